Context: an optimization exercise on an open-source flow, tuned for small area, a short achievable clock period and few clock cycles per item. The choices shown serve that exercise and are no tape-out recipe.
RTL that was checked went through simulation tests only; none was proved equivalent to the original.
The runs stand in the order in which they began. Some may have run side by side, so a run need not build on the results above it, and the first need not be the original design.
The series may have gaps, and a smaller design here may also do less where the tests do not look.
Only the layout flow was run in runs 2 to 7 and 12; the RTL was not checked for function there.
No activity file was given, so power comes from the tool's default toggle rates.

`flow/config.mk`:
```
export PLATFORM = sky130hd
export DESIGN_NAME = pqce_hyb_dec
export DESIGN_NICKNAME = pqce_hyb_dec
export VERILOG_FILES = /design/flow/design.v
export SDC_FILE = /design/flow/constraint.sdc
export NUM_CORES = 4
export LEC_CHECK = 0
export CAP_MARGIN = 20
export CORE_MARGIN = 2
export CORE_UTILIZATION = 40
export SLEW_MARGIN = 20
```
`flow/constraint.sdc`:
```
create_clock -name core_clock -period 7.0 [get_ports {clk}]
set_input_delay 1.4000 -clock core_clock [delete_from_list [all_inputs] [get_ports {clk}]]
set_output_delay 1.4000 -clock core_clock [all_outputs]
set_load 0.01 [all_outputs]
```
`flow/design.v`:
```
module pqce_hyb_dec (
    input  wire        clk,
    input  wire        rst,
    input  wire        cmd_valid,
    output wire        cmd_ready,
    input  wire        cmd_dict,        
    input  wire [5:0]  cmd_bw,          
    input  wire        cmd_dis_env,     
    input  wire        cmd_len_valid,   
    input  wire [15:0] cmd_count,       
    input  wire [15:0] cmd_buf_len,     
    input  wire [15:0] cmd_length,      
    input  wire        in_valid,
    input  wire [7:0]  in_data,
    output wire        in_ready,
    output wire        out_valid,
    output wire [31:0] out_data,
    input  wire        out_ready,
    output wire        done,
    output wire [1:0]  done_cause,      
    output wire        done_space,      
    output wire        done_cbm         
);
    localparam [3:0] S_IDLE     = 4'd0,
                     S_ENV      = 4'd1,
                     S_WIDTH    = 4'd2,
                     S_LOOP     = 4'd3,
                     S_HDR      = 4'd4,
                     S_RLE_PAY  = 4'd5,
                     S_RLE_CHK  = 4'd6,
                     S_RLE_EMIT = 4'd7,
                     S_BP       = 4'd8,
                     S_FINISH   = 4'd9,
                     S_DONE     = 4'd10;
    reg [3:0]  state;
    reg [5:0]  bw;
    reg        len_valid;
    reg [15:0] length;
    reg [15:0] n_want;
    reg [15:0] avail;       
    reg [15:0] body_cnt;    
    reg [15:0] seen;        
    reg [2:0]  env_cnt;
    reg [31:0] hdr;
    reg [5:0]  hdr_shift;
    reg [31:0] rle_val;
    reg [2:0]  rle_idx;
    reg [30:0] rle_left;
    reg [39:0] bitbuf;
    reg [5:0]  nbits;
    reg [15:0] bp_left;
    reg [1:0]  cause;
    reg        space;
    reg        cbm;
    wire [5:0]  rle_nb6 = (bw + 6'd7) >> 3;                  
    wire [2:0]  rle_nb  = rle_nb6[2:0];
    wire [32:0] wmask33 = (33'd1 << bw) - 33'd1;
    wire [31:0] wmask   = wmask33[31:0];
    wire [15:0] room    = n_want - seen;
    wire [38:0] grp_shifted = {32'd0, in_data[6:0]} << hdr_shift;
    wire [31:0] hdr_next    = (hdr_shift < 6'd32) ? (hdr | grp_shifted[31:0]) : hdr;
    wire [31:0] rle_end  = {16'd0, seen} + {1'b0, hdr[31:1]};
    wire need_byte = (state == S_ENV) || (state == S_WIDTH) || (state == S_HDR) ||
                     (state == S_RLE_PAY && rle_idx != rle_nb) ||
                     (state == S_BP && bp_left != 16'd0 && nbits < bw);
    assign in_ready  = need_byte && (avail != 16'd0);
    wire   take      = in_ready && in_valid;
    assign out_valid = (state == S_RLE_EMIT && rle_left != 31'd0) ||
                       (state == S_BP && bp_left != 16'd0 && nbits >= bw);
    assign out_data  = (state == S_RLE_EMIT) ? rle_val : (bitbuf[31:0] & wmask);
    wire   give      = out_valid && out_ready;
    assign cmd_ready  = (state == S_IDLE);
    assign done       = (state == S_DONE);
    assign done_cause = cause;
    assign done_space = space;
    assign done_cbm   = cbm;
    always @(posedge clk) begin
        if (rst) begin
            state <= S_IDLE;
        end else begin
            if (take) begin
                avail <= avail - 16'd1;
                if (state != S_ENV)
                    body_cnt <= body_cnt + 16'd1;
            end
            case (state)
            S_IDLE: begin
                if (cmd_valid) begin
                    bw        <= cmd_bw;
                    len_valid <= cmd_len_valid & ~cmd_dict;
                    length    <= cmd_length;
                    n_want    <= cmd_count;
                    avail     <= cmd_buf_len;
                    body_cnt  <= 16'd0;
                    seen      <= 16'd0;
                    env_cnt   <= 3'd0;
                    cause     <= 2'd0;
                    space     <= 1'b0;
                    cbm       <= 1'b0;
                    if (cmd_dict) begin
                        state <= S_WIDTH;
                    end else if (cmd_bw > 6'd32) begin
                        cause <= 2'd2;
                        state <= S_DONE;
                    end else if (!cmd_dis_env) begin
                        if (cmd_buf_len < 16'd4) begin
                            cause <= 2'd1;
                            state <= S_DONE;
                        end else begin
                            state <= S_ENV;
                        end
                    end else begin
                        state <= S_LOOP;
                    end
                end
            end
            S_ENV: begin
                if (take) begin
                    env_cnt <= env_cnt + 3'd1;
                    if (env_cnt == 3'd3)
                        state <= S_LOOP;
                end
            end
            S_WIDTH: begin
                if (avail == 16'd0) begin
                    cause <= 2'd1;
                    state <= S_DONE;
                end else if (take) begin
                    bw <= in_data[5:0];
                    if (in_data[7] || in_data[6:0] > 7'd32) begin
                        cause <= 2'd2;
                        state <= S_DONE;
                    end else begin
                        state <= S_LOOP;
                    end
                end
            end
            S_LOOP: begin
                if (seen == n_want) begin
                    state <= S_FINISH;
                end else if (avail == 16'd0) begin
                    cause <= 2'd3;
                    state <= S_DONE;
                end else begin
                    hdr       <= 32'd0;
                    hdr_shift <= 6'd0;
                    state     <= S_HDR;
                end
            end
            S_HDR: begin
                if (avail == 16'd0) begin
                    cause <= 2'd1;
                    state <= S_DONE;
                end else if (take) begin
                    hdr <= hdr_next;
                    if (hdr_shift < 6'd35)
                        hdr_shift <= hdr_shift + 6'd7;
                    if (!in_data[7]) begin
                        if (hdr_next[0]) begin
                            bitbuf <= 40'd0;
                            nbits  <= 6'd0;
                            state  <= S_BP;
                        end else begin
                            rle_val <= 32'd0;
                            rle_idx <= 3'd0;
                            state   <= S_RLE_PAY;
                        end
                    end
                end
            end
            S_RLE_PAY: begin
                if (rle_idx == rle_nb) begin
                    state <= S_RLE_CHK;
                end else if (avail == 16'd0) begin
                    cause <= 2'd1;
                    state <= S_DONE;
                end else if (take) begin
                    rle_val <= rle_val | ({24'd0, in_data} << {rle_idx[1:0], 3'b000});
                    rle_idx <= rle_idx + 3'd1;
                end
            end
            S_RLE_CHK: begin
                if (rle_end > {16'd0, n_want}) begin
                    cause <= 2'd1;
                    space <= 1'b1;
                    state <= S_DONE;
                end else begin
                    rle_left <= hdr[31:1];
                    state    <= S_RLE_EMIT;
                end
            end
            S_RLE_EMIT: begin
                if (rle_left == 31'd0) begin
                    state <= S_LOOP;
                end else if (give) begin
                    rle_left <= rle_left - 31'd1;
                    seen     <= seen + 16'd1;
                end
            end
            S_BP: begin
                if (bp_left == 16'd0) begin
                    state <= S_LOOP;
                end else if (nbits >= bw) begin
                    if (give) begin
                        bitbuf  <= bitbuf >> bw;
                        nbits   <= nbits - bw;
                        bp_left <= bp_left - 16'd1;
                        seen    <= seen + 16'd1;
                    end
                end else if (avail == 16'd0) begin
                    cause <= 2'd1;
                    state <= S_DONE;
                end else if (take) begin
                    bitbuf <= bitbuf | ({32'd0, in_data} << nbits);
                    nbits  <= nbits + 6'd8;
                end
            end
            S_FINISH: begin
                cbm   <= len_valid && (body_cnt != length);
                state <= S_DONE;
            end
            S_DONE: begin
                state <= S_IDLE;
            end
            default: state <= S_IDLE;
            endcase
            if (state == S_HDR && take && !in_data[7] && hdr_next[0])
                bp_left <= ((hdr_next[31:1] >= 31'd8192) || ({hdr_next[31:1], 3'b000} >= {18'd0, room}))
                           ? room : {1'b0, hdr_next[12:1], 3'b000};
        end
    end
endmodule
```
`flow/run.sh`:
```
#!/bin/bash
# synth_recipe.tcl (not shown) runs the flow's synth.tcl, then flattens the netlist and writes it again
# the make line also repeats each setting of config.mk as NAME=value (left out here)
make -C /OpenROAD-flow-scripts/flow DESIGN_CONFIG=/design/flow/config.mk WORK_HOME=/design/flow/orfs CLKGATE_MAP_FILE= SYNTH_SCRIPT=/design/flow/synth_recipe.tcl finish
```
==> impl_metrics.csv, run 1 <==
group,metric,value,unit
final_layout,multiInputGateArea,11800,sq um
sta,tns,0,ps
floorplan,die_x,230.8,um
sta,tightest_slew,1165,ps
synthesis,ys_ff_latch,264,
drt,dr.pass1.iters,6,
floorplan,core,51090,sq um
global_route,grt_max_degree,62,
final_layout,layout_commonest_cell,"nand2_1",
clock_network,clk_pin_slew,50,ps
power_and_ir_drop,comb_power_share,46.8,%
clock_network,ctsResizeCount,0,
synthesis,ys_warn_count,1,
final_layout,fillers,5046,
drt,vias_per_cell,6.053,
drt,routed_wl,68700,um
clock_network,cts.htree.levels,2,
sta,whs,558.2,ps
setup_path,reg2reg_depth,18,
synthesis,ys.flop_type,"edfxtp_1",
setup_path,critPathMostFrequentCell,"nand3_1",
drt,num_vias,18776,
clock_network,post-cts-setup-buffer-count,0,
sta,layout_min_cycle_time,6007,ps
synthesis,synth_cell_types,87,
global_route,antenna_found_initial,0,
sta,hold_violations,0,
power_and_ir_drop,p_int,0.004642,W
power_and_ir_drop,peakVddDrop,0.0001828,V
final_layout,fin_cells,3102,
sta,fin_crit_sh,85.82,%
floorplan,die_area,53270,sq um
synthesis,synth_cells,2360,
setup_path,path_class,"flop to output pin",
global_route,grt_usage,25.30,%
global_route,overflow,0,
clock_network,cts_sinks,264,
setup_path,cp_slowest_cell,"edfxtp_1",
setup_path,cp-end-kind,"output pin",
placement,place_inst,3039,
synthesis,synthArstFlopShare,0,%
global_route,grt_pass1_vias,17744,
min_path,whs_path_depth,1,
sta,skew,52.20,ps
sta,setup_viol_count_final,0,
outcome,status,"timing/DRC/antenna clean",
clock_network,numCtsBuffers,35,
clock_network,holdBufCountCts,0,
sta,fmax,166.5,MHz
power_and_ir_drop,clock_power_share,23.0,%
floorplan,die_h,230.8,um
setup_path,start_kind,"flop",
setup_path,required,5600,ps
sta,slew_viol_final,0,
setup_path,max_stage_delay,600,ps
clock_network,cts.path.max_buffers,3,
synthesis,ys_seq_area_share,38.33,%
setup_path,worstPathMaxFanout,17,
final_layout,final_cell_mix,"nand2_1, nor2_1, edfxtp_1",
final_layout,seq_area,7888,sq um
sta,max-slew-margin-rel,21.62,%
clock_network,ctsRootBufferMaster,"clkbuf_16",
placement,io_buffers,109,
synthesis,syn-num-nets,2512,
placement,dpl.hpwl,50290,um
power_and_ir_drop,seq_power_share,30.3,%
drt,ant_nets,0,
setup_path,crit_chain,"or3_1 -> nor2_1 -> nand3_1 -> ha_1 -> o31ai_1 -> nand3_1 -> nor4_1 -> a21oi_1 -> o21ai_0 -> nand3_1 -> nand2_1 -> clkdlybuf4s50_1",
setup_path,crit_arrival,4610,ps
power_and_ir_drop,leakage,8.403,nW
floorplan,start_util,40.27,%
final_layout,finalNetCount,2548,
synthesis,netlist_area,20580,sq um
synthesis,synth_edf_count,260,
drt,initialDrtViolationCount,2051,
drt,wl_per_cell,22.15,um
sta,rsz0062_at_grt,"no",
global_route,grt_pass1_wl,105300,um
final_layout,drive_gt1_share,8.096,%
power_and_ir_drop,switchingPower,0.003319,W
clock_network,cts_tree,"built",
floorplan,rows,83,
power_and_ir_drop,p_total,0.007960,W
final_layout,area_growth,13.66,%
floorplan,num_io_pins,110,
clock_network,clk_latency,580,ps
synthesis,avgSynthCellArea,8.719,sq um
drt,drc,0,
placement,place_congestion,0.9491,
final_layout,final_util,45.77,%
run,maxCapViolations,0,
power_and_ir_drop,power_density,340.4,nW/um^2
power_and_ir_drop,power_switching_share,41.69,%
min_path,hp-class,"flop to flop",
worst paths after layout:
kind,slack [ps],end,start
worst max-delay path,990,out_data[28],bw[2]$_DFFE_PP_
worst min-delay path,560,cbm$_SDFFCE_PN0P_,len_valid$_DFFE_PP_
worst min register to register,560,cbm$_SDFFCE_PN0P_,len_valid$_DFFE_PP_
worst max register to register,1410,rle_left[30]$_DFFE_PP_,hdr[2]$_SDFFCE_PN0P_
cell families after synthesis:
kind of cell,after synthesis,share of synthesized area (%)
multiplexers,117,7.376
flip-flops,264,38.33
AND/OR/NAND/NOR,901,20.80
AO/OA/AOI/OAI,628,18.18
adder cells (fa/ha/maj),82,5.095
buffers and inverters,237,4.645
XOR/XNOR,131,5.576
power groups by stage:
stage	Clock [W]	Sequential [W]	Combinational (W)
after floorplan	0	0.00228	0.00263
after global placement	0	0.00242	0.00361
after detailed placement	0	0.00243	0.00364
after CTS	0.00187	0.00240	0.00367
after global routing	0.00191	0.00244	0.00410
final	0.00183	0.00241	0.00372
layer usage:
metal  global-route usage, %  wire, um
met2                   39.01     30530
met4                   8.044      2101
met3                   4.051      5597
met1                   36.19     30470
met5                       0         0
worst max-delay path, delay by kind of cell, from the launching register on:
kind                       cells  cell delay, ps
buffers and inverters          1             540
and+or+nand+nor                7            1920
AOI/OAI and AO/OA              3             560
adders and majority gates      1             410
DFF                            1             600
stage by stage:
step           setup slack, ps  instance area [sq um]
2_1_floorplan            775.0                  20590
3_3_place_gp              1039                  22240
3_5_place_dp             940.3                  22240
4_1_cts                   1061                  23380
5_1_grt                  662.9                  23380
6_report                 992.5                  23390
synth_stat cells, drive strengths merged (6+ instances only):
library cell,n,share of area (%)
a211oi,24,0.90
a21o,17,0.62
a21oi,208,5.1
a221oi,13,0.55
a22oi,10,0.39
a31oi,24,0.73
and2,19,0.58
and3,15,0.46
buf,35,0.96
clkbuf,112,2.0
edfxtp,260,38
ha,79,4.8
inv,87,1.6
mux2,43,2.5
mux2i,53,2.6
mux4,21,2.3
nand2,273,5.0
nand2b,14,0.43
nand3,66,1.6
nand3b,9,0.33
nand4,33,1.0
nand4b,6,0.26
nor2,268,4.9
nor2b,27,0.82
nor3,62,1.6
nor4,38,1.3
o2111ai,6,0.26
o211ai,6,0.22
o21a,16,0.58
o21ai,200,4.9
o22ai,37,1.1
o31a,6,0.26
o31ai,12,0.44
or2,7,0.21
or3,30,0.94
or4,14,0.53
xnor2,66,2.8
xor2,65,2.8
cell type report:
cell class | instances | share of cell area [%]
Antenna cell | 1 | 0.01070
Clock buffer | 44 | 3.980
Clock inverter | 18 | 0.9148
Inverter | 90 | 1.444
Multi-Input combinational cell | 1859 | 50.43
Sequential cell | 264 | 33.73
Tap cell | 680 | 3.638
Timing Repair Buffer | 146 | 5.853
state kept, by name, indices dropped and copies added (netlist names), 16 cells and up:
| register | count |
|---|---|
| bitbuf | 40 |
| avail | 16 |
| bp_left | 16 |
| body_cnt | 16 |
| hdr | 32 |
| rle_left | 31 |
| seen | 16 |
| n_want | 16 |
| length | 16 |
| rle_val | 32 |
Testbench counts, summed over its fixed seeds: cycles 70,621, items 36,721.
==> inputs of run 2 (changes only) <==
==> flow/design.v (replaced) <==
module pqce_hyb_dec (
    input  wire        clk,
    input  wire        rst,
    input  wire        cmd_valid,
    output wire        cmd_ready,
    input  wire        cmd_dict,        
    input  wire [5:0]  cmd_bw,          
    input  wire        cmd_dis_env,     
    input  wire        cmd_len_valid,   
    input  wire [15:0] cmd_count,       
    input  wire [15:0] cmd_buf_len,     
    input  wire [15:0] cmd_length,      
    input  wire        in_valid,
    input  wire [7:0]  in_data,
    output wire        in_ready,
    output wire        out_valid,
    output wire [31:0] out_data,
    input  wire        out_ready,
    output wire        done,
    output wire [1:0]  done_cause,      
    output wire        done_space,      
    output wire        done_cbm         
);
    localparam [2:0] S_IDLE  = 3'd0,
                     S_ENV   = 3'd1,
                     S_WIDTH = 3'd2,
                     S_HDR   = 3'd3,
                     S_RPAY  = 3'd4,
                     S_CHK   = 3'd5,
                     S_RLE   = 3'd6,
                     S_BP    = 3'd7;
    localparam integer C = 6;           
    reg [2:0]  state;
    reg        fin;                     
    reg [5:0]  bw;
    reg        len_valid;
    reg [15:0] lrem;                    
    reg [15:0] n_left;                  
    reg [15:0] avail;                   
    reg [15:0] cnt;                     
    reg        htyp;                    
    reg        hbig;                    
    reg [2:0]  hidx;                    
    reg [4:0]  phase;                   
    reg [5:0]  cvb;                     
    reg [7:0]  fb [0:C-1];
    reg [2:0]  fill;
    reg [2:0]  off;                     
    reg [2:0]  skip;                    
    reg [1:0]  cause;
    reg        space;
    wire [2:0] nb     = bw[5:3] + {2'd0, (bw[2:0] != 3'd0)};    
    wire       av_nz  = (avail != 16'd0);
    wire       room   = (fill != C[2:0]) || (skip != 3'd0);
    wire need_byte = (state == S_ENV) || (state == S_WIDTH) || (state == S_HDR) ||
                     ((state == S_RPAY || (state == S_BP && cnt != 16'd0)) && room);
    assign in_ready = need_byte && av_nz;
    wire   take     = in_ready && in_valid;
    wire   push     = take && (state == S_RPAY || state == S_BP);
    wire rle_v = (state == S_RLE) && (cnt != 16'd0) && (skip == 3'd0);
    wire bp_v  = (state == S_BP) && (cvb != 6'd0) && (skip == 3'd0);
    assign out_valid = rle_v || bp_v;
    wire   give      = out_valid && out_ready;
    wire [39:0] win  = {fb[4], fb[3], fb[2], fb[1], fb[0]} >> off;
    wire [5:0]  mw   = (state == S_RLE) ? {nb, 3'b000} : bw;
    wire [32:0] m33  = (33'd1 << mw) - 33'd1;
    assign out_data  = win[31:0] & m33[31:0];
    assign cmd_ready  = (state == S_IDLE) || fin;
    assign done       = fin;
    assign done_cause = cause;
    assign done_space = space;
    assign done_cbm   = len_valid && (lrem != 16'd0);
    wire [15:0] sub_b = htyp ? {cnt[12:0], 3'b000} : cnt;
    wire [16:0] diff  = {1'b0, n_left} - {1'b0, sub_b};
    wire        rle_over = hbig || diff[16];
    wire        bp_sat   = hbig || (cnt[15:13] != 3'd0) || diff[16];
    wire [15:0] bp_m     = bp_sat ? n_left : {cnt[12:0], 3'b000};
    reg  [3:0]  k;
    reg  [4:0]  phase_n;
    wire [5:0]  ps8 = {1'b0, phase} + 6'd8;
    always @* begin
        if (bw[5:3] != 3'd0) begin
            k       = (ps8 >= bw) ? 4'd1 : 4'd0;
            phase_n = (ps8 >= bw) ? (ps8[4:0] - bw[4:0]) : ps8[4:0];
        end else begin
            case ({bw[2:0], phase[2:0]})
            6'o10: begin k = 4'd8; phase_n = 5'd0; end
            6'o20: begin k = 4'd4; phase_n = 5'd0; end
            6'o21: begin k = 4'd4; phase_n = 5'd1; end
            6'o30: begin k = 4'd2; phase_n = 5'd2; end
            6'o31: begin k = 4'd3; phase_n = 5'd0; end
            6'o32: begin k = 4'd3; phase_n = 5'd1; end
            6'o40: begin k = 4'd2; phase_n = 5'd0; end
            6'o41: begin k = 4'd2; phase_n = 5'd1; end
            6'o42: begin k = 4'd2; phase_n = 5'd2; end
            6'o43: begin k = 4'd2; phase_n = 5'd3; end
            6'o50: begin k = 4'd1; phase_n = 5'd3; end
            6'o51: begin k = 4'd1; phase_n = 5'd4; end
            6'o52: begin k = 4'd2; phase_n = 5'd0; end
            6'o53: begin k = 4'd2; phase_n = 5'd1; end
            6'o54: begin k = 4'd2; phase_n = 5'd2; end
            6'o60: begin k = 4'd1; phase_n = 5'd2; end
            6'o61: begin k = 4'd1; phase_n = 5'd3; end
            6'o62: begin k = 4'd1; phase_n = 5'd4; end
            6'o63: begin k = 4'd1; phase_n = 5'd5; end
            6'o64: begin k = 4'd2; phase_n = 5'd0; end
            6'o65: begin k = 4'd2; phase_n = 5'd1; end
            6'o70: begin k = 4'd1; phase_n = 5'd1; end
            6'o71: begin k = 4'd1; phase_n = 5'd2; end
            6'o72: begin k = 4'd1; phase_n = 5'd3; end
            6'o73: begin k = 4'd1; phase_n = 5'd4; end
            6'o74: begin k = 4'd1; phase_n = 5'd5; end
            6'o75: begin k = 4'd1; phase_n = 5'd6; end
            6'o76: begin k = 4'd2; phase_n = 5'd0; end
            default: begin k = 4'd0; phase_n = 5'd0; end
            endcase
        end
    end
    wire        k_all = (cnt <= {12'd0, k});
    wire [3:0]  k_eff = k_all ? cnt[3:0] : k;
    wire        bp_last = (cnt == 16'd0) && (cvb == 6'd1);
    wire [5:0]  pos     = {3'd0, off} + bw;
    wire [5:0]  posr    = bp_last ? (pos + 6'd7) : pos;
    wire        rle_end = (state == S_RLE) && (cnt == 16'd1);
    wire        rle_z   = (state == S_RLE) && (cnt == 16'd0) && (skip == 3'd0);
    wire [2:0]  npop    = (state == S_RLE) ? (rle_end ? nb : 3'd0) : posr[5:3];
    wire        pop     = (skip != 3'd0) || (give && npop != 3'd0) || (rle_z && nb != 3'd0);
    wire [2:0] wpos = fill - {2'd0, pop};
    integer i;
    always @(posedge clk) begin
        for (i = 0; i < C; i = i + 1) begin
            if (push && wpos == i[2:0])
                fb[i] <= in_data;
            else if (pop && i < C - 1)
                fb[i] <= fb[i + 1];
        end
    end
    always @(posedge clk) begin
        if (rst) begin
            state <= S_IDLE;
            fin   <= 1'b0;
        end else begin
            fin <= 1'b0;
            if (take) begin
                avail <= avail - 16'd1;
                if (state != S_ENV)
                    lrem <= lrem - 16'd1;
            end
            fill <= wpos + {2'd0, push};
            if (skip != 3'd0)
                skip <= skip - 3'd1;
            if (give) begin
                if (state == S_BP) begin
                    off <= bp_last ? 3'd0 : pos[2:0];
                end
                if (npop != 3'd0)
                    skip <= npop - 3'd1;
            end
            case (state)
            S_IDLE: ;
            S_ENV: begin
                if (take) begin
                    hidx <= hidx + 3'd1;
                    if (hidx == 3'd3) begin
                        hidx  <= 3'd0;
                        if (n_left == 16'd0) begin
                            fin   <= 1'b1;
                            state <= S_IDLE;
                        end else
                            state <= S_HDR;
                    end
                end
            end
            S_WIDTH: begin
                if (!av_nz) begin
                    cause <= 2'd1;
                    fin   <= 1'b1;
                    state <= S_IDLE;
                end else if (take) begin
                    bw <= in_data[5:0];
                    if (in_data[7] || in_data[6:0] > 7'd32) begin
                        cause <= 2'd2;
                        fin   <= 1'b1;
                        state <= S_IDLE;
                    end else if (n_left == 16'd0) begin
                        fin   <= 1'b1;
                        state <= S_IDLE;
                    end else
                        state <= S_HDR;
                end
            end
            S_HDR: begin
                if (!av_nz) begin
                    cause <= (hidx == 3'd0) ? 2'd3 : 2'd1;
                    fin   <= 1'b1;
                    state <= S_IDLE;
                end else if (take) begin
                    if (hidx != 3'd5)
                        hidx <= hidx + 3'd1;
                    case (hidx)
                    3'd0: begin
                        htyp <= in_data[0];
                        cnt  <= {10'd0, in_data[6:1]};
                        hbig <= 1'b0;
                    end
                    3'd1: cnt[12:6]  <= in_data[6:0];
                    3'd2: begin
                        cnt[15:13] <= in_data[2:0];
                        hbig       <= hbig | (in_data[6:3] != 4'd0);
                    end
                    3'd3: hbig <= hbig | (in_data[6:0] != 7'd0);
                    3'd4: hbig <= hbig | (in_data[3:0] != 4'd0);
                    default: ;
                    endcase
                    if (!in_data[7]) begin
                        hidx <= 3'd0;
                        if (((hidx == 3'd0) ? in_data[0] : htyp) || nb == 3'd0)
                            state <= S_CHK;
                        else
                            state <= S_RPAY;
                    end
                end
            end
            S_RPAY: begin
                if (!av_nz) begin
                    cause <= 2'd1;
                    fin   <= 1'b1;
                    state <= S_IDLE;
                end else if (take) begin
                    hidx <= hidx + 3'd1;
                    if (hidx + 3'd1 == nb) begin
                        hidx <= 3'd0;
                        if (rle_over) begin
                            cause <= 2'd1;
                            space <= 1'b1;
                            fin   <= 1'b1;
                            state <= S_IDLE;
                        end else begin
                            n_left <= diff[15:0];
                            state  <= S_RLE;
                        end
                    end
                end
            end
            S_CHK: begin
                if (!htyp) begin
                    if (rle_over) begin
                        cause <= 2'd1;
                        space <= 1'b1;
                        fin   <= 1'b1;
                        state <= S_IDLE;
                    end else begin
                        n_left <= diff[15:0];
                        state  <= S_RLE;
                    end
                end else begin
                    cnt    <= bp_m;
                    n_left <= bp_sat ? 16'd0 : diff[15:0];
                    phase  <= 5'd0;
                    cvb    <= 6'd0;
                    if (bp_m == 16'd0) begin
                        if (bp_sat) begin
                            fin   <= 1'b1;
                            state <= S_IDLE;
                        end else
                            state <= S_HDR;
                    end else if (bw == 6'd0)
                        state <= S_RLE;
                    else
                        state <= S_BP;
                end
            end
            S_RLE: begin
                if (rle_z || (give && rle_end)) begin
                    if (rle_z && nb != 3'd0)
                        skip <= nb - 3'd1;
                    if (n_left == 16'd0) begin
                        fin   <= 1'b1;
                        state <= S_IDLE;
                    end else
                        state <= S_HDR;
                end
                if (give)
                    cnt <= cnt - 16'd1;
            end
            S_BP: begin
                if (cnt != 16'd0 && !av_nz) begin
                    cause <= 2'd1;
                    fin   <= 1'b1;
                    state <= S_IDLE;
                end else begin
                    if (push) begin
                        cnt   <= cnt - {12'd0, k_eff};
                        phase <= phase_n;
                    end
                    cvb <= cvb + (push ? {2'd0, k_eff} : 6'd0) - {5'd0, give};
                    if (give && bp_last) begin
                        if (n_left == 16'd0) begin
                            fin   <= 1'b1;
                            state <= S_IDLE;
                        end else
                            state <= S_HDR;
                    end
                end
            end
            endcase
            if (cmd_valid && cmd_ready) begin
                bw        <= cmd_bw;
                len_valid <= cmd_len_valid & ~cmd_dict;
                lrem      <= cmd_length;
                n_left    <= cmd_count;
                avail     <= cmd_buf_len;
                cause     <= 2'd0;
                space     <= 1'b0;
                hidx      <= 3'd0;
                fill      <= 3'd0;
                skip      <= 3'd0;
                off       <= 3'd0;
                cvb       <= 6'd0;
                fin       <= 1'b0;
                if (cmd_dict) begin
                    state <= S_WIDTH;
                end else if (cmd_bw > 6'd32) begin
                    cause <= 2'd2;
                    fin   <= 1'b1;
                    state <= S_IDLE;
                end else if (!cmd_dis_env) begin
                    if (cmd_buf_len < 16'd4) begin
                        cause <= 2'd1;
                        fin   <= 1'b1;
                        state <= S_IDLE;
                    end else
                        state <= S_ENV;
                end else if (cmd_count == 16'd0) begin
                    fin   <= 1'b1;
                    state <= S_IDLE;
                end else begin
                    state <= S_HDR;
                end
            end
        end
    end
endmodule
==> run 2 against run 1 <==
Register-to-register slack got worse by 150 ps. Setup slack got worse by 440 ps. Count of clock-buffer cells in the layout decreased by 27. Worst hold slack got worse by 14 ps. Final area decreased by 34%. Critical path depth increased by 5. Critical endpoint is now out_data[22]. Largest cell class unchanged. Highest routed layer unchanged.
==> impl_metrics.csv, run 2 <==
group,metric,value,unit
synthesis,synth_comb_area_leader,"simple AND/OR/NAND/NOR gates",
clock_network,cts.path.max_buffers,2,
setup_path,worstPathMaxFanout,8,
global_route,grt_pass1_wl,63030,um
sta,tns,0,ps
floorplan,die_area,35040,sq um
synthesis,syn-num-nets,1649,
setup_path,ff2ff_setup_slack,1260,ps
floorplan,core,33280,sq um
placement,io_buffers,109,
synthesis,synth_mux_area_share,10.40,%
synthesis,ys_ff_latch,151,
final_layout,drive_gt1_share,9.439,%
setup_path,crit_arrival,5050,ps
final_layout,largest_reg_flops,48,
drt,ant_nets,0,
setup_path,r2r_end,"cnt[15]$_DFFE_PP_",
clock_network,post-cts-setup-buffer-count,0,
drt,num_vias,11790,
min_path,hp-class,"flop to flop",
sta,fmax,155.0,MHz
floorplan,rows,67,
sta,setup_viol_count_final,0,
sta,tightest_slew,1015,ps
synthesis,synthSimpleGateAreaFrac,19.88,%
synthesis,synth_cell_types,95,
synthesis,synth_adder_area_share,7.829,%
final_layout,layout_commonest_cell,"nand2_1",
final_layout,finalNetCount,1706,
drt,dr.pass1.iters,6,
synthesis,ys_warn_count,2,
synthesis,synth_top_area_cell,"edfxtp_1",
synthesis,synth_cells,1498,
min_path,whs_path_depth,1,
sta,skew,14.61,ps
synthesis,avgSynthCellArea,8.961,sq um
floorplan,die_h,187.2,um
power_and_ir_drop,leakage,5.755,nW
sta,rsz0062_at_grt,"no",
clock_network,clk_pin_slew,70,ps
min_path,worstHoldStart,"fb[5][0]$_DFFE_PP_",
clock_network,numCtsBuffers,17,
power_and_ir_drop,p_total,0.004244,W
drt,drc,0,
synthesis,yosysMostFrequentCell,"nand2_1",
setup_path,required,5600,ps
clock_network,cts_tree,"built",
clock_network,cts.htree.levels,4,
sta,layout_min_cycle_time,6452,ps
synthesis,yosys-top-cells-count,"nand2_1, nor2_1, edfxtp_1, a21oi_1",
global_route,overflow,0,
final_layout,final_cell_mix,"nand2_1, nor2_1, edfxtp_1",
outcome,status,"timing/DRC/antenna clean",
synthesis,synth_top_area_share,32.88,%
drt,wl_per_cell,19.85,um
global_route,grt_usage,22.69,%
floorplan,die_x,187.2,um
floorplan,start_util,40.34,%
setup_path,path_class,"flop to output pin",
synthesis,netlist_area,13420,sq um
power_and_ir_drop,power_density,275.2,nW/um^2
synthesis,ys_seq_area_share,33.48,%
global_route,grt_max_degree,54,
setup_path,start_kind,"flop",
sta,max-slew-margin-rel,31.80,%
sta,slew_viol_final,0,
synthesis,synth_edf_count,147,
drt,routed_wl,40020,um
final_layout,diodes,0,
sta,hold_violations,0,
clock_network,clk_latency,440,ps
power_and_ir_drop,peakVddDrop,0.0001406,V
synthesis,synthArstFlopShare,0,%
global_route,grt_pass1_vias,11261,
synthesis,synthXorXnorAreaFrac,5.546,%
clock_network,cts_sinks,151,
final_layout,area_growth,14.88,%
sta,fin_crit_sh,92.17,%
synthesis,ys.flop_type,"edfxtp_1",
setup_path,cp-end-kind,"output pin",
clock_network,holdBufCountCts,0,
min_path,min_to,"fb[4][0]$_DFFE_PP_",
synthesis,synth_compound_area_share,17.68,%
drt,vias_per_cell,5.848,
setup_path,startpoint,"bw[0]$_DFFE_PP_",
placement,place_congestion,0.9591,
setup_path,reg2reg_depth,28,
synthesis,synthTopCellsByArea,"edfxtp_1, ha_1, mux2i_1, nand2_1, nor2_1",
clock_network,ctsRootBufferMaster,"clkbuf_16",
floorplan,num_io_pins,110,
final_layout,top_register,"fb",
run,maxCapViolations,0,
global_route,antenna_found_initial,0,
drt,initialDrtViolationCount,1028,
placement,dpl.hpwl,30530,um
clock_network,ctsResizeCount,0,
setup_path,r2r_start,"bw[0]$_DFFE_PP_",
==> run 2: cell count changes in the layout (fill, tap and decap cells not counted), sizes merged, moves of 31 or more <==
cell    change
nand3      -31
o21ai     -114
nand2     -119
a21oi     -109
xor2       -31
edfxtp    -113
nor2      -117
==> run 2: critical path, stage by stage, from the launching register on <==
cell and delay [ps]:
edfxtp_1 380, or3_1 440, ha_1 210, ha_1 440, nor2_1 90, mux2i_1 180
o32ai_1 190, and3_1 260, inv_1 60, ha_1 220, inv_1 80, a31oi_1 420
nand2_1 130, and4b_1 410, nand2_1 140, o21ai_0 90, nor4b_1 290, clkdlybuf4s50_1 600
==> run 2: worst max-delay path by stage <==
stage	endpoint	slack [ps]	cells past startpoint
after detailed placement	out_data[22]	1030	17
final	out_data[22]	550	17
after global placement	out_data[20]	1180	17
after floorplan	out_data[20]	1360	19
after CTS	out_data[22]	550	17
after global routing	out_data[22]	170	17
==> run 2: per-layer routing <==
layer	routed length, um	up-vias	global-route usage (%)
li1	-	5686	-
met1	18080	5599	30.93
met2	18260	438	36.37
met3	2477	67	3.846
met4	1198	0	8.028
met5	0	-	0
==> run 2: cell type report <==
class | instances | area [sq um]
sequential | 151 | 4494
inverter | 70 | 262.8
clock buffer | 17 | 425.4
tap | 448 | 560.5
fill | 3240 | 17860
timing repair buffer | 130 | 1249
clock inverter | 15 | 178.9
multi-input combinational | 1185 | 8250
==> run 2: cell families after synthesis <==
family,count (synthesis)
AO/OA/AOI/OAI,361
buffers and inverters,162
multiplexers,125
flip-flops,151
adder cells (fa/ha/maj),81
XOR/XNOR,85
AND/OR/NAND/NOR,533
==> run 2: through the flow <==
stage,cell area (sq um),setup slack (ps),instances,util (%),hold slack [ps]
after floorplan,13420,1365,1498,-,501.3
after detailed placement,14810,1028,1984,44.51,520.4
after global placement,14810,1184,1984,44.51,535.7
final,15420,547.9,2016,46.34,544.4
after CTS,15420,545.9,2016,46.33,543.9
after global routing,15420,169.2,2016,46.34,568.1
==> run 2: where the power goes <==
| group | internal (W) | switching (W) | leakage (nW) |
|---|---|---|---|
| Clock | 0.000482 | 0.000445 | 0.287 |
| Sequential | 0.00127 | 0.000183 | 1.45 |
| Combinational | 0.000799 | 0.00107 | 4.02 |
| Total | 0.00255 | 0.00169 | 5.75 |
==> inputs of run 3 (changes only) <==
--- a/flow/design.v
+++ b/flow/design.v
@@ -41,8 +41,11 @@
     reg        htyp;                    
     reg        hbig;                    
     reg [2:0]  hidx;                    
-    reg [4:0]  phase;                   
+    reg [4:0]  pnx;                     
+    reg [3:0]  kr;                      
     reg [5:0]  cvb;                     
+    reg        fdone;                   
+    reg        endw;                    
     reg [7:0]  fb [0:C-1];
     reg [2:0]  fill;
     reg [2:0]  off;                     
@@ -53,19 +56,26 @@
     wire       av_nz  = (avail != 16'd0);
     wire       room   = (fill != C[2:0]) || (skip != 3'd0);
     wire need_byte = (state == S_ENV) || (state == S_WIDTH) || (state == S_HDR) ||
-                     ((state == S_RPAY || (state == S_BP && cnt != 16'd0)) && room);
+                     ((state == S_RPAY || state == S_BP) && room);
     assign in_ready = need_byte && av_nz;
     wire   take     = in_ready && in_valid;
     wire   push     = take && (state == S_RPAY || state == S_BP);
-    wire rle_v = (state == S_RLE) && (cnt != 16'd0) && (skip == 3'd0);
-    wire bp_v  = (state == S_BP) && (cvb != 6'd0) && (skip == 3'd0);
+    wire cvb_nz = (cvb != 6'd0) && (state != S_IDLE || endw);
+    wire rle_v = (state == S_RLE) && (cnt != 16'd0) && (skip == 3'd0) && !cvb_nz;
+    wire bp_v  = cvb_nz && (skip == 3'd0);
     assign out_valid = rle_v || bp_v;
     wire   give      = out_valid && out_ready;
+    wire   give_r    = rle_v && out_ready;
     wire [39:0] win  = {fb[4], fb[3], fb[2], fb[1], fb[0]} >> off;
-    wire [5:0]  mw   = (state == S_RLE) ? {nb, 3'b000} : bw;
-    wire [32:0] m33  = (33'd1 << mw) - 33'd1;
-    assign out_data  = win[31:0] & m33[31:0];
-    assign cmd_ready  = (state == S_IDLE) || fin;
+    wire        rmode = (state == S_RLE) && !cvb_nz;
+    reg  [31:0] vmask;
+    integer j;
+    always @* begin
+        for (j = 0; j < 32; j = j + 1)
+            vmask[j] = rmode ? (bw > ((j / 8) * 8)) : (bw > j);
+    end
+    assign out_data  = win[31:0] & vmask;
+    assign cmd_ready  = (state == S_IDLE) && !endw;
     assign done       = fin;
     assign done_cause = cause;
     assign done_space = space;
@@ -75,6 +85,7 @@
     wire        rle_over = hbig || diff[16];
     wire        bp_sat   = hbig || (cnt[15:13] != 3'd0) || diff[16];
     wire [15:0] bp_m     = bp_sat ? n_left : {cnt[12:0], 3'b000};
+    wire [4:0]  phase = (state == S_CHK) ? 5'd0 : pnx;
     reg  [3:0]  k;
     reg  [4:0]  phase_n;
     wire [5:0]  ps8 = {1'b0, phase} + 6'd8;
@@ -116,20 +127,25 @@
             endcase
         end
     end
-    wire        k_all = (cnt <= {12'd0, k});
-    wire [3:0]  k_eff = k_all ? cnt[3:0] : k;
-    wire        bp_last = (cnt == 16'd0) && (cvb == 6'd1);
+    wire        k_all = (cnt[15:4] == 12'd0) && (cnt[3:0] <= kr);
+    wire [3:0]  k_eff = k_all ? cnt[3:0] : kr;
+    wire [5:0]  cvb_pk  = cvb + {2'd0, k_eff};
+    wire [5:0]  cvb_pk1 = cvb + {2'd0, k_eff} - 6'd1;
+    wire        bp_last = fdone && (cvb == 6'd1);
     wire [5:0]  pos     = {3'd0, off} + bw;
     wire [5:0]  posr    = bp_last ? (pos + 6'd7) : pos;
     wire        rle_end = (state == S_RLE) && (cnt == 16'd1);
-    wire        rle_z   = (state == S_RLE) && (cnt == 16'd0) && (skip == 3'd0);
-    wire [2:0]  npop    = (state == S_RLE) ? (rle_end ? nb : 3'd0) : posr[5:3];
-    wire        pop     = (skip != 3'd0) || (give && npop != 3'd0) || (rle_z && nb != 3'd0);
+    wire        rle_z   = (state == S_RLE) && (cnt == 16'd0) && (skip == 3'd0) && !cvb_nz;
+    wire [2:0]  npop    = cvb_nz ? posr[5:3] : (rle_end ? nb : 3'd0);
+    wire [3:0]  lowpos  = {1'b0, off} + {1'b0, bw[2:0]};
+    wire        bp_pop  = bp_last || (bw[5:3] != 3'd0) || lowpos[3];
+    wire        pop_g   = cvb_nz ? bp_pop : (rle_end && nb != 3'd0);
+    wire        pop     = (skip != 3'd0) || (give && pop_g) || (rle_z && nb != 3'd0);
     wire [2:0] wpos = fill - {2'd0, pop};
     integer i;
     always @(posedge clk) begin
         for (i = 0; i < C; i = i + 1) begin
-            if (push && wpos == i[2:0])
+            if (push && (pop ? (fill == i[2:0] + 3'd1) : (fill == i[2:0])))
                 fb[i] <= in_data;
             else if (pop && i < C - 1)
                 fb[i] <= fb[i + 1];
@@ -139,6 +155,7 @@
         if (rst) begin
             state <= S_IDLE;
             fin   <= 1'b0;
+            endw  <= 1'b0;
         end else begin
             fin <= 1'b0;
             if (take) begin
@@ -146,16 +163,28 @@
                 if (state != S_ENV)
                     lrem <= lrem - 16'd1;
             end
-            fill <= wpos + {2'd0, push};
+            if (push && !pop)
+                fill <= fill + 3'd1;
+            else if (pop && !push)
+                fill <= fill - 3'd1;
             if (skip != 3'd0)
                 skip <= skip - 3'd1;
             if (give) begin
-                if (state == S_BP) begin
+                if (cvb_nz)
                     off <= bp_last ? 3'd0 : pos[2:0];
-                end
                 if (npop != 3'd0)
                     skip <= npop - 3'd1;
             end
+            case ({push && state == S_BP, give && cvb_nz})
+            2'b10: cvb <= cvb_pk;
+            2'b11: cvb <= cvb_pk1;
+            2'b01: cvb <= cvb - 6'd1;
+            default: ;
+            endcase
+            if (endw && give && bp_last) begin
+                endw <= 1'b0;
+                fin  <= 1'b1;
+            end
             case (state)
             S_IDLE: ;
             S_ENV: begin
@@ -242,7 +271,7 @@
                     end
                 end
             end
-            S_CHK: begin
+            S_CHK: if (!cvb_nz) begin
                 if (!htyp) begin
                     if (rle_over) begin
                         cause <= 2'd1;
@@ -256,22 +285,19 @@
                 end else begin
                     cnt    <= bp_m;
                     n_left <= bp_sat ? 16'd0 : diff[15:0];
-                    phase  <= 5'd0;
-                    cvb    <= 6'd0;
-                    if (bp_m == 16'd0) begin
-                        if (bp_sat) begin
-                            fin   <= 1'b1;
-                            state <= S_IDLE;
-                        end else
-                            state <= S_HDR;
-                    end else if (bw == 6'd0)
+                    pnx    <= phase_n;
+                    kr     <= k;
+                    fdone  <= 1'b0;
+                    if (bp_m == 16'd0)
+                        state <= S_HDR;
+                    else if (bw == 6'd0)
                         state <= S_RLE;
                     else
                         state <= S_BP;
                 end
             end
             S_RLE: begin
-                if (rle_z || (give && rle_end)) begin
+                if (rle_z || (give_r && rle_end)) begin
                     if (rle_z && nb != 3'd0)
                         skip <= nb - 3'd1;
                     if (n_left == 16'd0) begin
@@ -280,23 +306,22 @@
                     end else
                         state <= S_HDR;
                 end
-                if (give)
+                if (give_r)
                     cnt <= cnt - 16'd1;
             end
             S_BP: begin
-                if (cnt != 16'd0 && !av_nz) begin
+                if (!av_nz) begin
                     cause <= 2'd1;
                     fin   <= 1'b1;
                     state <= S_IDLE;
-                end else begin
-                    if (push) begin
-                        cnt   <= cnt - {12'd0, k_eff};
-                        phase <= phase_n;
-                    end
-                    cvb <= cvb + (push ? {2'd0, k_eff} : 6'd0) - {5'd0, give};
-                    if (give && bp_last) begin
+                end else if (push) begin
+                    cnt   <= cnt - {12'd0, kr};
+                    pnx   <= phase_n;
+                    kr    <= k;
+                    if (k_all) begin
+                        fdone <= 1'b1;
                         if (n_left == 16'd0) begin
-                            fin   <= 1'b1;
+                            endw  <= 1'b1;
                             state <= S_IDLE;
                         end else
                             state <= S_HDR;
@@ -317,6 +342,8 @@
                 skip      <= 3'd0;
                 off       <= 3'd0;
                 cvb       <= 6'd0;
+                fdone     <= 1'b0;
+                endw      <= 1'b0;
                 fin       <= 1'b0;
                 if (cmd_dict) begin
                     state <= S_WIDTH;
==> run 3 against run 2 <==
Worst hold slack worse by 37 ps. Power rose by 18%. Die area increased by 1.5%. Combinational power rose by 27%. Global-route usage up 1.2 points. Non-clock buffer count increased by 1. Synthesized area up 1.5%.
==> impl_metrics.csv, run 3 <==
group,metric,value,unit
final_layout,top_register,"fb",
global_route,grt_max_degree,82,
clock_network,cts.htree.levels,4,
final_layout,final_cell_mix,"nor2_1, nand2_1, edfxtp_1",
synthesis,synth_compound_area_share,19.20,%
power_and_ir_drop,switchingPower,0.002034,W
placement,io_buffers,109,
sta,fin_crit_sh,76.36,%
global_route,antenna_found_initial,0,
power_and_ir_drop,peakVddDrop,0.0001873,V
synthesis,synth_top_area_share,33.49,%
setup_path,crit_cells,8,
clock_network,ctsResizeCount,0,
clock_network,ctsRootBufferMaster,"clkbuf_16",
drt,ant_nets,0,
sta,tightest_slew,1074,ps
power_and_ir_drop,comb_power_share,47.2,%
synthesis,yosysMostFrequentCell,"nor2_1",
drt,wl_per_cell,20.48,um
power_and_ir_drop,clock_power_share,18.9,%
global_route,grt_pass1_wl,67030,um
floorplan,start_util,40.65,%
synthesis,synth_cell_types,79,
min_path,min_to,"endw$_SDFF_PP0_",
floorplan,core,33530,sq um
sta,setup_viol_count_final,0,
setup_path,crit_chain,"inv_1 -> ha_1 -> or4b_4 -> or3_1 -> nand2_1 -> nor2_1 -> a211oi_1 -> clkdlybuf4s50_1",
synthesis,synth_edf_count,152,
global_route,overflow,0,
drt,routed_wl,42330,um
sta,slew_viol_final,0,
global_route,grt_pass1_vias,11903,
clock_network,clk_latency,440,ps
synthesis,ys.flop_type,"edfxtp_1",
synthesis,synth_adder_area_share,7.252,%
sta,rsz0062_at_grt,"no",
synthesis,ys_ff_latch,157,
placement,place_congestion,0.9292,
setup_path,start_kind,"flop",
clock_network,holdBufCountCts,0,
drt,num_vias,12293,
synthesis,synth_top_area_cell,"edfxtp_1",
min_path,whs_path_depth,2,
synthesis,synthTopCellsByArea,"edfxtp_1, ha_1, nor2_1, a21oi_1, nand2_1",
drt,vias_per_cell,5.947,
drt,initialDrtViolationCount,1075,
final_layout,largest_reg_flops,48,
floorplan,num_io_pins,110,
setup_path,r2r_end,"cvb[3]$_SDFFCE_PP0P_",
setup_path,ff2ff_setup_slack,2320,ps
synthesis,netlist_area,13630,sq um
global_route,grt_usage,23.91,%
floorplan,rows,67,
sta,tns,0,ps
setup_path,path_class,"flop to output pin",
synthesis,ys_warn_count,2,
drt,drc,0,
min_path,worstHoldStart,"endw$_SDFF_PP0_",
clock_network,numCtsBuffers,17,
synthesis,synthSimpleGateAreaFrac,19.13,%
synthesis,synth_cells,1552,
clock_network,clk_pin_slew,70,ps
placement,place_inst,2035,
sta,hold_violations,0,
outcome,status,"timing/DRC/antenna clean",
setup_path,crit_arrival,3950,ps
clock_network,cts_tree,"built",
synthesis,synthXorXnorAreaFrac,4.342,%
final_layout,drive_gt1_share,9.203,%
sta,skew,12.14,ps
setup_path,r2r_start,"cnt[0]$_DFFE_PP_",
setup_path,reg2reg_depth,16,
setup_path,cpLargestDelayFamily,"simple AND/OR/NAND/NOR gates",
floorplan,die_h,188.6,um
final_layout,area_growth,14.94,%
floorplan,die_x,188.6,um
clock_network,post-cts-setup-buffer-count,0,
setup_path,worstPathMaxFanout,12,
synthesis,synth_comb_area_leader,"compound AO/OA/AOI/OAI gates",
sta,layout_min_cycle_time,5345,ps
floorplan,die_area,35570,sq um
setup_path,cp-end-kind,"output pin",
setup_path,cp_slowest_cell,"clkdlybuf4s50_1",
power_and_ir_drop,power_density,318.5,nW/um^2
min_path,hp-class,"flop to flop",
power_and_ir_drop,power_switching_share,40.76,%
drt,dr.pass1.iters,5,
setup_path,required,5600,ps
final_layout,fin_cells,2067,
synthesis,yosys-top-cells-count,"nor2_1, nand2_1, edfxtp_1, a21oi_1, o21ai_0",
sta,fmax,187.1,MHz
setup_path,max_stage_delay,590,ps
power_and_ir_drop,leakage,5.786,nW
run,maxCapViolations,0,
power_and_ir_drop,p_int,0.002956,W
setup_path,critPathBufInv,2,
final_layout,finalNetCount,1752,
clock_network,cts_sinks,157,
clock_network,cts.path.max_buffers,2,
synthesis,synth_mux_area_share,11.51,%
synthesis,syn-num-nets,1698,
synthesis,ys_seq_area_share,34.22,%
sta,max-slew-margin-rel,27.77,%
final_layout,layout_commonest_cell,"nor2_1",
final_layout,fillers,3218,
power_and_ir_drop,seq_power_share,33.9,%
final_layout,diodes,0,
synthesis,synthArstFlopShare,0,%
placement,dpl.hpwl,31470,um
synthesis,avgSynthCellArea,8.782,sq um
[run 3: worst max path at each step]
stage,start,endpoint,slack (ps)
after floorplan,cvb[1]$_SDFFCE_PP0P_,out_data[21],2860
after global placement,cvb[1]$_SDFFCE_PP0P_,out_data[12],2240
after global routing,cvb[1]$_SDFFCE_PP0P_,out_data[14],1410
after detailed placement,cvb[1]$_SDFFCE_PP0P_,out_data[3],2120
after CTS,cvb[1]$_SDFFCE_PP0P_,out_data[3],1640
final,cvb[1]$_SDFFCE_PP0P_,out_data[3],1650
[run 3: logic make-up after synthesis]
logic type      count (synthesis)
simple gates                  560
mux                           125
flops                         157
fa+ha+maj                      76
compound gates                414
buf+inv                       154
xor+xnor                       66
[run 3: worst register-to-register path, cell delays in order, from the launching register on]
cell      delay [ps]
edfxtp_1         500
inv_1            190
ha_1             190
inv_1             50
fa_1             400
a21o_1           190
a21oi_1          230
a41oi_1           70
nor2_1           530
mux2_2           410
ha_1             210
fa_1             440
xor2_1           200
nor4_1           380
xor2_1           190
a21oi_1           50
a311oi_1         270
[run 3: routing by layer]
layer	vias up	track usage, %	part of all wire (%)
met2	438	36.93	45
met1	5934	33.99	47
met3	53	4.787	6.9
met5	-	0	0
li1	5868	-	-
met4	0	6.671	1.9
[run 3: through the flow]
stage          cell area (sq um)  setup WS (ps)  utilization [%]  total power [W]  hold slack, ps
2_1_floorplan              13630           2859                -         0.003224           463.4
4_1_cts                    15660           1640            46.69         0.004987           503.9
3_5_place_dp               15080           2124            44.97         0.004026           493.5
5_1_grt                    15670           1409            46.72         0.005324           512.4
3_3_place_gp               15080           2239            44.97         0.004002           485.0
6_report                   15670           1655            46.72         0.004990           507.1
[run 3: cell type report]
class | count | area, sq um | area share [%]
Inverter | 58 | 217.7 | 1.390
Tap cell | 448 | 560.5 | 3.578
Clock inverter | 14 | 148.9 | 0.9505
Clock buffer | 18 | 429.2 | 2.740
Multi-Input combinational cell | 1241 | 8388 | 53.55
Sequential cell | 157 | 4664 | 29.78
Timing Repair Buffer | 131 | 1256 | 8.019
[run 3: power by group through the flow]
| stage | registers, W | logic [W] | clock network (W) |
|---|---|---|---|
| detailed placement | 0.00170 | 0.00233 | 0 |
| global placement | 0.00169 | 0.00231 | 0 |
| CTS | 0.00168 | 0.00234 | 0.000964 |
| finish | 0.00169 | 0.00236 | 0.000944 |
| global route | 0.00171 | 0.00261 | 0.00100 |
| floorplan | 0.00156 | 0.00167 | 0 |
==> inputs of run 4 (changes only) <==
--- a/flow/config.mk
+++ b/flow/config.mk
@@ -8,4 +8,5 @@
 export CAP_MARGIN = 20
 export CORE_MARGIN = 2
 export CORE_UTILIZATION = 40
+export SETUP_SLACK_MARGIN = 2.5
 export SLEW_MARGIN = 20
==> run 4 against run 3 <==
Setup slack improved by 930 ps. Critical path depth rose by 2. Clock skew is 2.9 ps lower. Sequential share of layout area down 0.40 points. Count of clock-buffer cells in the layout unchanged. Synthesized cell count did not move. Sequential power barely moved. Utilization rose by 0.67 points.
==> impl_metrics.csv, run 4 <==
group,metric,value,unit
drt,drc,0,
floorplan,die_area,35570,sq um
global_route,met1_usage,33.82,%
sta,skew,9.226,ps
drt,ant_nets,0,
global_route,busiest_layer,"met2",
setup_path,cp-end-kind,"output pin",
global_route,grt_util_met2,37.23,%
sta,fin_crit_sh,63.09,%
synthesis,ys_warn_count,2,
power_and_ir_drop,switchingPower,0.002051,W
outcome,status,"timing/DRC/antenna clean",
setup_path,cp_slowest_cell,"or4b_4",
power_and_ir_drop,leakage,6.026,nW
power_and_ir_drop,seq_power_share,33.8,%
synthesis,ys_ff_latch,157,
setup_path,path_class,"flop to output pin",
synthesis,synth_edf_count,152,
clock_network,cts_tree,"built",
final_layout,finalNetCount,1766,
final_layout,largest_reg_flops,48,
final_layout,diodes,0,
synthesis,netlist_area,13630,sq um
clock_network,holdBufCountCts,0,
drt,dr.pass1.iters,6,
final_layout,area_growth,16.59,%
setup_path,max_stage_delay,490,ps
min_path,hp-class,"flop to flop",
floorplan,num_io_pins,110,
floorplan,core,33530,sq um
drt,num_vias,12364,
setup_path,crit_chain,"inv_2 -> ha_1 -> or4b_4 -> or3_4 -> buf_4 -> nor3_4 -> nor2_1 -> o21ai_0 -> a31oi_1 -> dlygate4sd2_1",
drt,routed_wl,42490,um
drt,vias_per_cell,5.941,
setup_path,crit_arrival,3020,ps
synthesis,synthArstFlopShare,0,%
sta,rsz0062_at_grt,"yes",
synthesis,ys.flop_type,"edfxtp_1",
sta,layout_min_cycle_time,4416,ps
sta,tns,0,ps
floorplan,start_util,40.65,%
clock_network,clk_latency,440,ps
setup_path,start_kind,"flop",
synthesis,avgSynthCellArea,8.782,sq um
final_layout,drive_gt1_share,11.39,%
sta,slew_viol_final,0,
clock_network,ctsRootBufferMaster,"clkbuf_16",
power_and_ir_drop,clock_power_share,18.9,%
power_and_ir_drop,power_density,313.7,nW/um^2
sta,whs,503.1,ps
clock_network,numCtsBuffers,17,
synthesis,syn-num-nets,1698,
floorplan,rows,67,
global_route,grt_pass1_wl,67230,um
sta,setup_viol_count_final,0,
final_layout,top_register,"fb",
drt,wl_per_cell,20.42,um
floorplan,die_x,188.6,um
global_route,antenna_found_initial,0,
run,maxCapViolations,0,
sta,fmax,226.4,MHz
global_route,grt_usage,23.97,%
synthesis,synth_cell_types,79,
sta,max-slew-margin-rel,26.76,%
clock_network,cts.path.max_buffers,2,
synthesis,yosysMostFrequentCell,"nor2_1",
floorplan,die_h,188.6,um
final_layout,final_util,47.39,%
synthesis,synthTopCellsByArea,"edfxtp_1, ha_1, nor2_1, a21oi_1, nand2_1",
synthesis,synth_top_area_share,33.49,%
clock_network,clk_pin_slew,70,ps
global_route,grt_pass1_vias,11953,
global_route,grt_max_degree,82,
synthesis,synth_top_area_cell,"edfxtp_1",
sta,tightest_slew,1090,ps
power_and_ir_drop,p_int,0.002933,W
clock_network,cts.htree.levels,4,
global_route,overflow,0,
synthesis,yosys-top-cells-count,"nor2_1, nand2_1, edfxtp_1, a21oi_1, o21ai_0",
drt,initialDrtViolationCount,1154,
global_route,use_met3,4.973,%
final_layout,seq_area,4668,sq um
final_layout,final_cell_mix,"nor2_1, nand2_1, edfxtp_1",
final_layout,fillers,3211,
sta,hold_violations,0,
setup_path,required,5600,ps
synthesis,synth_cells,1552,
power_and_ir_drop,peakVddDrop,0.0001874,V
final_layout,fin_cells,2081,
setup_path,worstPathMaxFanout,3,
placement,dpl.hpwl,31470,um
synthesis,ys_seq_area_share,34.22,%
placement,place_inst,2035,
final_layout,layout_commonest_cell,"nor2_1",
power_and_ir_drop,comb_power_share,47.2,%
placement,io_buffers,109,
final_layout,multiInputGateArea,8494,sq um
power_and_ir_drop,power_switching_share,41.15,%
clock_network,cts_sinks,157,
placement,place_congestion,0.9292,
-- run 4: cells by family (layout without fill, tap and decap cells) --
kind of cell	Yosys count	count (layout)	synth area share [%]
AND/OR/NAND/NOR	560	560	19.13
AO/OA/AOI/OAI	414	414	19.20
flip-flops	157	157	34.22
buffers and inverters	154	235	4.342
multiplexers	125	125	11.51
adder cells (fa/ha/maj)	76	76	7.252
XOR/XNOR	66	66	4.342
-- run 4: power groups by stage --
stage / sequential, W / combinational, W / clock [W]
CTS: 0.00167 / 0.00233 / 0.000964
global route: 0.00171 / 0.00261 / 0.00100
global placement: 0.00169 / 0.00231 / 0
finish: 0.00169 / 0.00235 / 0.000944
detailed placement: 0.00170 / 0.00233 / 0
floorplan: 0.00156 / 0.00167 / 0
-- run 4: area by class of cell --
class / instances / area share, %
Clock buffer: 18 / 2.701
Clock inverter: 14 / 0.9370
Inverter: 58 / 1.394
Multi-Input combinational cell: 1241 / 53.46
Sequential cell: 157 / 29.38
Tap cell: 448 / 3.528
Timing Repair Buffer: 145 / 8.606
-- run 4: path summary, 6_finish.rpt --
kind,startpoint,end,slack [ps],cells past startpoint
worst min-delay path,endw$_SDFF_PP0_,endw$_SDFF_PP0_,500,2
worst min register to register,endw$_SDFF_PP0_,endw$_SDFF_PP0_,500,2
worst max-delay path,cvb[1]$_SDFFCE_PP0P_,out_data[2],2580,10
worst max register to register,bw[1]$_DFFE_PP_,fb[0][1]$_DFFE_PP_,2770,13
-- run 4: layer usage --
metal	part of all wire, %	vias up
met4	1.9	0
met2	45	483
li1	-	5892
met3	6.9	54
met5	0	-
met1	47	5935
-- run 4: through the flow --
stage	setup WS (ps)	area [sq um]	total power, W
3_5_place_dp	2124	15080	0.004026
6_report	2584	15890	0.004984
5_1_grt	2475	15890	0.005317
4_1_cts	2371	15750	0.004970
2_1_floorplan	2859	13630	0.003224
3_3_place_gp	2239	15080	0.004002
-- run 4: timing repair --
action,in CTS,in global routing
pin swaps,4,4
gates resized for setup,32,26
gates cloned,0,0
hold endpoints to repair,0,0
setup buffers,7,7
endpoints found under the setup margin,32,38
-- run 4: worst max-delay path, delay by kind of cell, from the launching register on --
kind / cells / cell delay [ps]
and+or+nand+nor: 4 / 1250
buffers and inverters: 3 / 580
DFF: 1 / 420
AOI/OAI and AO/OA: 2 / 170
adders and majority gates: 1 / 150
==> inputs of run 5 (changes only) <==
--- a/flow/config.mk
+++ b/flow/config.mk
@@ -8,5 +8,5 @@
 export CAP_MARGIN = 20
 export CORE_MARGIN = 2
 export CORE_UTILIZATION = 40
-export SETUP_SLACK_MARGIN = 2.5
+export SETUP_SLACK_MARGIN = 3.0
 export SLEW_MARGIN = 20
==> run 5 against run 4 <==
Setup slack better by 160 ps. Count of clock-buffer cells in the layout is 1 lower. Die area unchanged. Register-to-register slack improved by 280 ps. Power is 3.0% higher. Fmax grew 3.8%. First-iteration DRC count is 21% higher. Sequential power hardly changed. Cell count increased by 2.4%. Largest power group unchanged.
==> impl_metrics.csv, run 5 <==
group,metric,value,unit
synthesis,yosys-top-cells-count,"nor2_1, nand2_1, edfxtp_1, a21oi_1, o21ai_0",
clock_network,cts_tree,"built",
sta,fin_crit_sh,60.77,%
clock_network,cts_sinks,157,
synthesis,yosysMostFrequentCell,"nor2_1",
drt,drc,0,
drt,routed_wl,44710,um
power_and_ir_drop,leakage,6.219,nW
clock_network,clk_pin_slew,70,ps
floorplan,num_io_pins,110,
drt,ant_nets,0,
global_route,grt_util_met2,37.56,%
global_route,grt_pass1_vias,12280,
sta,slew_viol_final,0,
clock_network,cts.path.max_buffers,2,
clock_network,ctsRootBufferMaster,"clkbuf_16",
final_layout,final_cell_mix,"nor2_1, nand2_1, edfxtp_1",
final_layout,diodes,0,
drt,vias_per_cell,6.064,
global_route,use_met3,5.420,%
setup_path,max_stage_delay,470,ps
global_route,overflow,0,
placement,dpl.hpwl,31670,um
setup_path,path_class,"flop to output pin",
synthesis,synth_top_area_share,33.49,%
sta,rsz0062_at_grt,"yes",
final_layout,layout_commonest_cell,"nor2_1",
final_layout,fillers,3215,
final_layout,top_register,"fb",
final_layout,largest_reg_flops,48,
power_and_ir_drop,power_switching_share,41.86,%
placement,io_buffers,109,
synthesis,synth_edf_count,152,
global_route,grt_usage,24.68,%
outcome,status,"timing/DRC/antenna clean",
clock_network,numCtsBuffers,17,
floorplan,die_x,188.6,um
setup_path,cp-end-kind,"output pin",
synthesis,synthArstFlopShare,0,%
drt,dr.pass1.iters,5,
setup_path,worstPathMaxFanout,5,
sta,skew,13.49,ps
floorplan,die_area,35570,sq um
synthesis,avgSynthCellArea,8.782,sq um
power_and_ir_drop,peakVddDrop,0.0002010,V
setup_path,critPathBufInv,4,
power_and_ir_drop,switchingPower,0.002148,W
synthesis,synth_cell_types,79,
sta,tns,0,ps
clock_network,cts.htree.levels,4,
power_and_ir_drop,clock_power_share,18.0,%
setup_path,start_kind,"flop",
final_layout,finalNetCount,1816,
power_and_ir_drop,power_density,309.9,nW/um^2
synthesis,synth_cells,1552,
floorplan,core,33530,sq um
drt,initialDrtViolationCount,1402,
global_route,grt_max_degree,82,
floorplan,die_h,188.6,um
sta,hold_violations,0,
clock_network,holdBufCountCts,0,
placement,place_congestion,0.9227,
synthesis,netlist_area,13630,sq um
synthesis,ys.flop_type,"edfxtp_1",
power_and_ir_drop,p_int,0.002984,W
sta,layout_min_cycle_time,4254,ps
setup_path,cp_slowest_cell,"or4b_4",
setup_path,crit_chain,"inv_2 -> ha_4 -> or4b_4 -> or3_4 -> nand2_8 -> buf_12 -> buf_4 -> a31oi_1 -> nor4_1 -> buf_2",
power_and_ir_drop,seq_power_share,33.1,%
drt,wl_per_cell,20.98,um
synthesis,ys_ff_latch,157,
synthesis,ys_seq_area_share,34.22,%
final_layout,area_growth,21.52,%
power_and_ir_drop,comb_power_share,48.9,%
sta,whs,525.9,ps
synthesis,syn-num-nets,1698,
run,maxCapViolations,0,
sta,fmax,235.1,MHz
global_route,met1_usage,34.73,%
synthesis,ys_warn_count,2,
sta,max-slew-margin-rel,27.28,%
global_route,antenna_found_initial,0,
min_path,hp-class,"flop to flop",
sta,setup_viol_count_final,0,
drt,num_vias,12922,
sta,tightest_slew,1082,ps
global_route,busiest_layer,"met2",
setup_path,cpLargestDelayFamily,"simple AND/OR/NAND/NOR gates",
clock_network,clk_latency,460,ps
setup_path,required,5600,ps
global_route,grt_pass1_wl,68860,um
synthesis,synthTopCellsByArea,"edfxtp_1, ha_1, nor2_1, a21oi_1, nand2_1",
setup_path,crit_arrival,2850,ps
synthesis,synth_top_area_cell,"edfxtp_1",
floorplan,rows,67,
floorplan,start_util,40.65,%
final_layout,drive_gt1_share,18.95,%
[run 5: final timing paths]
check                       startpoint                   end  slack (ps)  cells after the start
hold / removal         endw$_SDFF_PP0_       endw$_SDFF_PP0_         530                      2
hold reg to reg        endw$_SDFF_PP0_       endw$_SDFF_PP0_         530                      2
setup reg to reg      cnt[0]$_DFFE_PP_  cvb[4]$_SDFFCE_PP0P_        3050                     19
setup / recovery  cvb[1]$_SDFFCE_PP0P_          out_data[26]        2750                     10
[run 5: cell families (layout without fill, tap and decap cells)]
| family | after synthesis | in the layout | share of synthesized area [%] |
|---|---|---|---|
| XOR/XNOR | 66 | 66 | 4.342 |
| AND/OR/NAND/NOR | 560 | 560 | 19.13 |
| adder cells (fa/ha/maj) | 76 | 76 | 7.252 |
| flip-flops | 157 | 157 | 34.22 |
| multiplexers | 125 | 125 | 11.51 |
| AO/OA/AOI/OAI | 414 | 415 | 19.20 |
| buffers and inverters | 154 | 284 | 4.342 |
[run 5: cell type report]
class                           count  area, sq um  area share, %
Multi-Input combinational cell   1242         8830          53.31
Sequential cell                   157         4676          28.23
Timing Repair Buffer              193         1705          10.30
Tap cell                          448        560.5          3.384
Clock buffer                       17        425.4          2.569
Inverter                           58        225.2          1.360
Clock inverter                     15        135.1         0.8159
Timing Repair inverter              1        5.005        0.03022
[run 5: power by group through the flow]
| stage | clock [W] | sequential (W) | combinational, W |
|---|---|---|---|
| floorplan | 0 | 0.00156 | 0.00167 |
| global placement | 0 | 0.00169 | 0.00232 |
| detailed placement | 0 | 0.00170 | 0.00234 |
| CTS | 0.000934 | 0.00169 | 0.00238 |
| global route | 0.000971 | 0.00173 | 0.00273 |
| finish | 0.000924 | 0.00170 | 0.00251 |
[run 5: worst min-delay path, delay by kind of cell, from the launching register on]
kind            cells  cell delay, ps
flops               1             350
simple gates        1              70
compound gates      1              50
[run 5: timing repair]
| action | in CTS | in global routing |
|---|---|---|
| setup endpoints to repair | 119 | 111 |
| setup buffers | 28 | 35 |
| pin swaps | 22 | 36 |
| resized for setup | 169 | 67 |
| cloned | 1 | 1 |
[run 5: metrics by stage]
stage | setup slack [ps] | power (W) | std cells | instance area [sq um] | utilization [%]
after floorplan | 3017 | 0.003228 | 1552 | 13640 | -
after global placement | 2245 | 0.004009 | 2034 | 15080 | 44.99
after detailed placement | 2254 | 0.004042 | 2034 | 15080 | 44.99
after CTS | 2797 | 0.005001 | 2095 | 16070 | 47.94
after global routing | 2697 | 0.005431 | 2131 | 16560 | 49.39
final | 2746 | 0.005132 | 2131 | 16560 | 49.39
[run 5: routing by layer]
layer | part of all wire, % | vias up | wire length, um
met3 | 7.9 | 96 | 3539
met2 | 44 | 583 | 19800
met1 | 45 | 6245 | 20110
met4 | 2.8 | 0 | 1264
li1 | - | 5998 | -
met5 | 0 | - | 0
==> inputs of run 6 (changes only) <==
--- a/flow/config.mk
+++ b/flow/config.mk
@@ -8,5 +8,5 @@
 export CAP_MARGIN = 20
 export CORE_MARGIN = 2
 export CORE_UTILIZATION = 40
-export SETUP_SLACK_MARGIN = 3.0
+export SETUP_SLACK_MARGIN = 3.5
 export SLEW_MARGIN = 20
==> run 6 against run 5 <==
Synthesized area is the same. Combinational power grew 12%. Register-to-register slack worse by 90 ps. Die area is the same. Worst hold slack better by 0.63 ps. Critical path depth decreased by 2. Sequential share of layout area is 2.3 points lower. Wire length is 4.0% higher. Flip-flop and latch count did not move. Critical path type unchanged. Largest power group unchanged.
==> impl_metrics.csv, run 6 <==
group,metric,value,unit
clock_network,cts.htree.levels,4,
synthesis,synthArstFlopShare,0,%
sta,setup_viol_count_final,0,
drt,vias_per_cell,5.968,
synthesis,synth_top_area_cell,"edfxtp_1",
drt,initialDrtViolationCount,1341,
drt,drc,0,
setup_path,path_class,"flop to output pin",
min_path,whs_path_depth,2,
clock_network,ctsRootBufferMaster,"clkbuf_16",
synthesis,ys_seq_area_share,34.22,%
sta,skew,17.70,ps
setup_path,worstPathMaxFanout,5,
floorplan,die_x,188.6,um
synthesis,ys_warn_count,2,
setup_path,start_kind,"flop",
setup_path,r2r_start,"cvb[1]$_SDFFCE_PP0P_",
setup_path,startpoint,"cvb[0]$_SDFFCE_PP0P_",
sta,fin_crit_sh,60.08,%
drt,routed_wl,46510,um
clock_network,numCtsBuffers,17,
drt,num_vias,13243,
floorplan,core,33530,sq um
sta,whs,526.6,ps
final_layout,largest_reg_flops,48,
min_path,min_to,"endw$_SDFF_PP0_",
global_route,grt_usage,25.47,%
final_layout,fillers,3031,
synthesis,ys.flop_type,"edfxtp_1",
setup_path,r2r_end,"fb[4][2]$_DFFE_PP_",
floorplan,rows,67,
final_layout,top_register,"fb",
setup_path,reg2reg_depth,24,
final_layout,layout_commonest_cell,"nor2_1",
power_and_ir_drop,power_density,302.1,nW/um^2
setup_path,cp-end-kind,"output pin",
global_route,grt_max_degree,71,
run,maxCapViolations,0,
final_layout,final_cell_mix,"nor2_1, edfxtp_1, nand2_1",
min_path,hp-class,"flop to flop",
setup_path,crit_arrival,2810,ps
drt,dr_wl_met2,22130,um
outcome,status,"timing/DRC/antenna clean",
placement,io_buffers,109,
sta,hold_violations,0,
drt,dr.pass1.iters,6,
synthesis,synthTopCellsByArea,"edfxtp_1, ha_1, nor2_1, a21oi_1, nand2_1",
sta,tightest_slew,1229,ps
min_path,worstHoldStart,"endw$_SDFF_PP0_",
floorplan,die_area,35570,sq um
sta,slew_viol_final,0,
final_layout,drive_gt1_share,27.61,%
placement,dpl.hpwl,31390,um
drt,m1WireLength,19500,um
sta,rsz0062_at_grt,"yes",
final_layout,area_growth,32.46,%
synthesis,synth_top_area_share,33.49,%
floorplan,die_h,188.6,um
clock_network,clk_latency,440,ps
clock_network,cts_tree,"built",
clock_network,cts_sinks,157,
synthesis,yosysMostFrequentCell,"nor2_1",
setup_path,ff2ff_setup_slack,2960,ps
clock_network,clk_pin_slew,70,ps
synthesis,syn-num-nets,1698,
synthesis,ys_ff_latch,157,
synthesis,synth_edf_count,152,
drt,top_layer_used,"met4",
sta,tns,0,ps
sta,max-slew-margin-rel,17.47,%
synthesis,yosys-top-cells-count,"nor2_1, nand2_1, edfxtp_1, a21oi_1, o21ai_0",
synthesis,synth_cell_types,79,
setup_path,required,5600,ps
drt,met3_length,3393,um
global_route,grt_pass1_wl,71560,um
floorplan,num_io_pins,110,
power_and_ir_drop,peakVddDrop,0.0001439,V
placement,place_congestion,0.9467,
drt,wl_per_cell,20.96,um
floorplan,start_util,40.65,%
global_route,grt_pass1_vias,12685,
sta,layout_min_cycle_time,4206,ps
sta,fmax,237.8,MHz
clock_network,cts.path.max_buffers,2,
final_layout,diodes,0,
global_route,overflow,0,
synthesis,netlist_area,13630,sq um
synthesis,synth_cells,1552,
global_route,antenna_found_initial,0,
final_layout,finalNetCount,1904,
drt,ant_nets,0,
synthesis,avgSynthCellArea,8.782,sq um
power_and_ir_drop,leakage,6.863,nW
-- run 6: cell counts after synthesis --
No cell type changed its count.
-- run 6: cells by family after synthesis --
kind of cell	share of synthesized area, %
AOI/OAI and AO/OA	19.20
xor gates and xnor gates	4.342
and+or+nand+nor	19.13
buffers and inverters	4.342
muxes	11.51
adders and majority gates	7.252
DFF	34.22
-- run 6: worst max path at each step --
stage | to | slack [ps] | depth (start not counted)
6_report | out_data[6] | 2790 | 8
4_1_cts | out_data[6] | 2810 | 8
3_5_place_dp | out_data[21] | 1990 | 6
3_3_place_gp | out_data[12] | 2020 | 7
5_1_grt | out_data[6] | 2730 | 8
2_1_floorplan | cvb[4]$_SDFFCE_PP0P_ | 3220 | 19
-- run 6: worst max-delay path, stage by stage (launching register included) --
cell      delay [ps]
edfxtp_1         430
inv_2            110
ha_4             130
or4b_4           510
or3_4            450
nor2_2           140
o22ai_2           80
a221oi_2         320
buf_2            190
-- run 6: final cells by class --
| type | instances | area, sq um | area share, % |
|---|---|---|---|
| Clock buffer | 17 | 425.4 | 2.356 |
| Clock inverter | 15 | 152.6 | 0.8455 |
| Multi-Input combinational cell | 1244 | 9484 | 52.53 |
| Sequential cell | 157 | 4676 | 25.90 |
| Timing Repair inverter | 1 | 5.005 | 0.02772 |
| Timing Repair Buffer | 279 | 2507 | 13.89 |
| Inverter | 58 | 242.7 | 1.345 |
| Tap cell | 448 | 560.5 | 3.105 |
-- run 6: timing repair --
action	4_1_cts	5_1_grt
cloned	5	3
setup buffers	116	35
endpoints found under the setup margin	248	198
gates resized for setup	252	120
endpoints found under the hold margin	0	0
pin swaps	64	47
hold buffers	0	0
-- run 6: layer usage --
| layer | vias to the layer above | GRT usage [%] |
|---|---|---|
| met2 | 586 | 42.21 |
| li1 | 6171 | - |
| met3 | 114 | 4.265 |
| met1 | 6372 | 33.63 |
| met4 | 0 | 8.924 |
| met5 | - | 0 |
-- run 6: metrics by stage --
stage / setup slack (ps) / std cells / cell area (sq um) / util [%] / total power, W
2_1_floorplan: 3224 / 1552 / 14010 / - / 0.003312
3_3_place_gp: 2025 / 2028 / 15360 / 45.82 / 0.004104
3_5_place_dp: 1990 / 2028 / 15360 / 45.82 / 0.004126
4_1_cts: 2811 / 2181 / 17260 / 51.49 / 0.005221
5_1_grt: 2733 / 2219 / 18050 / 53.84 / 0.005767
6_report: 2794 / 2219 / 18050 / 53.84 / 0.005454
-- run 6: power breakdown --
part / switching [W] / total (W) / leakage [nW] / internal, W
Sequential: 0.000301 / 0.00171 / 1.50 / 0.00141
Combinational: 0.00156 / 0.00281 / 5.09 / 0.00125
Clock: 0.000433 / 0.000934 / 0.275 / 0.000502
==> inputs of run 7 (changes only) <==
--- a/flow/design.v
+++ b/flow/design.v
@@ -44,7 +44,7 @@
     reg [4:0]  pnx;                     
     reg [3:0]  kr;                      
     reg [5:0]  cvb;                     
-    reg        fdone;                   
+    reg        drain;                   
     reg        endw;                    
     reg [7:0]  fb [0:C-1];
     reg [2:0]  fill;
@@ -53,7 +53,10 @@
     reg [1:0]  cause;
     reg        space;
     wire [2:0] nb     = bw[5:3] + {2'd0, (bw[2:0] != 3'd0)};    
-    wire       av_nz  = (avail != 16'd0);
+    reg        av_nz;                   
+    reg        rz;                      
+    reg        popc;                    
+    reg        cbmr;
     wire       room   = (fill != C[2:0]) || (skip != 3'd0);
     wire need_byte = (state == S_ENV) || (state == S_WIDTH) || (state == S_HDR) ||
                      ((state == S_RPAY || state == S_BP) && room);
@@ -61,13 +64,13 @@
     wire   take     = in_ready && in_valid;
     wire   push     = take && (state == S_RPAY || state == S_BP);
     wire cvb_nz = (cvb != 6'd0) && (state != S_IDLE || endw);
-    wire rle_v = (state == S_RLE) && (cnt != 16'd0) && (skip == 3'd0) && !cvb_nz;
+    wire rle_v = (state == S_RLE) && !rz && (skip == 3'd0) && !drain;
     wire bp_v  = cvb_nz && (skip == 3'd0);
     assign out_valid = rle_v || bp_v;
     wire   give      = out_valid && out_ready;
     wire   give_r    = rle_v && out_ready;
     wire [39:0] win  = {fb[4], fb[3], fb[2], fb[1], fb[0]} >> off;
-    wire        rmode = (state == S_RLE) && !cvb_nz;
+    wire        rmode = (state == S_RLE) && !drain;
     reg  [31:0] vmask;
     integer j;
     always @* begin
@@ -79,7 +82,7 @@
     assign done       = fin;
     assign done_cause = cause;
     assign done_space = space;
-    assign done_cbm   = len_valid && (lrem != 16'd0);
+    assign done_cbm   = cbmr;
     wire [15:0] sub_b = htyp ? {cnt[12:0], 3'b000} : cnt;
     wire [16:0] diff  = {1'b0, n_left} - {1'b0, sub_b};
     wire        rle_over = hbig || diff[16];
@@ -131,14 +134,14 @@
     wire [3:0]  k_eff = k_all ? cnt[3:0] : kr;
     wire [5:0]  cvb_pk  = cvb + {2'd0, k_eff};
     wire [5:0]  cvb_pk1 = cvb + {2'd0, k_eff} - 6'd1;
-    wire        bp_last = fdone && (cvb == 6'd1);
+    wire        bp_last = drain && (cvb == 6'd1);
     wire [5:0]  pos     = {3'd0, off} + bw;
     wire [5:0]  posr    = bp_last ? (pos + 6'd7) : pos;
     wire        rle_end = (state == S_RLE) && (cnt == 16'd1);
-    wire        rle_z   = (state == S_RLE) && (cnt == 16'd0) && (skip == 3'd0) && !cvb_nz;
+    wire        rle_z   = (state == S_RLE) && rz && (skip == 3'd0) && !drain;
     wire [2:0]  npop    = cvb_nz ? posr[5:3] : (rle_end ? nb : 3'd0);
-    wire [3:0]  lowpos  = {1'b0, off} + {1'b0, bw[2:0]};
-    wire        bp_pop  = bp_last || (bw[5:3] != 3'd0) || lowpos[3];
+    wire [3:0]  nxpos   = {1'b0, pos[2:0]} + {1'b0, bw[2:0]};
+    wire        bp_pop  = bp_last || (bw[5:3] != 3'd0) || popc;
     wire        pop_g   = cvb_nz ? bp_pop : (rle_end && nb != 3'd0);
     wire        pop     = (skip != 3'd0) || (give && pop_g) || (rle_z && nb != 3'd0);
     wire [2:0] wpos = fill - {2'd0, pop};
@@ -158,8 +161,10 @@
             endw  <= 1'b0;
         end else begin
             fin <= 1'b0;
+            cbmr <= len_valid && (lrem != 16'd0);
             if (take) begin
                 avail <= avail - 16'd1;
+                av_nz <= (avail != 16'd1);
                 if (state != S_ENV)
                     lrem <= lrem - 16'd1;
             end
@@ -170,8 +175,12 @@
             if (skip != 3'd0)
                 skip <= skip - 3'd1;
             if (give) begin
-                if (cvb_nz)
-                    off <= bp_last ? 3'd0 : pos[2:0];
+                if (cvb_nz) begin
+                    off  <= bp_last ? 3'd0 : pos[2:0];
+                    popc <= !bp_last && nxpos[3];
+                    if (bp_last)
+                        drain <= 1'b0;
+                end
                 if (npop != 3'd0)
                     skip <= npop - 3'd1;
             end
@@ -266,12 +275,13 @@
                             state <= S_IDLE;
                         end else begin
                             n_left <= diff[15:0];
+                            rz     <= (cnt == 16'd0);
                             state  <= S_RLE;
                         end
                     end
                 end
             end
-            S_CHK: if (!cvb_nz) begin
+            S_CHK: if (!drain) begin
                 if (!htyp) begin
                     if (rle_over) begin
                         cause <= 2'd1;
@@ -280,6 +290,7 @@
                         state <= S_IDLE;
                     end else begin
                         n_left <= diff[15:0];
+                        rz     <= (cnt == 16'd0);
                         state  <= S_RLE;
                     end
                 end else begin
@@ -287,11 +298,12 @@
                     n_left <= bp_sat ? 16'd0 : diff[15:0];
                     pnx    <= phase_n;
                     kr     <= k;
-                    fdone  <= 1'b0;
                     if (bp_m == 16'd0)
                         state <= S_HDR;
-                    else if (bw == 6'd0)
+                    else if (bw == 6'd0) begin
+                        rz    <= 1'b0;
                         state <= S_RLE;
+                    end
                     else
                         state <= S_BP;
                 end
@@ -319,7 +331,7 @@
                     pnx   <= phase_n;
                     kr    <= k;
                     if (k_all) begin
-                        fdone <= 1'b1;
+                        drain <= 1'b1;
                         if (n_left == 16'd0) begin
                             endw  <= 1'b1;
                             state <= S_IDLE;
@@ -333,6 +345,7 @@
                 bw        <= cmd_bw;
                 len_valid <= cmd_len_valid & ~cmd_dict;
                 lrem      <= cmd_length;
+                cbmr      <= cmd_len_valid && (cmd_length != 16'd0);
                 n_left    <= cmd_count;
                 avail     <= cmd_buf_len;
                 cause     <= 2'd0;
@@ -342,7 +355,9 @@
                 skip      <= 3'd0;
                 off       <= 3'd0;
                 cvb       <= 6'd0;
-                fdone     <= 1'b0;
+                drain     <= 1'b0;
+                popc      <= 1'b0;
+                av_nz     <= (cmd_buf_len != 16'd0);
                 endw      <= 1'b0;
                 fin       <= 1'b0;
                 if (cmd_dict) begin
--- a/flow/config.mk
+++ b/flow/config.mk
@@ -8,5 +8,5 @@
 export CAP_MARGIN = 20
 export CORE_MARGIN = 2
 export CORE_UTILIZATION = 40
-export SETUP_SLACK_MARGIN = 3.5
+export SETUP_SLACK_MARGIN = 2.5
 export SLEW_MARGIN = 20
==> run 7 against run 6 <==
Final area shrank 10%. Sequential power about the same. Via count shrank 4.3%. Worst hold slack better by 15 ps. Non-clock buffer count fell by 124. Count of clock-buffer cells in the layout unchanged. Sequential share of layout area rose by 3.7 points. Clock power rose by 2.7%. Fmax shrank 4.2%. Critical path type unchanged. Critical endpoint is now out_data[12]. Largest power group unchanged. Highest routed layer unchanged.
==> impl_metrics.csv, run 7 <==
group,metric,value,unit
synthesis,synth_compound_area_share,18.66,%
floorplan,die_h,190.0,um
power_and_ir_drop,leakage,5.966,nW
power_and_ir_drop,power_density,346.6,nW/um^2
global_route,grt_pass1_wl,67900,um
synthesis,synth_comb_area_leader,"simple AND/OR/NAND/NOR gates",
final_layout,final_cell_mix,"nor2_1, nand2_1, edfxtp_1",
final_layout,drive_gt1_share,11.55,%
sta,rsz0062_at_grt,"yes",
final_layout,diodes,0,
setup_path,r2r_start,"cnt[0]$_DFFE_PP_",
synthesis,synth_adder_area_share,7.413,%
drt,dr_wl_met2,19380,um
final_layout,largest_reg_flops,48,
clock_network,cts_tree,"built",
floorplan,die_area,36110,sq um
synthesis,avgSynthCellArea,8.889,sq um
power_and_ir_drop,peakVddDrop,0.0001863,V
drt,routed_wl,43850,um
sta,tns,0,ps
outcome,status,"timing/DRC/antenna clean",
synthesis,synth_cell_types,87,
synthesis,synth_top_area_share,33.85,%
final_layout,layout_commonest_cell,"nor2_1",
clock_network,clk_pin_slew,80,ps
clock_network,numCtsBuffers,17,
setup_path,worstPathMaxFanout,35,
sta,hold_violations,0,
drt,initialDrtViolationCount,1283,
synthesis,syn-num-nets,1706,
drt,met3_length,3082,um
synthesis,synth_cells,1557,
synthesis,yosys-top-cells-count,"nor2_1, nand2_1, edfxtp_1, a21oi_1, o21ai_0",
floorplan,start_util,40.37,%
global_route,grt_max_degree,77,
floorplan,core,34290,sq um
clock_network,cts.htree.levels,4,
final_layout,finalNetCount,1790,
global_route,grt_pass1_vias,12008,
clock_network,cts_sinks,161,
drt,m1WireLength,20240,um
floorplan,die_x,190.0,um
global_route,overflow,0,
run,maxCapViolations,0,
min_path,hp-class,"flop to flop",
drt,drc,0,
setup_path,required,5600,ps
floorplan,num_io_pins,110,
setup_path,cp-end-kind,"output pin",
floorplan,rows,68,
final_layout,top_register,"fb",
min_path,worstHoldStart,"fb[4][7]$_DFFE_PP_",
synthesis,ys.flop_type,"edfxtp_1",
synthesis,synth_top_area_cell,"edfxtp_1",
final_layout,seq_area,4785,sq um
synthesis,synth_edf_count,156,
synthesis,synthSimpleGateAreaFrac,20.26,%
sta,tightest_slew,1065,ps
synthesis,ys_warn_count,2,
setup_path,crit_arrival,2990,ps
synthesis,netlist_area,13840,sq um
sta,fmax,227.7,MHz
synthesis,yosysMostFrequentCell,"nor2_1",
drt,num_vias,12674,
drt,dr.pass1.iters,6,
setup_path,startpoint,"state[0]$_SDFFE_PP0P_",
placement,dpl.hpwl,32040,um
synthesis,synthXorXnorAreaFrac,4.402,%
synthesis,synth_mux_area_share,10.38,%
setup_path,start_kind,"flop",
drt,top_layer_used,"met4",
sta,max-slew-margin-rel,29.02,%
drt,ant_nets,0,
final_layout,fillers,3256,
global_route,grt_usage,24.12,%
clock_network,cts.path.max_buffers,2,
clock_network,ctsRootBufferMaster,"clkbuf_16",
sta,setup_viol_count_final,0,
synthesis,synthTopCellsByArea,"edfxtp_1, ha_1, nor2_1, nand2_1, mux2_2",
drt,vias_per_cell,6.009,
synthesis,ys_seq_area_share,34.57,%
synthesis,synthArstFlopShare,0,%
synthesis,ys_ff_latch,161,
sta,fin_crit_sh,62.73,%
sta,skew,14.94,ps
global_route,antenna_found_initial,2,
final_layout,multiInputGateArea,8554,sq um
placement,io_buffers,109,
power_and_ir_drop,p_total,0.005612,W
sta,layout_min_cycle_time,4391,ps
sta,slew_viol_final,0,
clock_network,clk_latency,450,ps
drt,wl_per_cell,20.79,um
setup_path,path_class,"flop to output pin",
final_layout,area_growth,16.99,%
placement,place_congestion,0.9598,
==> run 7: changes by cell type after synthesis, moves of 6 or more <==
cell / change
mux2_2: +16
a31oi_1: -7
a32oi_1: +7
nor2_1: -15
nand2_1: +9
a211oi_1: -11
mux4_2: -9
mux2_4: -8
a21oi_1: -20
and3_1: +6
==> run 7: final timing paths <==
kind              slack, ps                    to  cells after the start
setup reg to reg       2840  cvb[5]$_SDFFCE_PP0P_                     17
hold / removal          540    fb[3][7]$_DFFE_PP_                      1
setup / recovery       2610          out_data[12]                      9
hold reg to reg         540    fb[3][7]$_DFFE_PP_                      1
==> run 7: where the power goes <==
group | leakage, nW | switching, W | internal, W | total [W]
registers | 1.53 | 0.000265 | 0.00148 | 0.00174
clock network | 0.284 | 0.000479 | 0.000480 | 0.000959
logic | 4.15 | 0.00169 | 0.00122 | 0.00291
==> run 7: critical path, stage by stage, from the launching register on <==
cell	delay (ps)
dfxtp_1	310
buf_6	190
clkinvlp_4	110
nand3_2	170
nor2_4	280
nor2_2	120
nand2_2	200
a31oi_1	80
a2111oi_0	440
clkdlybuf4s50_1	630
==> run 7: metrics by stage <==
step	cell area, sq um	worst slack (ps)	std cells	utilization (%)	hold WS, ps
after floorplan	13840	2611	1557	-	524.6
after global placement	15280	1935	2049	44.57	530.9
after detailed placement	15280	1897	2049	44.57	534.8
after CTS	16040	2476	2097	46.77	552.4
after global routing	16190	2481	2109	47.22	557.8
final	16190	2609	2109	47.22	541.7
==> run 7: what timing repair did <==
item                                    in CTS  in global routing
cloned                                       1                  0
setup buffers                               15                 12
hold buffers                                 0                  0
endpoints found under the setup margin      68                 58
resized for setup                           12                 14
pin swaps                                    0                  2
==> run 7: cell type report <==
| class | instances | area share [%] |
|---|---|---|
| clock buffers | 17 | 2.627 |
| multi-input cells | 1244 | 52.83 |
| clock inverters | 15 | 1.028 |
| repair buffers | 155 | 8.941 |
| well taps | 455 | 3.516 |
| inverters | 61 | 1.460 |
| repair inverters | 1 | 0.04636 |
| flip-flops and latches | 161 | 29.55 |
==> run 7: metal layers <==
metal	track usage, %	up-vias
met3	4.224	69
met4	7.722	0
met5	0	-
met1	34.36	6114
met2	37.10	514
li1	-	5977
==> run 7: cell families (layout without fill, tap and decap cells) <==
family          count (synthesis)  count (layout)
compound gates                394             394
buf+inv                       152             249
mux                           125             125
flops                         161             161
xor+xnor                       68              68
fa+ha+maj                      79              79
simple gates                  578             578
==> inputs of run 8 (changes only) <==
--- a/flow/design.v
+++ b/flow/design.v
@@ -130,6 +130,8 @@
             endcase
         end
     end
+    wire [15:0] cnt_dec = cnt - 16'd1;
+    wire [15:0] cnt_dk  = cnt - {12'd0, kr};
     wire        k_all = (cnt[15:4] == 12'd0) && (cnt[3:0] <= kr);
     wire [3:0]  k_eff = k_all ? cnt[3:0] : kr;
     wire [5:0]  cvb_pk  = cvb + {2'd0, k_eff};
@@ -319,7 +321,7 @@
                         state <= S_HDR;
                 end
                 if (give_r)
-                    cnt <= cnt - 16'd1;
+                    cnt <= cnt_dec;
             end
             S_BP: begin
                 if (!av_nz) begin
@@ -327,7 +329,7 @@
                     fin   <= 1'b1;
                     state <= S_IDLE;
                 end else if (push) begin
-                    cnt   <= cnt - {12'd0, kr};
+                    cnt   <= cnt_dk;
                     pnx   <= phase_n;
                     kr    <= k;
                     if (k_all) begin
--- a/flow/config.mk
+++ b/flow/config.mk
@@ -8,5 +8,5 @@
 export CAP_MARGIN = 20
 export CORE_MARGIN = 2
 export CORE_UTILIZATION = 40
-export SETUP_SLACK_MARGIN = 2.5
+export SETUP_SLACK_MARGIN = 3.3
 export SLEW_MARGIN = 20
==> run 8 against run 7 <==
Non-clock buffer count is 62 higher. First-iteration DRC count is 6.4% lower. Clock power is 2.6% higher. Largest power group unchanged. Global-route usage is 0.46 points higher.
==> impl_metrics.csv, run 8 <==
group,metric,value,unit
floorplan,num_io_pins,110,
setup_path,cp_slowest_cell,"edfxtp_1",
clock_network,cts.path.max_buffers,2,
sta,rsz0062_at_grt,"yes",
final_layout,top_register,"fb",
synthesis,synthTopCellsByArea,"edfxtp_1, ha_1, nand2_1, a21oi_1, mux2_2",
drt,routed_wl,46100,um
synthesis,synth_adder_area_share,7.378,%
setup_path,r2r_start,"kr[0]$_DFFE_PP_",
sta,tightest_slew,992.8,ps
power_and_ir_drop,seq_power_share,29.4,%
synthesis,avgSynthCellArea,8.729,sq um
global_route,grt_pass1_wl,69560,um
synthesis,synthSimpleGateAreaFrac,19.89,%
sta,fmax,264.0,MHz
run,maxCapViolations,0,
synthesis,ys_seq_area_share,34.41,%
final_layout,area_growth,24.72,%
floorplan,core,34370,sq um
sta,setup_viol_count_final,0,
power_and_ir_drop,leakage,6.553,nW
final_layout,final_cell_mix,"nand2_1, nor2_1, edfxtp_1",
drt,initialDrtViolationCount,1201,
clock_network,cts_tree,"built",
global_route,overflow,0,
sta,max-slew-margin-rel,33.81,%
outcome,status,"timing/DRC/antenna clean",
setup_path,path_class,"flop to output pin",
final_layout,drive_gt1_share,21.02,%
floorplan,die_h,190.5,um
synthesis,ys.flop_type,"edfxtp_1",
drt,dr.pass1.iters,5,
setup_path,required,5600,ps
power_and_ir_drop,switchingPower,0.002673,W
setup_path,start_kind,"flop",
sta,fin_crit_sh,54.12,%
power_and_ir_drop,comb_power_share,54.6,%
synthesis,synth_top_area_cell,"edfxtp_1",
synthesis,synthArstFlopShare,0,%
synthesis,synth_cell_types,80,
synthesis,yosys-top-cells-count,"nand2_1, nor2_1, edfxtp_1, a21oi_1, o21ai_0",
setup_path,crit_arrival,2390,ps
clock_network,ctsRootBufferMaster,"clkbuf_16",
power_and_ir_drop,peakVddDrop,0.0004109,V
min_path,worstHoldStart,"fb[5][4]$_DFFE_PP_",
sta,hold_violations,0,
power_and_ir_drop,clock_power_share,16.0,%
drt,vias_per_cell,5.985,
synthesis,synth_compound_area_share,19.23,%
synthesis,synth_edf_count,156,
final_layout,finalNetCount,1882,
synthesis,yosysMostFrequentCell,"nand2_1",
sta,layout_min_cycle_time,3789,ps
setup_path,max_stage_delay,500,ps
synthesis,netlist_area,13910,sq um
final_layout,largest_reg_flops,48,
placement,place_inst,2077,
clock_network,holdBufCountCts,0,
clock_network,clk_pin_slew,70,ps
synthesis,synth_top_area_share,33.69,%
floorplan,start_util,40.46,%
global_route,antenna_found_initial,1,
setup_path,worstPathMaxFanout,11,
setup_path,startpoint,"off[1]$_SDFFCE_PP0P_",
clock_network,numCtsBuffers,17,
setup_path,crit_chain,"buf_6 -> buf_16 -> mux2i_1 -> nand2_1 -> o21ai_2 -> nor2_1 -> a21oi_2 -> nor4_1 -> dlygate4sd2_1",
final_layout,diodes,0,
global_route,grt_max_degree,78,
clock_network,clk_latency,460,ps
clock_network,cts.htree.levels,4,
sta,skew,18.66,ps
final_layout,final_util,50.46,%
sta,tns,0,ps
drt,wl_per_cell,20.95,um
floorplan,die_area,36270,sq um
final_layout,fin_cells,2201,
setup_path,cp-end-kind,"output pin",
placement,place_congestion,0.9355,
clock_network,cts_sinks,161,
placement,io_buffers,109,
power_and_ir_drop,power_switching_share,43.50,%
synthesis,ys_warn_count,2,
synthesis,synth_cells,1593,
drt,drc,0,
synthesis,synthXorXnorAreaFrac,4.265,%
global_route,grt_usage,24.58,%
placement,dpl.hpwl,31810,um
global_route,grt_pass1_vias,12370,
drt,num_vias,13172,
synthesis,synth_mux_area_share,9.349,%
power_and_ir_drop,p_int,0.003472,W
drt,ant_nets,0,
synthesis,syn-num-nets,1742,
synthesis,ys_ff_latch,161,
floorplan,rows,68,
synthesis,synth_comb_area_leader,"simple AND/OR/NAND/NOR gates",
sta,slew_viol_final,0,
power_and_ir_drop,power_density,354.3,nW/um^2
floorplan,die_x,190.5,um
min_path,hp-class,"flop to flop",
final_layout,layout_commonest_cell,"nand2_1",
## run 8: cell types whose count changed in the layout (fill, tap and decap cells not counted), sizes merged, moves of 9 or more
cell	previous run	this run
a21oi	107	131
and3	14	5
buf	45	108
clkbuf	18	35
clkdlybuf4s50	109	71
inv	64	53
nand2	173	196
o21ai	98	110
o221ai	2	11
## run 8: layout make-up
class	instances	area [sq um]
Clock buffer	18	429.2
Clock inverter	14	177.7
Fill cell	3228	17030
Inverter	56	232.7
Multi-Input combinational cell	1278	9047
Sequential cell	161	4796
Tap cell	455	569.3
Timing Repair Buffer	217	2076
Timing Repair inverter	2	15.01
## run 8: power by group through the flow
stage | sequential (W) | clock [W] | combinational [W]
floorplan | 0.00168 | 0 | 0.00206
global placement | 0.00182 | 0 | 0.00283
detailed placement | 0.00181 | 0 | 0.00286
CTS | 0.00179 | 0.000998 | 0.00306
global route | 0.00184 | 0.00103 | 0.00363
finish | 0.00181 | 0.000984 | 0.00335
## run 8: per-stage QoR
stage / instance area [sq um] / total power (W) / setup slack, ps / hold WS (ps)
floorplan: 13960 / 0.003733 / 3280 / 513.8
global placement: 15210 / 0.004649 / 2183 / 530.0
detailed placement: 15210 / 0.004676 / 2086 / 536.9
CTS: 16680 / 0.005851 / 3150 / 550.2
global route: 17340 / 0.006501 / 3105 / 551.5
finish: 17340 / 0.006145 / 3211 / 545.7
## run 8: cell families after synthesis
group           count (synthesis)
flops                         161
buf+inv                       154
xor+xnor                       66
simple gates                  588
compound gates                426
fa+ha+maj                      79
mux                           119
## run 8: repair_timing
action	in CTS	in global routing
setup buffers	45	38
gates resized for setup	153	147
cloned	7	2
endpoints found under the setup margin	196	146
pin swaps	17	37
## run 8: metal layers
metal  track usage, %  wire [um]  vias to the layer above
met1            33.23      19850                     6276
li1                 -          -                     6196
met5                0         16                        -
met2            38.60      21070                      590
met3            4.656       3531                      108
met4            10.05       1632                        2
## run 8: path summary, 6_finish.rpt
path,to,slack [ps],depth (start not counted)
max,out_data[14],3210,9
max reg2reg,cvb[5]$_SDFFCE_PP0P_,3240,16
min,fb[4][4]$_DFFE_PP_,550,1
min reg2reg,fb[4][4]$_DFFE_PP_,550,1
## run 8: critical path: cells and delay by family, from the launching register on
family / cells / cell delay (ps)
AOI/OAI and AO/OA: 2 / 120
buffers and inverters: 3 / 650
and+or+nand+nor: 3 / 500
DFF: 1 / 500
muxes: 1 / 170
Testbench counts for the RTL of run 8, summed over its fixed seeds: cycles 52,481, items 36,721.
==> inputs of run 9 (changes only) <==
--- a/flow/config.mk
+++ b/flow/config.mk
@@ -8,5 +8,5 @@
 export CAP_MARGIN = 20
 export CORE_MARGIN = 2
 export CORE_UTILIZATION = 40
-export SETUP_SLACK_MARGIN = 3.3
+export SETUP_SLACK_MARGIN = 3.0
 export SLEW_MARGIN = 20
==> run 9 against run 8 <==
Flip-flop and latch count did not move. Synthesized cell count did not move. Clock power barely moved. Sequential power barely moved. Critical endpoint is now cvb[5]$_SDFFCE_PP0P_. Largest cell class unchanged.
==> impl_metrics.csv, run 9 <==
group,metric,value,unit
setup_path,start_kind,"flop",
final_layout,final_util,47.85,%
synthesis,ys_warn_count,2,
min_path,whs_path_depth,2,
synthesis,synth_top_area_cell,"edfxtp_1",
setup_path,max_stage_delay,420,ps
final_layout,area_growth,18.27,%
global_route,grt_usage,24.20,%
sta,slew_viol_final,0,
sta,fmax,250.1,MHz
drt,vias_per_cell,5.940,
clock_network,clk_latency,450,ps
power_and_ir_drop,power_switching_share,43.70,%
setup_path,crit_arrival,4180,ps
min_path,worstHoldStart,"state[1]$_SDFFE_PP0P_",
drt,top_layer_used,"met4",
synthesis,ys_seq_area_share,34.41,%
global_route,overflow,0,
clock_network,ctsRootBufferMaster,"clkbuf_16",
drt,dr.pass1.iters,5,
clock_network,holdBufCountCts,0,
sta,fin_crit_sh,57.12,%
sta,setup_ws,3001,ps
drt,met3_length,2625,um
power_and_ir_drop,clock_power_share,17.3,%
global_route,grt_pass1_wl,68660,um
drt,wl_per_cell,20.58,um
final_layout,layout_commonest_cell,"nand2_1",
placement,io_buffers,109,
final_layout,drive_gt1_share,13.20,%
synthesis,avgSynthCellArea,8.729,sq um
final_layout,finalNetCount,1825,
drt,initialDrtViolationCount,998,
global_route,grt_max_degree,67,
setup_path,ff2ff_setup_slack,3000,ps
setup_path,required,7180,ps
run,maxCapViolations,0,
clock_network,cts.path.max_buffers,2,
placement,place_congestion,0.9504,
final_layout,diodes,0,
clock_network,numCtsBuffers,17,
power_and_ir_drop,comb_power_share,51.6,%
floorplan,start_util,40.46,%
setup_path,worstPathMaxFanout,5,
floorplan,die_h,190.5,um
final_layout,multiInputGateArea,8630,sq um
sta,hold_violations,0,
sta,tightest_slew,980.4,ps
drt,dr_wl_met2,20080,um
synthesis,yosys-top-cells-count,"nand2_1, nor2_1, edfxtp_1, a21oi_1, o21ai_0",
synthesis,synth_top_area_share,33.69,%
setup_path,cp_slowest_cell,"edfxtp_1",
final_layout,seq_area,4796,sq um
placement,preCtsSetupSlack,2094,ps
power_and_ir_drop,peakVddDrop,0.0003988,V
floorplan,core,34370,sq um
synthesis,synthArstFlopShare,0,%
setup_path,reg2reg_depth,17,
floorplan,num_io_pins,110,
power_and_ir_drop,p_int,0.003288,W
sta,setup_viol_count_final,0,
clock_network,cts_tree,"built",
synthesis,ys.flop_type,"edfxtp_1",
final_layout,top_register,"fb",
clock_network,cts_sinks,161,
clock_network,clk_pin_slew,80,ps
synthesis,synth_cells,1593,
setup_path,cpLargestDelayFamily,"compound AO/OA/AOI/OAI gates",
sta,rsz0062_at_grt,"yes",
final_layout,final_cell_mix,"nand2_1, nor2_1, edfxtp_1",
synthesis,synth_cell_types,80,
sta,max-slew-margin-rel,34.34,%
setup_path,path_class,"flop to flop",
setup_path,r2r_start,"cnt[0]$_DFFE_PP_",
drt,routed_wl,44120,um
drt,ant_nets,0,
setup_path,cp-end-kind,"flop",
drt,drc,0,
floorplan,rows,68,
sta,skew,14.83,ps
floorplan,die_x,190.5,um
synthesis,syn-num-nets,1742,
min_path,min_to,"state[1]$_SDFFE_PP0P_",
synthesis,yosysMostFrequentCell,"nand2_1",
power_and_ir_drop,power_density,355.1,nW/um^2
synthesis,synth_edf_count,156,
synthesis,ys_ff_latch,161,
placement,place_inst,2076,
power_and_ir_drop,seq_power_share,31.2,%
final_layout,fillers,3320,
synthesis,netlist_area,13910,sq um
drt,num_vias,12735,
setup_path,crit_chain,"inv_2 -> ha_1 -> inv_1 -> fa_1 -> a21o_1 -> a21o_4 -> a21oi_4 -> mux2_2 -> ha_1 -> fa_2 -> a21o_1 -> a21oi_2 -> xnor2_1 -> nor2_1 -> o21a_1 -> o21ai_0 -> a21oi_1",
sta,layout_min_cycle_time,3999,ps
global_route,grt_pass1_vias,12329,
final_layout,largest_reg_flops,48,
min_path,hp-class,"flop to flop",
setup_path,critPathBufInv,2,
synthesis,synthTopCellsByArea,"edfxtp_1, ha_1, nand2_1, a21oi_1, mux2_2",
clock_network,cts.htree.levels,4,
final_layout,fin_cells,2144,
drt,m1WireLength,20310,um
sta,tns,0,ps
power_and_ir_drop,p_total,0.005840,W
placement,dpl.hpwl,31920,um
power_and_ir_drop,switchingPower,0.002552,W
setup_path,r2r_end,"cvb[5]$_SDFFCE_PP0P_",
floorplan,die_area,36270,sq um
power_and_ir_drop,leakage,6.243,nW
outcome,status,"timing/DRC/antenna clean",
global_route,antenna_found_initial,0,
## run 9: cell counts after synthesis
Identical to the previous run, type by type.
## run 9: logic make-up (layout without fill, tap and decap cells)
| kind of cell | count (synthesis) | in the layout | synth area share (%) |
|---|---|---|---|
| AND/OR/NAND/NOR | 588 | 588 | 19.89 |
| adder cells (fa/ha/maj) | 79 | 79 | 7.378 |
| flip-flops | 161 | 161 | 34.41 |
| multiplexers | 119 | 119 | 9.349 |
| AO/OA/AOI/OAI | 426 | 426 | 19.23 |
| buffers and inverters | 154 | 250 | 5.479 |
| XOR/XNOR | 66 | 66 | 4.265 |
## run 9: area by class of cell
type                            instances  share of cell area [%]
Tap cell                              455                   3.461
Clock inverter                         15                   1.263
Timing Repair Buffer                  160                   9.593
Clock buffer                           17                   2.587
Sequential cell                       161                   29.16
Multi-Input combinational cell       1278                   52.47
Timing Repair inverter                  2                 0.09129
Inverter                               56                   1.377
## run 9: stage by stage
step | hold slack [ps] | area [sq um]
2_1_floorplan | 513.8 | 13920
3_3_place_gp | 532.9 | 15160
3_5_place_dp | 533.0 | 15160
4_1_cts | 538.5 | 16190
5_1_grt | 568.1 | 16450
6_report | 547.4 | 16450
## run 9: worst max-delay path by stage
| stage | endpoint | startpoint | cells after the start |
|---|---|---|---|
| final | cvb[5]$_SDFFCE_PP0P_ | cnt[0]$_DFFE_PP_ | 17 |
| after global routing | cvb[5]$_SDFFCE_PP0P_ | cnt[0]$_DFFE_PP_ | 17 |
| after CTS | out_data[12] | bw[2]$_DFFE_PP_ | 7 |
| after detailed placement | cnt[15]$_DFFE_PP_ | htyp$_DFFE_PP_ | 12 |
| after global placement | cnt[15]$_DFFE_PP_ | htyp$_DFFE_PP_ | 12 |
| after floorplan | cvb[5]$_SDFFCE_PP0P_ | cnt[0]$_DFFE_PP_ | 17 |
## run 9: what timing repair did
| action | CTS | global route |
|---|---|---|
| gates cloned | 2 | 1 |
| setup buffers | 21 | 12 |
| endpoints found under the setup margin | 121 | 93 |
| gates resized for setup | 79 | 42 |
| pin swaps | 5 | 4 |
## run 9: worst reg2reg max path, cell delays in order (launching register included)
cell      delay (ps)
edfxtp_1         420
inv_2            100
ha_1             170
inv_1             50
fa_1             400
a21o_1           220
a21o_4           250
a21oi_4          160
mux2_2           370
ha_1             220
fa_2             380
a21o_1           180
a21oi_2          150
xnor2_1          180
nor2_1           110
o21a_1           170
o21ai_0          140
a21oi_1           60
## run 9: power groups by stage
stage | sequential [W] | clock [W] | combinational, W
final | 0.00182 | 0.00101 | 0.00301
after floorplan | 0.00168 | 0 | 0.00205
after global placement | 0.00183 | 0 | 0.00281
after global routing | 0.00185 | 0.00106 | 0.00330
after detailed placement | 0.00183 | 0 | 0.00284
after CTS | 0.00181 | 0.00102 | 0.00292
## run 9: routing by layer
metal  global-route usage, %  vias to the layer above
li1                        -                     6074
met1                   33.53                     6126
met2                   38.49                      464
met3                   3.957                       71
met4                   7.841                        0
met5                       0                        -
==> inputs of run 10 (changes only) <==
--- a/flow/config.mk
+++ b/flow/config.mk
@@ -5,6 +5,7 @@
 export SDC_FILE = /design/flow/constraint.sdc
 export NUM_CORES = 4
 export LEC_CHECK = 0
+export ABC_AREA = 1
 export CAP_MARGIN = 20
 export CORE_MARGIN = 2
 export CORE_UTILIZATION = 40
==> run 10 against run 9 <==
Register-to-register slack improved by 170 ps. Sequential share of layout area decreased by 0.93 points. Setup slack improved by 110 ps. Cell count increased by 19%. Critical path depth decreased by 8. Synthesized cell count increased by 24%. Largest power group unchanged.
==> impl_metrics.csv, run 10 <==
group,metric,value,unit
global_route,grt_max_degree,57,
synthesis,synth_top_area_share,32.77,%
sta,rsz0062_at_grt,"yes",
power_and_ir_drop,leakage,7.371,nW
final_layout,area_growth,18.65,%
final_layout,diodes,0,
synthesis,ys_warn_count,2,
outcome,status,"timing/DRC/antenna clean",
synthesis,synth_top_area_cell,"edfxtp_1",
setup_path,cp_slowest_cell,"edfxtp_1",
final_layout,largest_reg_flops,48,
floorplan,die_h,193.1,um
sta,layout_min_cycle_time,3891,ps
sta,whs,512.6,ps
setup_path,crit_arrival,2490,ps
synthesis,synthArstFlopShare,0,%
clock_network,cts.htree.levels,4,
sta,max-slew-margin-rel,27.92,%
drt,wl_per_cell,18.51,um
synthesis,synthTopCellsByArea,"edfxtp_1, nand2_1, o21ai_0, ha_1, inv_1",
setup_path,worstPathMaxFanout,6,
floorplan,start_util,40.39,%
final_layout,design_area,16960,sq um
sta,tightest_slew,1070,ps
drt,routed_wl,47410,um
sta,fmax,257.0,MHz
synthesis,ys.flop_type,"edfxtp_1",
sta,hold_violations,0,
placement,place_congestion,0.9660,
synthesis,ys_ff_latch,161,
synthesis,netlist_area,14300,sq um
synthesis,synth_edf_count,156,
final_layout,layout_commonest_cell,"nand2_1",
sta,fin_crit_sh,55.59,%
drt,initialDrtViolationCount,1229,
setup_path,start_kind,"flop",
final_layout,final_cell_mix,"nand2_1, inv_1, nor2_1, o21ai_0, edfxtp_1",
placement,placed_area,15740,sq um
synthesis,yosysMostFrequentCell,"nand2_1",
clock_network,ctsRootBufferMaster,"clkbuf_16",
floorplan,die_x,193.1,um
placement,dpl.hpwl,36240,um
synthesis,ys_seq_area_share,33.47,%
setup_path,required,5600,ps
setup_path,critPathMostFrequentCell,"nor2_2",
clock_network,cts.path.max_buffers,2,
setup_path,cpLargestDelayFamily,"buffers and inverters",
final_layout,finalNetCount,2237,
setup_path,cp-end-kind,"output pin",
final_layout,drive_gt1_share,11.19,%
global_route,antenna_found_initial,0,
sta,skew,12.70,ps
floorplan,rows,69,
clock_network,numCtsBuffers,17,
clock_network,clk_latency,440,ps
setup_path,critPathBufInv,4,
drt,num_vias,14297,
placement,io_buffers,109,
global_route,grt_usage,25.30,%
floorplan,die_area,37270,sq um
sta,tns,0,ps
run,maxCapViolations,0,
sta,slew_viol_final,0,
clock_network,clk_pin_slew,70,ps
setup_path,crit_chain,"nor2_2 -> inv_2 -> nor2_2 -> a21oi_1 -> nor2_2 -> inv_1 -> o221ai_1 -> inv_1 -> clkdlybuf4s50_1",
drt,drc,0,
min_path,hp-class,"flop to flop",
placement,place_inst,2483,
drt,ant_nets,0,
synthesis,avgSynthCellArea,7.250,sq um
final_layout,top_register,"fb",
setup_path,path_class,"flop to output pin",
synthesis,synth_cells,1972,
global_route,grt_pass1_wl,73200,um
power_and_ir_drop,power_density,327.1,nW/um^2
drt,dr.pass1.iters,5,
final_layout,fin_cells,2561,
synthesis,syn-num-nets,2121,
final_layout,fillers,3562,
clock_network,holdBufCountCts,0,
synthesis,yosys-top-cells-count,"nand2_1, inv_1, nor2_1, o21ai_0, edfxtp_1",
power_and_ir_drop,peakVddDrop,0.0002103,V
global_route,overflow,0,
global_route,grt_pass1_vias,13406,
drt,vias_per_cell,5.583,
clock_network,cts_tree,"built",
sta,setup_viol_count_final,0,
setup_path,max_stage_delay,490,ps
synthesis,synth_cell_types,74,
clock_network,cts_sinks,161,
floorplan,core,35400,sq um
floorplan,num_io_pins,110,
[run 10: path summary, 6_finish.rpt]
path | startpoint | end | slack [ps] | cells past startpoint
setup / recovery | bw[4]$_DFFE_PP_ | out_data[11] | 3110 | 9
hold reg to reg | endw$_SDFF_PP0_ | endw$_SDFF_PP0_ | 510 | 2
setup reg to reg | cnt[0]$_DFFE_PP_ | cvb[4]$_SDFFCE_PP0P_ | 3170 | 16
hold / removal | endw$_SDFF_PP0_ | endw$_SDFF_PP0_ | 510 | 2
[run 10: worst min-delay path, cell delays in order (launching register included)]
cell and delay (ps):
dfxtp_1 340, nand2_1 70, a21oi_1 60
[run 10: where the power goes]
group / leakage (nW) / internal (W) / switching [W]
clock network: 0.295 / 0.000538 / 0.000437
registers: 1.53 / 0.00149 / 0.000266
logic: 5.55 / 0.00105 / 0.00177
[run 10: final cells by class]
cell class | count | area, sq um | area share, %
sequential | 161 | 4788 | 28.23
inverter | 266 | 1035 | 6.100
tap | 461 | 576.8 | 3.400
timing repair buffer | 164 | 1584 | 9.338
timing repair inverter | 3 | 22.52 | 0.1328
clock inverter | 14 | 171.4 | 1.011
clock buffer | 17 | 425.4 | 2.508
multi-input combinational | 1475 | 8359 | 49.28
[run 10: per-layer routing]
metal / part of all wire (%) / wire length (um) / up-vias / GRT usage (%)
met5: 0 / 0 / - / 0
met4: 2.5 / 1177 / 0 / 7.692
met3: 6.7 / 3189 / 66 / 2.914
met2: 46 / 21880 / 601 / 41.58
met1: 45 / 21160 / 6632 / 34.94
li1: - / - / 6998 / -
[run 10: per-stage QoR]
| stage | power, W | setup slack (ps) | utilization (%) |
|---|---|---|---|
| final | 0.005548 | 3109 | 47.92 |
| after floorplan | 0.003532 | 3388 | - |
| after CTS | 0.005478 | 2888 | 47.03 |
| after global placement | 0.004431 | 2604 | 44.48 |
| after detailed placement | 0.004448 | 2547 | 44.48 |
| after global routing | 0.005951 | 2912 | 47.92 |
[run 10: cells by family (layout without fill, tap and decap cells)]
kind of cell               after synthesis  in the layout  share of synthesized area, %
and+or+nand+nor                        867            867                         26.24
DFF                                    161            161                         33.47
AOI/OAI and AO/OA                      474            474                         20.51
buffers and inverters                  336            464                         9.207
xor gates and xnor gates                51             51                         3.124
adders and majority gates               79             79                         7.177
muxes                                    4              4                        0.2801
[run 10: what timing repair did]
| action | CTS | global route |
|---|---|---|
| gates resized for setup | 56 | 45 |
| endpoints found under the setup margin | 78 | 96 |
| endpoints found under the hold margin | 0 | 0 |
| pin swaps | 4 | 6 |
| setup buffers | 25 | 18 |
| gates cloned | 2 | 2 |
==> inputs of run 11 (changes only) <==
--- a/flow/design.v
+++ b/flow/design.v
@@ -43,6 +43,7 @@
     reg [2:0]  hidx;                    
     reg [4:0]  pnx;                     
     reg [3:0]  kr;                      
+    reg        cz4;                     
     reg [5:0]  cvb;                     
     reg        drain;                   
     reg        endw;                    
@@ -132,10 +133,14 @@
     end
     wire [15:0] cnt_dec = cnt - 16'd1;
     wire [15:0] cnt_dk  = cnt - {12'd0, kr};
-    wire        k_all = (cnt[15:4] == 12'd0) && (cnt[3:0] <= kr);
+    wire        k_all = cz4 && (cnt[3:0] <= kr);
     wire [3:0]  k_eff = k_all ? cnt[3:0] : kr;
-    wire [5:0]  cvb_pk  = cvb + {2'd0, k_eff};
-    wire [5:0]  cvb_pk1 = cvb + {2'd0, k_eff} - 6'd1;
+    wire [5:0]  cvb_a   = cvb + {2'd0, kr};
+    wire [5:0]  cvb_b   = cvb + {2'd0, cnt[3:0]};
+    wire [5:0]  cvb_a1  = cvb + {2'd0, kr} - 6'd1;
+    wire [5:0]  cvb_b1  = cvb + {2'd0, cnt[3:0]} - 6'd1;
+    wire [5:0]  cvb_pk  = k_all ? cvb_b : cvb_a;
+    wire [5:0]  cvb_pk1 = k_all ? cvb_b1 : cvb_a1;
     wire        bp_last = drain && (cvb == 6'd1);
     wire [5:0]  pos     = {3'd0, off} + bw;
     wire [5:0]  posr    = bp_last ? (pos + 6'd7) : pos;
@@ -297,6 +302,7 @@
                     end
                 end else begin
                     cnt    <= bp_m;
+                    cz4    <= bp_sat ? (n_left[15:4] == 12'd0) : (cnt[12:1] == 12'd0);
                     n_left <= bp_sat ? 16'd0 : diff[15:0];
                     pnx    <= phase_n;
                     kr     <= k;
@@ -330,6 +336,7 @@
                     state <= S_IDLE;
                 end else if (push) begin
                     cnt   <= cnt_dk;
+                    cz4   <= (cnt[15:5] == 11'd0) && (!cnt[4] || cnt[3:0] < kr);
                     pnx   <= phase_n;
                     kr    <= k;
                     if (k_all) begin
==> flow/flow/run.sh (new file) <==
#!/bin/bash
# The standard layout (standard.sh runs ORFS from synthesis to finish),
# with the port buffers that global placement inserts made from buf_2 cells
# instead of the default delay-buffer choice. Every ORFS step keeps its own
# log under orfs/logs/; make's own output goes to standard.log here.
export BUFFER_PORTS_ARGS="-buffer_cell sky130_fd_sc_hd__buf_2"
bash standard.sh > standard.log 2>&1
==> flow/standard.sh (new file) <==
#!/bin/bash
# synth_recipe.tcl (not shown) runs the flow's synth.tcl, then flattens the netlist and writes it again
# the make line also repeats each setting of config.mk as NAME=value (left out here)
make -C /OpenROAD-flow-scripts/flow DESIGN_CONFIG=/design/flow/config.mk WORK_HOME=/design/flow/orfs CLKGATE_MAP_FILE= SYNTH_SCRIPT=/design/flow/synth_recipe.tcl "${@:-finish}"
--- a/flow/config.mk
+++ b/flow/config.mk
@@ -5,7 +5,6 @@
 export SDC_FILE = /design/flow/constraint.sdc
 export NUM_CORES = 4
 export LEC_CHECK = 0
-export ABC_AREA = 1
 export CAP_MARGIN = 20
 export CORE_MARGIN = 2
 export CORE_UTILIZATION = 40
removed: flow/run.sh
==> run 11 against run 10 <==
Worst hold slack improved by 31 ps. Sequential power barely moved. Non-clock buffer count fell by 2. Die area fell by 3.9%. Critical path type is now flop to flop. Critical endpoint is now cvb[4]$_SDFFCE_PP0P_.
==> impl_metrics.csv, run 11 <==
group,metric,value,unit
clock_network,cts_sinks,162,
final_layout,fillers,3289,
clock_network,cts.path.max_buffers,2,
drt,vias_per_cell,6.016,
min_path,worstHoldStart,"fb[5][0]$_DFFE_PP_",
synthesis,synth_edf_count,157,
floorplan,die_h,189.3,um
drt,routed_wl,42810,um
floorplan,rows,67,
sta,slew_viol_final,0,
setup_path,start_kind,"flop",
setup_path,crit_arrival,4250,ps
drt,wl_per_cell,20.22,um
sta,max-slew-margin-rel,40.16,%
final_layout,finalNetCount,1806,
sta,setup_viol_count_final,0,
synthesis,synth_top_area_share,34.34,%
setup_path,crit_chain,"inv_2 -> buf_4 -> ha_4 -> inv_2 -> fa_2 -> a21o_1 -> a21o_1 -> a21bo_4 -> o21ai_4 -> ha_4 -> inv_1 -> fa_2 -> ha_4 -> nand2_2 -> or4_4 -> nand2_2 -> a22oi_1 -> a21oi_1",
sta,setup_ws,3030,ps
clock_network,clk_latency,440,ps
setup_path,cp-end-kind,"flop",
synthesis,synth_cells,1569,
synthesis,avgSynthCellArea,8.751,sq um
global_route,antenna_found_initial,0,
final_layout,design_area,15750,sq um
setup_path,reg2reg_depth,18,
floorplan,core,33700,sq um
synthesis,ys_warn_count,2,
global_route,grt_pass1_wl,66560,um
sta,hold_violations,0,
synthesis,ys_ff_latch,162,
drt,initialDrtViolationCount,1078,
synthesis,synth_top_area_cell,"edfxtp_1",
setup_path,required,7280,ps
setup_path,r2r_end,"cvb[4]$_SDFFCE_PP0P_",
sta,fmax,251.9,MHz
power_and_ir_drop,peakVddDrop,0.0001626,V
synthesis,synthTopCellsByArea,"edfxtp_1, ha_1, nand2_1, nor2_1, mux2_2",
clock_network,numCtsBuffers,17,
placement,io_buffers,109,
min_path,min_to,"fb[4][0]$_DFFE_PP_",
synthesis,yosys-top-cells-count,"nand2_1, nor2_1, edfxtp_1, a21oi_1, o21ai_0",
placement,place_inst,2052,
sta,rsz0062_at_grt,"yes",
drt,drc,0,
final_layout,top_register,"fb",
floorplan,num_io_pins,110,
clock_network,clk_pin_slew,70,ps
placement,place_congestion,0.9907,
final_layout,drive_gt1_share,19.35,%
drt,dr.pass1.iters,6,
floorplan,die_area,35830,sq um
setup_path,cp_slowest_cell,"fa_2",
run,maxCapViolations,0,
synthesis,netlist_area,13730,sq um
outcome,status,"timing/DRC/antenna clean",
setup_path,path_class,"flop to flop",
placement,preCtsSetupSlack,2436,ps
final_layout,final_cell_mix,"nand2_1, nor2_1, edfxtp_1",
synthesis,synthArstFlopShare,0,%
clock_network,cts.htree.levels,4,
synthesis,ys.flop_type,"edfxtp_1",
setup_path,worstPathMaxFanout,7,
sta,tightest_slew,894.4,ps
min_path,whs_path_depth,1,
drt,num_vias,12736,
clock_network,holdBufCountCts,0,
floorplan,die_x,189.3,um
clock_network,ctsRootBufferMaster,"clkbuf_16",
sta,fin_crit_sh,56.72,%
global_route,overflow,0,
setup_path,r2r_start,"cnt[0]$_DFFE_PP_",
sta,skew,13.27,ps
synthesis,yosysMostFrequentCell,"nand2_1",
global_route,grt_pass1_vias,11788,
sta,tns,0,ps
final_layout,area_growth,14.69,%
synthesis,syn-num-nets,1719,
power_and_ir_drop,leakage,6.056,nW
setup_path,ff2ff_setup_slack,3030,ps
placement,dpl.hpwl,31540,um
floorplan,start_util,40.74,%
synthesis,synth_cell_types,83,
global_route,grt_usage,23.46,%
setup_path,startpoint,"cnt[0]$_DFFE_PP_",
synthesis,ys_seq_area_share,35.06,%
global_route,grt_max_degree,73,
min_path,hp-class,"flop to flop",
clock_network,cts_tree,"built",
final_layout,fin_cells,2117,
final_layout,diodes,0,
power_and_ir_drop,power_density,334.2,nW/um^2
drt,ant_nets,0,
setup_path,max_stage_delay,590,ps
final_layout,largest_reg_flops,48,
setup_path,critPathMostFrequentCell,"ha_4",
placement,placed_area,14640,sq um
final_layout,layout_commonest_cell,"nand2_1",
sta,layout_min_cycle_time,3970,ps
-- run 11: changes by cell type in the layout (fill, tap and decap cells not counted), sizes merged, moves of 20 or more --
cell           change
buf              +108
clkdlybuf4s50     -87
xnor2             +33
nand3             -72
inv              -198
nand2            -291
mux2              +56
mux2i             +54
a221oi            +20
a21oi             +24
o21ai            -149
nor3              +20
-- run 11: where the power goes --
| part | total, W | internal [W] | switching (W) | leakage [nW] |
|---|---|---|---|---|
| Clock | 0.000962 | 0.000486 | 0.000476 | 0.297 |
| Sequential | 0.00175 | 0.00147 | 0.000283 | 1.54 |
| Combinational | 0.00255 | 0.00101 | 0.00154 | 4.21 |
-- run 11: how the worst max path moves through the flow --
stage,endpoint,cells after the start
2_1_floorplan,cvb[4]$_SDFFCE_PP0P_,20
3_3_place_gp,skip[0]$_SDFFCE_PP0N_,16
3_5_place_dp,skip[0]$_SDFFCE_PP0N_,16
4_1_cts,out_data[2],6
5_1_grt,cvb[5]$_SDFFCE_PP0P_,19
6_report,cvb[4]$_SDFFCE_PP0P_,18
-- run 11: cell families after synthesis --
kind of cell    Yosys count  synth area share (%)
buf+inv                 157                 4.383
compound gates          392                 18.74
xor+xnor                 75                 4.784
simple gates            585                 19.98
flops                   162                 35.06
mux                     118                 9.477
fa+ha+maj                80                 7.563
-- run 11: area by class of cell --
cell class | instances | area (sq um) | share of cell area [%]
multi-input cells | 1250 | 8564 | 54.39
clock buffers | 17 | 425.4 | 2.701
well taps | 448 | 560.5 | 3.560
inverters | 63 | 237.7 | 1.510
repair buffers | 162 | 955.9 | 6.070
flip-flops and latches | 162 | 4820 | 30.61
clock inverters | 15 | 183.9 | 1.168
-- run 11: timing repair --
item,in CTS,in global routing
hold endpoints to repair,0,0
pin swaps,1,13
resized for setup,18,42
endpoints found under the setup margin,108,80
setup buffers,13,20
-- run 11: through the flow --
stage          hold slack [ps]  util, %  power, W
2_1_floorplan            524.8        -  0.003422
3_3_place_gp             527.3    43.43  0.004136
3_5_place_dp             533.8    43.43  0.004161
4_1_cts                  543.2    45.69  0.005163
5_1_grt                  565.6    46.73  0.005606
6_report                 543.2    46.73  0.005263
-- run 11: worst max-delay path, delay by kind of cell (launching register included) --
| family | cells | cell delay, ps |
|---|---|---|
| compound gates | 6 | 1080 |
| buf+inv | 4 | 310 |
| fa+ha+maj | 5 | 1400 |
| simple gates | 3 | 630 |
| flops | 1 | 410 |
-- run 11: metal layers --
layer / track usage [%] / part of all wire (%) / up-vias
met5: 0 / 0 / -
met1: 34.06 / 46 / 6062
met4: 6.857 / 2.5 / 0
met2: 35.38 / 44 / 588
li1: - / - / 6013
met3: 4.560 / 8.2 / 73
Testbench counts for the RTL of run 11, summed over its fixed seeds: cycles 52,481, items 36,721.
==> inputs of run 12 (changes only) <==
--- a/flow/design.v
+++ b/flow/design.v
@@ -58,20 +58,24 @@
     reg        rz;                      
     reg        popc;                    
     reg        cbmr;
+    reg        rt;                      
     wire       room   = (fill != C[2:0]) || (skip != 3'd0);
-    wire need_byte = (state == S_ENV) || (state == S_WIDTH) || (state == S_HDR) ||
+    wire       rle_v, cvb_nz;
+    wire rle_hd    = (state == S_RLE) && rle_v && (cnt == 16'd1) && (n_left != 16'd0);
+    wire need_byte = (state == S_ENV) || (state == S_WIDTH) || (state == S_HDR) || rle_hd ||
                      ((state == S_RPAY || state == S_BP) && room);
     assign in_ready = need_byte && av_nz;
     wire   take     = in_ready && in_valid;
     wire   push     = take && (state == S_RPAY || state == S_BP);
-    wire cvb_nz = (cvb != 6'd0) && (state != S_IDLE || endw);
-    wire rle_v = (state == S_RLE) && !rz && (skip == 3'd0) && !drain;
+    assign cvb_nz = (cvb != 6'd0) && (state != S_IDLE || endw);
+    assign rle_v = (state == S_RLE) && !rz && (skip == 3'd0) && !drain && !rt;
     wire bp_v  = cvb_nz && (skip == 3'd0);
-    assign out_valid = rle_v || bp_v;
+    wire tail_v = rt && (skip == 3'd0) && !drain && (state != S_IDLE);
+    assign out_valid = rle_v || bp_v || tail_v;
     wire   give      = out_valid && out_ready;
     wire   give_r    = rle_v && out_ready;
     wire [39:0] win  = {fb[4], fb[3], fb[2], fb[1], fb[0]} >> off;
-    wire        rmode = (state == S_RLE) && !drain;
+    wire        rmode = (rt || state == S_RLE) && !drain;
     reg  [31:0] vmask;
     integer j;
     always @* begin
@@ -145,11 +149,11 @@
     wire [5:0]  pos     = {3'd0, off} + bw;
     wire [5:0]  posr    = bp_last ? (pos + 6'd7) : pos;
     wire        rle_end = (state == S_RLE) && (cnt == 16'd1);
-    wire        rle_z   = (state == S_RLE) && rz && (skip == 3'd0) && !drain;
-    wire [2:0]  npop    = cvb_nz ? posr[5:3] : (rle_end ? nb : 3'd0);
+    wire        rle_z   = (state == S_RLE) && rz && (skip == 3'd0) && !drain && !rt;
+    wire [2:0]  npop    = cvb_nz ? posr[5:3] : ((rt || rle_end) ? nb : 3'd0);
     wire [3:0]  nxpos   = {1'b0, pos[2:0]} + {1'b0, bw[2:0]};
     wire        bp_pop  = bp_last || (bw[5:3] != 3'd0) || popc;
-    wire        pop_g   = cvb_nz ? bp_pop : (rle_end && nb != 3'd0);
+    wire        pop_g   = cvb_nz ? bp_pop : ((rt || rle_end) && nb != 3'd0);
     wire        pop     = (skip != 3'd0) || (give && pop_g) || (rle_z && nb != 3'd0);
     wire [2:0] wpos = fill - {2'd0, pop};
     integer i;
@@ -164,6 +168,7 @@
     always @(posedge clk) begin
         if (rst) begin
             state <= S_IDLE;
+            rt    <= 1'b0;
             fin   <= 1'b0;
             endw  <= 1'b0;
         end else begin
@@ -239,31 +244,6 @@
                     cause <= (hidx == 3'd0) ? 2'd3 : 2'd1;
                     fin   <= 1'b1;
                     state <= S_IDLE;
-                end else if (take) begin
-                    if (hidx != 3'd5)
-                        hidx <= hidx + 3'd1;
-                    case (hidx)
-                    3'd0: begin
-                        htyp <= in_data[0];
-                        cnt  <= {10'd0, in_data[6:1]};
-                        hbig <= 1'b0;
-                    end
-                    3'd1: cnt[12:6]  <= in_data[6:0];
-                    3'd2: begin
-                        cnt[15:13] <= in_data[2:0];
-                        hbig       <= hbig | (in_data[6:3] != 4'd0);
-                    end
-                    3'd3: hbig <= hbig | (in_data[6:0] != 7'd0);
-                    3'd4: hbig <= hbig | (in_data[3:0] != 4'd0);
-                    default: ;
-                    endcase
-                    if (!in_data[7]) begin
-                        hidx <= 3'd0;
-                        if (((hidx == 3'd0) ? in_data[0] : htyp) || nb == 3'd0)
-                            state <= S_CHK;
-                        else
-                            state <= S_RPAY;
-                    end
                 end
             end
             S_RPAY: begin
@@ -288,7 +268,7 @@
                     end
                 end
             end
-            S_CHK: if (!drain) begin
+            S_CHK: if (!drain && !rt) begin
                 if (!htyp) begin
                     if (rle_over) begin
                         cause <= 2'd1;
@@ -350,6 +330,37 @@
                 end
             end
             endcase
+            if (tail_v && out_ready)
+                rt <= 1'b0;
+            if (take && (state == S_HDR || state == S_RLE)) begin
+                if (hidx != 3'd5)
+                    hidx <= hidx + 3'd1;
+                case (hidx)
+                3'd0: begin
+                    htyp <= in_data[0];
+                    cnt  <= {10'd0, in_data[6:1]};
+                    hbig <= 1'b0;
+                end
+                3'd1: cnt[12:6]  <= in_data[6:0];
+                3'd2: begin
+                    cnt[15:13] <= in_data[2:0];
+                    hbig       <= hbig | (in_data[6:3] != 4'd0);
+                end
+                3'd3: hbig <= hbig | (in_data[6:0] != 7'd0);
+                3'd4: hbig <= hbig | (in_data[3:0] != 4'd0);
+                default: ;
+                endcase
+                if (!in_data[7]) begin
+                    hidx <= 3'd0;
+                    if (((hidx == 3'd0) ? in_data[0] : htyp) || nb == 3'd0)
+                        state <= S_CHK;
+                    else
+                        state <= S_RPAY;
+                end else
+                    state <= S_HDR;
+                if (state == S_RLE && !out_ready)
+                    rt <= 1'b1;
+            end
             if (cmd_valid && cmd_ready) begin
                 bw        <= cmd_bw;
                 len_valid <= cmd_len_valid & ~cmd_dict;
@@ -365,6 +376,7 @@
                 off       <= 3'd0;
                 cvb       <= 6'd0;
                 drain     <= 1'b0;
+                rt        <= 1'b0;
                 popc      <= 1'b0;
                 av_nz     <= (cmd_buf_len != 16'd0);
                 endw      <= 1'b0;
==> run 12 against run 11 <==
Combinational power is 25% higher. Sequential share of layout area is 1.3 points lower. Global-route usage is 1.7 points higher. Power is 14% higher. Flip-flop and latch count is 1 higher. Clock skew is 8.4 ps higher. Wire length is 13% higher. Sequential power is 5% higher. Fmax is 0.56% higher. Clock power is 2% higher. Via count is 9.0% higher. Utilization is 0.22 points lower.
==> impl_metrics.csv, run 12 <==
group,metric,value,unit
final_layout,drive_gt1_share,19.69,%
global_route,grt_pass1_vias,12770,
floorplan,core,35480,sq um
final_layout,layout_commonest_cell,"nor2_1",
synthesis,ys.flop_type,"edfxtp_1",
drt,num_vias,13882,
sta,hold_violations,0,
placement,dpl.hpwl,34520,um
min_path,hp-class,"flop to flop",
clock_network,cts.path.max_buffers,2,
synthesis,synth_cells,1687,
final_layout,finalNetCount,1912,
clock_network,cts.htree.levels,4,
setup_path,start_kind,"flop",
final_layout,final_cell_mix,"nor2_1, nand2_1, edfxtp_1",
synthesis,avgSynthCellArea,8.526,sq um
clock_network,clk_latency,470,ps
synthesis,netlist_area,14380,sq um
clock_network,numCtsBuffers,17,
drt,vias_per_cell,6.197,
setup_path,max_stage_delay,330,ps
global_route,grt_max_degree,90,
drt,routed_wl,48390,um
floorplan,die_x,193.6,um
synthesis,ys_seq_area_share,33.61,%
setup_path,crit_chain,"buf_12 -> nand2b_4 -> nor2_2 -> buf_6 -> nor2_4 -> or2_4 -> o21ai_4 -> o21ai_0 -> a221oi_1 -> buf_2",
synthesis,synthTopCellsByArea,"edfxtp_1, ha_1, nor2_1, nand2_1, a21oi_1",
synthesis,synth_top_area_share,32.78,%
floorplan,start_util,40.54,%
sta,tightest_slew,1081,ps
setup_path,cpLargestDelayFamily,"simple AND/OR/NAND/NOR gates",
setup_path,cp-end-kind,"output pin",
power_and_ir_drop,power_density,363.6,nW/um^2
final_layout,largest_reg_flops,48,
clock_network,cts_sinks,163,
synthesis,synthArstFlopShare,0,%
synthesis,syn-num-nets,1834,
power_and_ir_drop,leakage,6.218,nW
floorplan,rows,69,
drt,ant_nets,0,
run,maxCapViolations,0,
final_layout,top_register,"fb",
clock_network,ctsRootBufferMaster,"clkbuf_16",
drt,initialDrtViolationCount,1510,
global_route,grt_usage,25.13,%
setup_path,crit_arrival,2550,ps
setup_path,path_class,"flop to output pin",
global_route,antenna_found_initial,2,
sta,fin_crit_sh,56.40,%
synthesis,yosys-top-cells-count,"nor2_1, nand2_1, edfxtp_1, a21oi_1, o21ai_0",
global_route,grt_pass1_wl,74360,um
synthesis,yosysMostFrequentCell,"nor2_1",
synthesis,ys_ff_latch,163,
synthesis,synth_top_area_cell,"edfxtp_1",
sta,setup_viol_count_final,0,
power_and_ir_drop,p_total,0.006001,W
global_route,overflow,0,
placement,place_inst,2165,
sta,rsz0062_at_grt,"yes",
sta,fmax,253.3,MHz
floorplan,die_h,193.6,um
drt,dr.pass1.iters,6,
floorplan,die_area,37490,sq um
setup_path,required,5600,ps
clock_network,cts_tree,"built",
placement,io_buffers,109,
synthesis,synth_cell_types,82,
sta,layout_min_cycle_time,3948,ps
setup_path,critPathBufInv,3,
placement,place_congestion,0.9546,
clock_network,clk_pin_slew,90,ps
sta,max-slew-margin-rel,27.94,%
power_and_ir_drop,peakVddDrop,0.0001905,V
outcome,status,"timing/DRC/antenna clean",
drt,drc,0,
synthesis,synth_edf_count,157,
drt,wl_per_cell,21.60,um
sta,tns,0,ps
final_layout,area_growth,14.74,%
synthesis,ys_warn_count,2,
setup_path,worstPathMaxFanout,34,
final_layout,fin_cells,2240,
sta,skew,21.69,ps
sta,slew_viol_final,0,
floorplan,num_io_pins,110,
setup_path,cp_slowest_cell,"dfxtp_1",
==> run 12: report_power, final <==
| part | leakage (nW) | total (W) | switching (W) | internal (W) |
|---|---|---|---|---|
| combinational | 4.37 | 0.00319 | 0.00190 | 0.00129 |
| clock | 0.292 | 0.000980 | 0.000495 | 0.000485 |
| sequential | 1.56 | 0.00183 | 0.000310 | 0.00152 |
==> run 12: cells by family after synthesis <==
family,count (synthesis),share of synthesized area [%]
multiplexers,119,9.708
XOR/XNOR,72,4.384
buffers and inverters,170,4.749
adder cells (fa/ha/maj),77,6.959
flip-flops,163,33.61
AND/OR/NAND/NOR,641,20.86
AO/OA/AOI/OAI,445,19.73
==> run 12: metrics by stage <==
step           hold slack [ps]  util, %  worst slack [ps]  instance area, sq um
2_1_floorplan            444.8        -              3189                 14380
3_3_place_gp             469.5    42.83              2271                 15200
3_5_place_dp             470.6    42.83              2063                 15200
4_1_cts                  484.8    45.68              3003                 16210
5_1_grt                  509.6    46.50              2891                 16500
6_report                 495.1    46.51              3052                 16500
==> run 12: layout make-up <==
cell class | count | area (sq um)
Sequential cell | 163 | 4836
Inverter | 58 | 232.7
Antenna cell | 1 | 2.502
Clock inverter | 15 | 180.2
Multi-Input combinational cell | 1354 | 9149
Fill cell | 3464 | 18980
Timing Repair Buffer | 170 | 1094
Tap cell | 461 | 576.8
Timing Repair inverter | 1 | 7.507
Clock buffer | 17 | 425.4
==> run 12: worst paths after layout <==
kind | startpoint | end | slack [ps] | cells past startpoint
hold reg to reg | endw$_SDFF_PP0_ | endw$_SDFF_PP0_ | 500 | 2
hold / removal | endw$_SDFF_PP0_ | endw$_SDFF_PP0_ | 500 | 2
setup / recovery | state[0]$_SDFFE_PP0P_ | out_data[5] | 3050 | 10
setup reg to reg | bw[0]$_DFFE_PP_ | skip[1]$_SDFFCE_PP0N_ | 3170 | 15
==> run 12: metal layers <==
metal | global-route usage, % | part of all wire, % | up-vias
met5 | 0 | 0.027 | -
met3 | 5.114 | 9.6 | 110
met2 | 36.40 | 43 | 712
li1 | - | - | 6403
met4 | 10.55 | 3.5 | 2
met1 | 36.30 | 44 | 6655
==> run 12: repair_timing <==
item / 4_1_cts / 5_1_grt
setup buffers: 24 / 16
resized for setup: 46 / 39
endpoints found under the setup margin: 164 / 119
hold buffers: 0 / 0
gates cloned: 2 / 0
pin swaps: 4 / 6
==> run 12: worst min-delay path: cells and delay by family, from the launching register on <==
family             cells  cell delay, ps
AOI/OAI and AO/OA      1              50
DFF                    1             340
and+or+nand+nor        1              60

## re-timing with driven ports
The flow's constraints put no driver on any port. The routed layouts listed below were extracted and timed again, unchanged, in two steps.
Step 1 assumes that a clkbuf_16 drives the clock port and a buf_2 every other input.
Step 2, shift: input delay + t, output delay - t, t = (earliest + latest rising clock arrival at the registers) / 2. This alone moves slack from input paths to output paths.
Three values: ideal, step 1, step 2; two values: the first two.
run | shift t [ns] | setup WS [ns] | worst register clock-pin slew, ns | worst data-port slew with drivers (ns)
run 1 | 0.605 | 0.993 / 0.936 / 0.861 | 0.06 / 0.06 | 0.08
run 2 | 0.486 | 0.548 / 0.496 / 0.983 | 0.08 / 0.08 | 0.05
run 3 | 0.492 | 1.655 / 1.600 / 2.092 | 0.07 / 0.07 | 0.05
run 4 | 0.492 | 2.584 / 2.530 / 2.531 | 0.07 / 0.07 | 0.05
run 5 | 0.506 | 2.746 / 2.694 / 2.748 | 0.07 / 0.07 | 0.05
run 6 | 0.477 | 2.794 / 2.746 / 2.706 | 0.08 / 0.08 | 0.05
run 7 | 0.494 | 2.609 / 2.560 / 2.466 | 0.08 / 0.08 | 0.05
run 8 | 0.497 | 3.211 / 3.163 / 2.919 | 0.07 / 0.07 | 0.04
run 9 | 0.499 | 3.001 / 2.973 / 2.702 | 0.08 / 0.08 | 0.04
run 10 | 0.487 | 3.109 / 3.058 / 2.748 | 0.08 / 0.08 | 0.09
run 11 | 0.484 | 3.030 / 3.030 / 3.030 | 0.08 / 0.08 | 0.05
run 12 | 0.505 | 3.052 / 3.003 / 2.654 | 0.09 / 0.09 | 0.08
After both steps every run listed still meets setup and hold. For run 12, which loses most, drivers alone change the setup slack by -0.049 ns; drivers and shift together by -0.398 ns.
